What follows belongs to an exercise in optimizing a design on an open flow for small area; a production flow would make more cautious choices. At most, simulation tests tie the RTL to the original design; equivalence was not proved. Order is by start time. A run may have started before the one above it ended, and the first run may already hold edits. Some runs may be left out. An edit can pass the tests and still lose a function that they never use. Only the layout flow was run in run 1; the RTL was not checked for function there. Power is estimated from default activity; no workload was simulated.

==> design.v <==
module stm_core (
    input  wire        clk,
    input  wire        rst,
    input  wire        cmd_valid,
    output wire        cmd_ready,
    input  wire [31:0] cmd_hdr,
    input  wire [31:0] cmd_w1,
    input  wire [31:0] cmd_w2,
    output reg         rsp_valid,
    output reg  [31:0] rsp_r0,
    output reg  [31:0] rsp_r1,
    input  wire [3:0]  rx_valid,
    input  wire [31:0] rx_data,
    input  wire [3:0]  txrdy,
    output reg         tx_valid,
    output reg  [1:0]  tx_chan,
    output reg  [7:0]  tx_data,
    input  wire [3:0]  tick,
    output reg         cb_valid,
    output reg  [1:0]  cb_timer,
    output reg  [31:0] cb_token
);
    localparam N_CH  = 4;
    localparam N_TIM = 4;
    localparam C     = 80;
    localparam [7:0] R_OK        = 8'h00;
    localparam [7:0] R_INV_INDEX = 8'h01;
    localparam [7:0] R_NOT_CONF  = 8'h02;
    localparam [7:0] R_ALREADY   = 8'h03;
    localparam [7:0] R_INV_CB    = 8'h04;
    localparam [7:0] R_INV_BASE  = 8'h05;
    localparam [7:0] R_NOT_OPEN  = 8'h06;
    localparam [7:0] R_ILLEGAL   = 8'hFF;
    localparam [1:0] L_UNCONF  = 2'd0;
    localparam [1:0] L_CONF    = 2'd1;
    localparam [1:0] L_RUNNING = 2'd2;
    localparam [1:0] L_CLOSED  = 2'd3;
    reg  [N_CH-1:0]   sc_bound;      
    reg  [N_CH-1:0]   sc_rxie;       
    reg  [N_CH-1:0]   sc_rxne;       
    reg  [N_CH-1:0]   sc_txe;        
    reg  [7:0]        sc_rdr  [0:N_CH-1];
    reg  [6:0]        sc_put  [0:N_CH-1];
    reg  [6:0]        sc_get  [0:N_CH-1];
    reg  [N_CH*C*8-1:0] rxbuf;
    reg  [1:0]        tm_life [0:N_TIM-1];
    reg  [N_TIM-1:0]  tm_base;       
    reg  [31:0]       tm_period [0:N_TIM-1];
    reg  [31:0]       tm_cb   [0:N_TIM-1];
    reg  [15:0]       tm_arr  [0:N_TIM-1];
    reg  [15:0]       tm_cnt  [0:N_TIM-1];
    reg  [N_TIM-1:0]  tm_cen;
    reg  [N_TIM-1:0]  tm_uie;
    reg  [N_TIM-1:0]  tm_uif;
    reg  [N_TIM-1:0]  tm_en;         
    reg               wait_tx;
    reg  [1:0]        wait_ch;
    reg  [7:0]        wait_byte;
    wire [N_CH-1:0]  sc_irq = sc_rxie & sc_rxne;
    wire [N_TIM-1:0] tm_irq = tm_en & tm_uie & tm_uif;
    wire             any_irq = (|sc_irq) | (|tm_irq);
    assign cmd_ready = !wait_tx && !any_irq;
    function [6:0] next_idx;
        input [6:0] k;
        begin
            next_idx = (k == C - 1) ? 7'd0 : k + 7'd1;
        end
    endfunction
    function [6:0] occupancy;
        input [6:0] put;
        input [6:0] get;
        begin
            occupancy = (put >= get) ? put - get : put + C - get;
        end
    endfunction
    function [15:0] reload;
        input        base;
        input [31:0] p;
        reg   [35:0] v;
        begin
            v = base ? ({4'b0, p} * 36'd10) : {4'b0, p};
            reload = (v > 36'd65535) ? 16'hFFFF : v[15:0];
        end
    endfunction
    wire [3:0]  c_unit = cmd_hdr[31:28];
    wire [3:0]  c_op   = cmd_hdr[27:24];
    wire [7:0]  c_id   = cmd_hdr[23:16];
    wire [15:0] c_imm  = cmd_hdr[15:0];
    wire c_imm_byte_op = (cmd_hdr[31:24] == 8'h14) || (cmd_hdr[31:24] == 8'h20) ||
                         (cmd_hdr[31:24] == 8'h21);
    wire c_imm_ok  = c_imm_byte_op ? (c_imm[15:8] == 8'h00) : (c_imm == 16'h0000);
    wire c_is_sc   = (c_unit == 4'h1) && (c_op <= 4'h6);
    wire c_is_tm   = (c_unit == 4'h2) && (c_op <= 4'h5);
    wire c_legal   = (c_is_sc || c_is_tm) && c_imm_ok;
    wire [1:0] c_ch = c_id[1:0];
    reg [1:0] sc_sel;
    reg [1:0] tm_sel;
    integer s;
    always @* begin
        sc_sel = 2'd0;
        for (s = N_CH - 1; s >= 0; s = s - 1)
            if (sc_irq[s]) sc_sel = s[1:0];
        tm_sel = 2'd0;
        for (s = N_TIM - 1; s >= 0; s = s - 1)
            if (tm_irq[s]) tm_sel = s[1:0];
    end
    wire            accept = cmd_valid && cmd_ready;
    wire            c_sc_clear = c_legal && c_is_sc && (c_id < N_CH) &&
                                 (c_op == 4'h0 || c_op == 4'h1 || c_op == 4'h3);
    reg  [N_CH-1:0] buf_clr;         
    reg  [N_CH-1:0] buf_wr;          
    integer b;
    always @* begin
        for (b = 0; b < N_CH; b = b + 1) begin
            buf_wr[b]  = (|sc_irq) && (sc_sel == b);
            buf_clr[b] = accept && c_sc_clear && (c_ch == b);
        end
    end
    wire [7:0]      buf_rd = rxbuf[(c_ch * C + sc_get[c_ch]) * 8 +: 8];
    genvar gc, gk;
    generate
        for (gc = 0; gc < N_CH; gc = gc + 1) begin : g_ch
            for (gk = 0; gk < C; gk = gk + 1) begin : g_slot
                always @(posedge clk) begin
                    if (buf_clr[gc])
                        rxbuf[(gc * C + gk) * 8 +: 8] <= 8'h00;
                    else if (buf_wr[gc] && sc_put[gc] == gk)
                        rxbuf[(gc * C + gk) * 8 +: 8] <= sc_rdr[gc];
                end
            end
        end
    endgenerate
    reg [N_CH-1:0]  n_rxne, n_txe;
    reg [16*N_TIM-1:0] n_cnt;
    reg [N_TIM-1:0] n_uif;
    reg [16:0]      cnt_inc;
    integer i;
    always @(posedge clk) begin
        if (rst) begin
            sc_bound  <= 0;
            sc_rxie   <= 0;
            sc_rxne   <= 0;
            sc_txe    <= {N_CH{1'b1}};
            tm_base   <= 0;
            tm_uie    <= 0;
            tm_uif    <= 0;
            tm_en     <= 0;
            wait_tx   <= 1'b0;
            wait_ch   <= 2'd0;
            wait_byte <= 8'h00;
            rsp_valid <= 1'b0;
            rsp_r0    <= 32'h0;
            rsp_r1    <= 32'h0;
            tx_valid  <= 1'b0;
            tx_chan   <= 2'd0;
            tx_data   <= 8'h00;
            cb_valid  <= 1'b0;
            cb_timer  <= 2'd0;
            cb_token  <= 32'h0;
            for (i = 0; i < N_CH; i = i + 1) begin
                sc_put[i] <= 7'd0;
                sc_get[i] <= 7'd0;
                sc_rdr[i] <= 8'h00;
            end
            for (i = 0; i < N_TIM; i = i + 1) begin
                tm_life[i]   <= L_UNCONF;
                tm_period[i] <= 32'h0;
                tm_cb[i]     <= 32'h0;
                tm_arr[i]    <= 16'h0;
                tm_cnt[i]    <= 16'h0;
            end
        end else begin
            rsp_valid <= 1'b0;
            tx_valid  <= 1'b0;
            cb_valid  <= 1'b0;
            n_rxne = sc_rxne;
            n_txe  = sc_txe;
            n_uif  = tm_uif;
            for (i = 0; i < N_TIM; i = i + 1)
                n_cnt[i*16 +: 16] = tm_cnt[i];
            if (|sc_irq) begin
                n_rxne[sc_sel] = 1'b0;
                sc_put[sc_sel] <= next_idx(sc_put[sc_sel]);
                if (occupancy(sc_put[sc_sel], sc_get[sc_sel]) == C - 1)
                    sc_get[sc_sel] <= next_idx(sc_get[sc_sel]);
            end else if (|tm_irq) begin
                n_uif[tm_sel] = 1'b0;
                if (tm_cb[tm_sel] != 32'h0) begin
                    cb_valid <= 1'b1;
                    cb_timer <= tm_sel;
                    cb_token <= tm_cb[tm_sel];
                end
            end else if (wait_tx) begin
                if (sc_txe[wait_ch]) begin
                    n_txe[wait_ch] = 1'b0;
                    tx_valid  <= 1'b1;
                    tx_chan   <= wait_ch;
                    tx_data   <= wait_byte;
                    wait_tx   <= 1'b0;
                    rsp_valid <= 1'b1;
                    rsp_r0    <= {24'h0, R_OK};
                    rsp_r1    <= 32'h0;
                end
            end else if (cmd_valid) begin
                rsp_valid <= 1'b1;
                rsp_r0    <= {24'h0, R_OK};
                rsp_r1    <= 32'h0;
                if (!c_legal) begin
                    rsp_r0 <= {24'h0, R_ILLEGAL};
                end else if (c_is_sc) begin
                    if (c_id >= N_CH) begin
                        rsp_r0 <= {24'h0, R_INV_INDEX};
                    end else begin
                        case (c_op)
                            4'h0, 4'h1: begin                
                                sc_bound[c_ch] <= 1'b1;
                                sc_put[c_ch]   <= 7'd0;
                                sc_get[c_ch]   <= 7'd0;
                            end
                            4'h2: begin                      
                                if (!sc_bound[c_ch])
                                    rsp_r0 <= {24'h0, R_NOT_CONF};
                                else
                                    sc_rxie[c_ch] <= 1'b1;
                            end
                            4'h3: begin                      
                                sc_bound[c_ch] <= 1'b0;
                                sc_put[c_ch]   <= 7'd0;
                                sc_get[c_ch]   <= 7'd0;
                            end
                            4'h4: begin                      
                                if (!sc_bound[c_ch]) begin
                                    rsp_r0 <= {24'h0, R_NOT_CONF};
                                end else if (sc_txe[c_ch]) begin
                                    n_txe[c_ch] = 1'b0;
                                    tx_valid <= 1'b1;
                                    tx_chan  <= c_ch;
                                    tx_data  <= c_imm[7:0];
                                end else begin
                                    rsp_valid <= 1'b0;
                                    wait_tx   <= 1'b1;
                                    wait_ch   <= c_ch;
                                    wait_byte <= c_imm[7:0];
                                end
                            end
                            default: begin                   
                                if (sc_put[c_ch] != sc_get[c_ch]) begin
                                    rsp_r0 <= {16'h0, buf_rd, R_OK};
                                    sc_get[c_ch] <= next_idx(sc_get[c_ch]);
                                end
                            end
                        endcase
                    end
                end else begin
                    if (c_id >= N_TIM) begin
                        rsp_r0 <= {24'h0, R_INV_INDEX};
                    end else begin
                        case (c_op)
                            4'h0, 4'h1: begin                
                                if (tm_life[c_ch] != L_UNCONF) begin
                                    rsp_r0 <= {24'h0, R_ALREADY};
                                end else if (c_imm[7:0] > 8'h01) begin
                                    rsp_r0 <= {24'h0, R_INV_BASE};
                                end else begin
                                    tm_base[c_ch]   <= c_imm[0];
                                    tm_period[c_ch] <= 32'h0;
                                    tm_arr[c_ch]    <= 16'h0;
                                    tm_cb[c_ch]     <= 32'h0;
                                    tm_life[c_ch]   <= L_CONF;
                                end
                            end
                            4'h2: begin                      
                                if (tm_life[c_ch] == L_UNCONF) begin
                                    rsp_r0 <= {24'h0, R_NOT_CONF};
                                end else begin
                                    tm_period[c_ch] <= cmd_w1;
                                    tm_arr[c_ch]    <= reload(tm_base[c_ch], cmd_w1);
                                    tm_uie[c_ch]    <= 1'b1;
                                    tm_en[c_ch]     <= 1'b1;
                                    if (cmd_w2 == 32'h0) begin
                                        rsp_r0 <= {24'h0, R_INV_CB};
                                    end else begin
                                        tm_cb[c_ch]   <= cmd_w2;
                                        n_cnt[c_ch*16 +: 16] = 16'h0;
                                        n_uif[c_ch]   = 1'b0;
                                        tm_life[c_ch] <= L_RUNNING;
                                    end
                                end
                            end
                            4'h3: begin                      
                                if (tm_life[c_ch] != L_RUNNING) begin
                                    rsp_r0 <= {24'h0, R_NOT_OPEN};
                                end else begin
                                    tm_period[c_ch] <= cmd_w1;
                                    tm_arr[c_ch]    <= reload(tm_base[c_ch], cmd_w1);
                                    tm_uie[c_ch]    <= 1'b1;
                                    n_cnt[c_ch*16 +: 16] = 16'h0;
                                    n_uif[c_ch]     = 1'b0;
                                end
                            end
                            4'h4: begin                      
                                if (tm_life[c_ch] != L_RUNNING) begin
                                    rsp_r0 <= {24'h0, R_NOT_OPEN};
                                end else begin
                                    tm_uie[c_ch]  <= 1'b0;
                                    tm_cb[c_ch]   <= 32'h0;
                                    tm_life[c_ch] <= L_CLOSED;
                                end
                            end
                            default: begin                   
                                rsp_r0 <= {15'h0, tm_life[c_ch] == L_RUNNING, 8'h00, R_OK};
                                rsp_r1 <= tm_period[c_ch];
                            end
                        endcase
                    end
                end
            end
            for (i = 0; i < N_CH; i = i + 1) begin
                if (rx_valid[i] && !n_rxne[i]) begin
                    n_rxne[i] = 1'b1;
                    sc_rdr[i] <= rx_data[i*8 +: 8];
                end
                if (txrdy[i])
                    n_txe[i] = 1'b1;
            end
            sc_rxne <= n_rxne;
            sc_txe  <= n_txe;
            for (i = 0; i < N_TIM; i = i + 1) begin
                if (tick[i] && cen_after[i] && arr_after[i*16 +: 16] != 16'h0) begin
                    cnt_inc = {1'b0, n_cnt[i*16 +: 16]} + 17'd1;
                    if (cnt_inc[15:0] == arr_after[i*16 +: 16]) begin
                        n_cnt[i*16 +: 16] = 16'h0;
                        n_uif[i] = 1'b1;
                    end else begin
                        n_cnt[i*16 +: 16] = cnt_inc[15:0];
                    end
                end
                tm_cnt[i] <= n_cnt[i*16 +: 16];
            end
            tm_uif <= n_uif;
        end
    end
    reg [N_TIM-1:0] cen_after;
    reg [16*N_TIM-1:0] arr_after;
    integer t;
    always @* begin
        cen_after = tm_cen;
        for (t = 0; t < N_TIM; t = t + 1)
            arr_after[t*16 +: 16] = tm_arr[t];
        if (!any_irq && !wait_tx && cmd_valid && c_legal && c_is_tm && c_id < N_TIM) begin
            if (c_op == 4'h2 && tm_life[c_ch] != L_UNCONF) begin
                arr_after[c_ch*16 +: 16] = reload(tm_base[c_ch], cmd_w1);
                if (cmd_w2 != 32'h0)
                    cen_after[c_ch] = 1'b1;
            end else if (c_op == 4'h3 && tm_life[c_ch] == L_RUNNING) begin
                arr_after[c_ch*16 +: 16] = reload(tm_base[c_ch], cmd_w1);
                cen_after[c_ch] = 1'b1;
            end else if (c_op == 4'h4 && tm_life[c_ch] == L_RUNNING) begin
                cen_after[c_ch] = 1'b0;
            end
        end
    end
    always @(posedge clk) begin
        if (rst)
            tm_cen <= 0;
        else
            tm_cen <= cen_after;
    end
endmodule
==> run.sh <==
#!/bin/bash
# synth_recipe.tcl (not shown) runs the flow's synth.tcl, then flattens the netlist and writes it again
# the make line also repeats each setting of config.mk as NAME=value (left out here)
make -C /OpenROAD-flow-scripts/flow DESIGN_CONFIG=/design/flow/config.mk WORK_HOME=/design/flow/orfs CLKGATE_MAP_FILE= SYNTH_SCRIPT=/design/flow/synth_recipe.tcl finish
==> config.mk <==
export PLATFORM = sky130hd
export DESIGN_NAME = stm_core
export DESIGN_NICKNAME = stm_core
export VERILOG_FILES = /design/flow/design.v
export SDC_FILE = /design/flow/constraint.sdc
export NUM_CORES = 4
export LEC_CHECK = 0
export CAP_MARGIN = 20
export CORE_MARGIN = 2
export CORE_UTILIZATION = 35
export SLEW_MARGIN = 20
==> constraint.sdc <==
create_clock -name core_clock -period 10.0 [get_ports {clk}]
set_input_delay 2.0000 -clock core_clock [delete_from_list [all_inputs] [get_ports {clk}]]
set_output_delay 2.0000 -clock core_clock [all_outputs]
set_load 0.01 [all_outputs]
==> impl_metrics.sql, run 1 <==
INSERT INTO impl_metrics (metric_group, metric, value, unit) VALUES
('yosys', 'synth-edff-count', '384', ''),
('routing', 'routed-via-count', '115000', ''),
('final_layout', 'ff_latch_area', '0.0676', 'mm²'),
('critical_path', 'worst-setup-path-type', 'input pin to register', ''),
('timing', 'hold_viol', '0', ''),
('yosys', 'yosysTopAreaCellShare', '38.3', '%'),
('die', 'row_count', '237', ''),
('clock_tree', 'root_buffer', 'sky130_fd_sc_hd__clkbuf_16', ''),
('die', 'floorplan.initialDensity', '35.1', '%'),
('yosys', 'yosysUniqueCellTypes', '100', ''),
('critical_path', 'critical_path.cell_chain', 'clkdlybuf4s50_1 -> nor3_1 -> nand3b_1 -> a2111o_1 -> nor4_4 -> nand2_1 -> nand2_1 -> inv_1 -> ha_1 -> and3_1 -> nand3_1 -> nor2_1 -> xnor2_1 -> o22ai_1 -> a2111oi_0 -> o22a_1 -> mux2i_1 -> o21ai_0 -> and3_1 -> a41o_4 -> nor3_1', ''),
('critical_path', 'path_buf_inv', '2', ''),
('timing', 'worst_slew_pin_slew', '1.26', 'ns'),
('critical_path', 'critical_path.startpoint_type', 'input pin', ''),
('final_layout', 'p_r_area_growth_vs_syn', '13.1', '%'),
('routing', 'drc', '0', ''),
('yosys', 'synthFlopType', 'sky130_fd_sc_hd__dfxtp_1', ''),
('routing', 'vias_per_cell', '5.60', ''),
('final_layout', 'fin_util', '39.7', '%'),
('die', 'die-width', '650', 'µm'),
('critical_path', 'critical_path_end_type', 'register', ''),
('routing', 'detail_route.wl_per_cell', '22.2', 'µm'),
('die', 'pin_count', '255', ''),
('critical_path', 'crit_arrival', '8.88', 'ns'),
('clock_tree', 'cts_post_setup_buffers_inserted', '0', ''),
('clock_tree', 'cts_tree', 'built', ''),
('timing', 'rsz0062_at_grt', 'no', ''),
('yosys', 'synthesis_warning_total', '3', ''),
('routing', 'final_antenna_net_count', '0', ''),
('final_layout', 'drive_above_1_share', '12.7', '%'),
('placement', 'port_buffers', '239', ''),
('grt', 'grt.total_usage', '20.7', '%'),
('timing', 'clock_skew', '0.117', 'ns'),
('yosys', 'synth.ff_latch_count', '3179', ''),
('power', 'internal_power', '21.4', 'mW'),
('clock_tree', 'clk-insertion-delay-late', '0.98', 'ns'),
('job', 'max_cap_viol_count', '0', ''),
('grt', 'grt_overflow', '0', ''),
('power', 'vdd_drop_max', '0.000130', 'V'),
('placement', 'dp.final_hpwl', '280', 'mm'),
('clock_tree', 'clockBufferDepth', '4', ''),
('critical_path', 'cpPeakStageDelay', '0.87', 'ns'),
('routing', 'first_iter_violations', '12700', ''),
('critical_path', 'cell_class_contributing_the_biggest_share_of_worst_path_delay', 'simple AND/OR/NAND/NOR gates', ''),
('timing', 'setup_viol', '0', ''),
('grt', 'pin_count_of_the_biggest_net_entering_global_routing', '240', ''),
('die', 'core_region_area', '0.416', 'mm²'),
('yosys', 'synthesis.area', '0.146', 'mm²'),
('critical_path', 'endpoint_required_time_on_the_critical_path', '10.77', 'ns'),
('final_layout', 'total_area_of_multi_input_combinational_cells', '0.0735', 'mm²'),
('power', 'pwr-share-seq', '46.7', '%'),
('yosys', 'ys_seq_area_share', '46.1', '%'),
('yosys', 'syn-mean-instance-area', '9.57', 'µm²'),
('status', 'status', 'no timing/DRC/antenna violations', ''),
('grt', 'grt_pass1_wl', '693', 'mm'),
('grt', 'grt_antenna_before_repair', '12', ''),
('yosys', 'share_of_async_settable_or_async_resettable_flops_after_synthesis', '0', '%'),
('min_path', 'timing.hold.worst.class', 'register to register', ''),
('timing', 'achievable-frequency', '0.123', 'GHz'),
('clock_tree', 'tritoncts_num_sinks', '3179', ''),
('grt', 'grt_pass1_vias', '109000', ''),
('yosys', 'synth.cells.most_frequent', '2,795 x sky130_fd_sc_hd__dfxtp_1, 2,143 x sky130_fd_sc_hd__nand2_1, 1,827 x sky130_fd_sc_hd__nor2_1', ''),
('final_layout', 'layout.filler_cells', '40800', ''),
('yosys', 'yosys.area.top_type', 'sky130_fd_sc_hd__dfxtp_1', ''),
('clock_tree', 'cts-buffers-inserted', '353', ''),
('placement', 'final_weighted_congestion_in_routability_driven_placement', '0.902', ''),
('yosys', 'synthesized_netlist_cell_count', '15300', ''),
('power', 'comb_power_share', '5.4', '%'),
('timing', 'setup-tns-final', '0', 'ns'),
('clock_tree', 'path_clk_slew', '0.05', 'ns'),
('power', 'p_leak', '61.5', 'nW');
## logic make-up (layout without fill, tap and decap cells)
family          after synthesis  count (layout)  synth area share (%)
compound gates             2196            2196                  8.41
flops                      3179            3179                  46.1
simple gates               6064            6064                  17.8
fa+ha+maj                    98              98                 0.879
xor+xnor                    190             190                  1.15
mux                        2040            2040                  21.6
other cells                   1              18               0.00256
buf+inv                    1518            1305                  4.01
## metrics by stage
| stage | std cells | hold WS [ns] | setup WS [ns] | area [µm²] | power (mW) |
|---|---|---|---|---|---|
| after global placement | 19900 | 0.435 | 1.23 | 153000 | 14.9 |
| after detailed placement | 19900 | 0.442 | 1.16 | 153000 | 14.9 |
| after floorplan | 15300 | 0.429 | 2.49 | 146000 | 14.4 |
| final | 20600 | 0.448 | 1.89 | 165000 | 28.1 |
| after CTS | 20600 | 0.449 | 2.14 | 165000 | 28.3 |
| after global routing | 20600 | 0.463 | 1.70 | 165000 | 28.9 |
## layout make-up
cell class	instances	area share [%]
multi-input cells	10600	44.4
clock buffers	506	6.28
flip-flops and latches	3179	40.9
inverters	162	0.368
well taps	5497	4.16
repair buffers	502	2.89
diodes	3	0.00454
clock inverters	135	0.987
## placed cells by master (no fill, tap or decap), drive strengths merged, types with 90 or more instances in the layout
| cell | netlist | layout |
|---|---|---|
| nor3 | 132 | 132 |
| buf | 196 | 264 |
| ha | 90 | 90 |
| nand2 | 2143 | 2143 |
| a21oi | 1658 | 1658 |
| clkdlybuf4s50 | 0 | 236 |
| mux4 | 892 | 892 |
| mux2i | 1140 | 1140 |
| nor2 | 1828 | 1828 |
| nand3 | 1605 | 1605 |
| o21ai | 143 | 143 |
| inv | 162 | 182 |
| clkbuf | 1160 | 508 |
| edfxtp | 384 | 384 |
| xnor2 | 118 | 118 |
| dfxtp | 2795 | 2795 |
## worst register-to-register path: cells and delay by family (launching register included)
family | cells | cell delay [ns]
flip-flops | 1 | 0.46
multiplexers | 1 | 0.39
AO/OA/AOI/OAI | 9 | 2.24
buffers and inverters | 2 | 0.40
adder cells (fa/ha/maj) | 2 | 0.72
AND/OR/NAND/NOR | 8 | 2.60
## registers in the layout, summed over array words and instances (netlist names), 28 cells and up, named ones only
register   flops
cb_token      32
tm_cnt        64
sc_put        28
rxbuf       2560
tm_period    128
sc_rdr        32
tm_arr        64
tm_cb        128
rsp_r1        32
sc_get        28
## power by group through the flow
stage / sequential (mW) / clock [mW] / combinational [mW]
after CTS: 13.1 / 13.6 / 1.51
after detailed placement: 13.4 / 0 / 1.50
after global routing: 13.1 / 14.2 / 1.62
after floorplan: 13.3 / 0 / 1.08
after global placement: 13.4 / 0 / 1.50
final: 13.1 / 13.4 / 1.53
## layer usage
layer	wire [µm]	part of all wire (%)	track usage, %	vias to the layer above
li1	-	-	-	53300
met1	198000	43	28.9	57000
met2	211000	46	32.7	4223
met3	31700	6.9	2.80	845
met4	16300	3.6	7.03	10
met5	71	0.016	0	-
## final timing paths
kind | from | endpoint | slack (ns) | cells after the start
worst max-delay path | cmd_hdr[7] | tm_cnt[1][4]$_SDFF_PP0_ | 1.89 | 21
worst max register to register | sc_rxie[0]$_SDFFE_PP0P_ | sc_get[2][3]$_SDFFCE_PN0P_ | 2.83 | 22
worst min register to register | rxbuf[2484]$_SDFFE_PP0P_ | rxbuf[2484]$_SDFFE_PP0P_ | 0.45 | 2
worst min-delay path | rxbuf[2484]$_SDFFE_PP0P_ | rxbuf[2484]$_SDFFE_PP0P_ | 0.45 | 2
==> inputs of run 2 (changes only) <==
==> design.v (replaced) <==
module stm_core (
    input  wire        clk,
    input  wire        rst,
    input  wire        cmd_valid,
    output wire        cmd_ready,
    input  wire [31:0] cmd_hdr,
    input  wire [31:0] cmd_w1,
    input  wire [31:0] cmd_w2,
    output reg         rsp_valid,
    output wire [31:0] rsp_r0,
    output reg  [31:0] rsp_r1,
    input  wire [3:0]  rx_valid,
    input  wire [31:0] rx_data,
    input  wire [3:0]  txrdy,
    output reg         tx_valid,
    output reg  [1:0]  tx_chan,
    output reg  [7:0]  tx_data,
    input  wire [3:0]  tick,
    output reg         cb_valid,
    output reg  [1:0]  cb_timer,
    output reg  [31:0] cb_token
);
    localparam D = 79;               
    reg  [3:0]        sc_bound;
    reg  [3:0]        sc_rxie;
    reg  [3:0]        sc_rxne;
    reg  [3:0]        sc_txe;
    reg  [6:0]        sc_cnt [0:3];
    reg  [D*8-1:0]    sr     [0:3];
    reg  [1:0]        tm_life [0:3];   
    reg  [3:0]        tm_base;
    reg  [3:0]        tm_uie;
    reg  [3:0]        tm_uif;
    reg  [31:0]       tm_period [0:3];
    reg  [31:0]       tm_cb   [0:3];
    reg  [15:0]       tm_arr  [0:3];
    reg  [15:0]       tm_cnt  [0:3];
    reg               wait_tx;         
    reg  [2:0]        r_code;
    reg               r_ill;
    reg  [7:0]        r_byte;
    reg               r_open;
    assign rsp_r0 = {15'h0, r_open, r_byte, {5{r_ill}}, r_code};
    wire [3:0] tm_run;
    genvar g;
    generate
        for (g = 0; g < 4; g = g + 1) begin : g_run
            assign tm_run[g] = (tm_life[g] == 2'd2);
        end
    endgenerate
    wire [3:0] sc_irq = sc_rxie & sc_rxne;
    wire [3:0] tm_irq = tm_uie & tm_uif;
    wire       any_sc = |sc_irq;
    wire       any_tm = |tm_irq;
    assign cmd_ready = !wait_tx && !any_sc && !any_tm;
    wire [3:0] sc_hot = sc_irq & ~{sc_irq[2:0], 1'b0} & ~{sc_irq[1:0], 2'b0} & ~{sc_irq[0], 3'b0};
    wire [3:0] tm_hot = tm_irq & ~{tm_irq[2:0], 1'b0} & ~{tm_irq[1:0], 2'b0} & ~{tm_irq[0], 3'b0};
    wire [3:0] tm_do  = any_sc ? 4'h0 : tm_hot;         
    wire [1:0] tm_sel = {tm_irq[0] == 1'b0 && tm_irq[1] == 1'b0,
                         tm_irq[0] == 1'b0 && (tm_irq[1] || !tm_irq[2])};
    wire [7:0]  c_top = cmd_hdr[31:24];
    wire [3:0]  c_op  = cmd_hdr[27:24];
    wire [15:0] c_imm = cmd_hdr[15:0];
    wire [1:0]  c_ch  = cmd_hdr[17:16];
    wire c_byte_op = (c_top == 8'h14) || (c_top == 8'h20) || (c_top == 8'h21);
    wire c_imm_ok  = (c_imm[15:8] == 8'h00) && (c_byte_op || c_imm[7:0] == 8'h00);
    wire c_is_sc   = (cmd_hdr[31:28] == 4'h1) && (c_op <= 4'h6);
    wire c_is_tm   = (cmd_hdr[31:28] == 4'h2) && (c_op <= 4'h5);
    wire c_legal   = (c_is_sc || c_is_tm) && c_imm_ok;
    wire c_idok    = (cmd_hdr[23:18] == 6'h0);
    wire accept = cmd_valid && cmd_ready;
    wire do_cmd = accept && c_legal && c_idok;      
    wire do_sc  = do_cmd && c_is_sc;
    wire do_tm  = do_cmd && c_is_tm;
    wire [3:0] ch_hot = 4'b1 << c_ch;
    wire sc_clr  = do_sc && (c_op == 4'h0 || c_op == 4'h1 || c_op == 4'h3);
    wire sc_strt = do_sc && (c_op == 4'h2);
    wire sc_putc = do_sc && (c_op == 4'h4);
    wire sc_getc = do_sc && (c_op == 4'h5 || c_op == 4'h6);
    wire tm_init = do_tm && (c_op == 4'h0 || c_op == 4'h1);
    wire tm_open = do_tm && (c_op == 4'h2);
    wire tm_wr   = do_tm && (c_op == 4'h3);
    wire tm_cls  = do_tm && (c_op == 4'h4);
    wire tm_rd   = do_tm && (c_op == 4'h5);
    wire       bound_c = sc_bound[c_ch];
    wire       txe_c   = sc_txe[c_ch];
    wire [1:0] life_c  = tm_life[c_ch];
    wire       run_c   = tm_run[c_ch];
    wire       unconf_c = (life_c == 2'd0);
    wire       cb_zero = (cmd_w2 == 32'h0);
    wire       base_bad = (c_imm[7:1] != 7'h0);
    wire        base_c = tm_base[c_ch];
    wire [19:0] p10    = {cmd_w1[15:0], 3'b000} + {2'b00, cmd_w1[15:0], 1'b0};
    wire        big_us = |cmd_w1[31:16];
    wire        big_ms = (|cmd_w1[31:13]) || (cmd_w1[12:0] > 13'd6553);
    wire [15:0] reload = base_c ? (big_ms ? 16'hFFFF : p10[15:0])
                                : (big_us ? 16'hFFFF : cmd_w1[15:0]);
    wire putc_send = sc_putc && bound_c && txe_c;
    wire putc_wait = sc_putc && bound_c && !txe_c;
    wire wait_go   = wait_tx && !any_sc && !any_tm && sc_txe[tx_chan];
    reg  [7:0] rd_byte;
    integer k, c;
    always @* begin
        rd_byte = 8'h00;
        for (c = 0; c < 4; c = c + 1)
            for (k = 0; k < D; k = k + 1)
                if (c_ch == c && sc_cnt[c] == k + 1)
                    rd_byte = rd_byte | sr[c][k*8 +: 8];
    end
    wire [3:0] sc_txe_clr = (putc_send ? ch_hot : 4'h0) |
                            (wait_go ? (4'b1 << tx_chan) : 4'h0);
    generate
        for (g = 0; g < 4; g = g + 1) begin : g_sc
            wire h     = sc_hot[g];                           
            wire mine  = (c_ch == g);
            wire clr   = sc_clr && mine;
            wire get   = sc_getc && mine && (sc_cnt[g] != 7'd0);
            wire rxne_s = sc_rxne[g] && !h;                   
            wire arr   = rx_valid[g] && !rxne_s;
            wire [6:0] cnt_s = h ? sc_cnt[g] + 7'd1 :
                               clr ? 7'd0 :
                               get ? sc_cnt[g] - 7'd1 : sc_cnt[g];
            always @(posedge clk) begin
                if (arr)
                    sr[g] <= {sr[g][(D-1)*8-1:0], rx_data[g*8 +: 8]};
            end
            always @(posedge clk) begin
                if (rst) begin
                    sc_cnt[g]   <= 7'd0;
                    sc_rxne[g]  <= 1'b0;
                    sc_txe[g]   <= 1'b1;
                    sc_bound[g] <= 1'b0;
                    sc_rxie[g]  <= 1'b0;
                end else begin
                    sc_cnt[g]  <= (arr && cnt_s == 7'd79) ? 7'd78 : cnt_s;
                    sc_rxne[g] <= rxne_s || rx_valid[g];
                    sc_txe[g]  <= (sc_txe[g] && !sc_txe_clr[g]) || txrdy[g];
                    if (sc_clr && mine)
                        sc_bound[g] <= (c_op != 4'h3);
                    if (sc_strt && mine && sc_bound[g])
                        sc_rxie[g] <= 1'b1;
                end
            end
        end
    endgenerate
    generate
        for (g = 0; g < 4; g = g + 1) begin : g_tm
            wire mine   = (c_ch == g);
            wire init   = tm_init && mine && unconf_c && !base_bad;
            wire open   = tm_open && mine && !unconf_c;
            wire openok = open && !cb_zero;
            wire wr     = tm_wr && mine && run_c;
            wire cls    = tm_cls && mine && run_c;
            wire setp   = open || wr;
            wire rst_cnt = openok || wr;
            wire        run_s = openok || (tm_run[g] && !cls);
            wire [15:0] arr_s = setp ? reload : tm_arr[g];
            wire [15:0] cnt_s = rst_cnt ? 16'h0 : tm_cnt[g];
            wire        uif_s = tm_uif[g] && !tm_do[g] && !rst_cnt;
            wire [15:0] inc   = cnt_s + 16'd1;
            wire        hit   = (inc == arr_s);
            wire        tk    = tick[g] && run_s && (arr_s != 16'h0);
            always @(posedge clk) begin
                if (setp)
                    tm_arr[g] <= reload;
                if (openok)
                    tm_cb[g] <= cmd_w2;
                if (init)
                    tm_base[g] <= c_imm[0];
                tm_cnt[g] <= tk ? (hit ? 16'h0 : inc) : cnt_s;
            end
            always @(posedge clk) begin
                if (rst) begin
                    tm_life[g]   <= 2'd0;
                    tm_uie[g]    <= 1'b0;
                    tm_uif[g]    <= 1'b0;
                    tm_period[g] <= 32'h0;
                end else begin
                    if (init)
                        tm_life[g] <= 2'd1;
                    else if (openok)
                        tm_life[g] <= 2'd2;
                    else if (cls)
                        tm_life[g] <= 2'd3;
                    if (init)
                        tm_period[g] <= 32'h0;
                    else if (setp)
                        tm_period[g] <= cmd_w1;
                    if (setp)
                        tm_uie[g] <= 1'b1;
                    else if (cls)
                        tm_uie[g] <= 1'b0;
                    tm_uif[g] <= uif_s || (tk && hit);
                end
            end
        end
    endgenerate
    reg [2:0] code;
    always @* begin
        code = 3'd0;
        if (!c_idok)
            code = 3'd1;
        else if (c_is_sc) begin
            if ((c_op == 4'h2 || c_op == 4'h4) && !bound_c)
                code = 3'd2;
        end else begin
            case (c_op)
                4'h0, 4'h1: code = !unconf_c ? 3'd3 : base_bad ? 3'd5 : 3'd0;
                4'h2:       code = unconf_c ? 3'd2 : cb_zero ? 3'd4 : 3'd0;
                4'h3, 4'h4: code = run_c ? 3'd0 : 3'd6;
                default:    code = 3'd0;
            endcase
        end
    end
    always @(posedge clk) begin
        r_ill    <= !c_legal;
        r_code   <= c_legal ? code : 3'd7;
        r_byte   <= sc_getc ? rd_byte : 8'h00;
        r_open   <= tm_rd && run_c;
        rsp_r1   <= tm_rd ? tm_period[c_ch] : 32'h0;
        cb_timer <= tm_sel;
        cb_token <= tm_cb[tm_sel];
        if (sc_putc && bound_c) begin
            tx_chan <= c_ch;
            tx_data <= c_imm[7:0];
        end
        if (wait_go) begin
            r_ill  <= 1'b0;
            r_code <= 3'd0;
            r_byte <= 8'h00;
            r_open <= 1'b0;
            rsp_r1 <= 32'h0;
        end
    end
    always @(posedge clk) begin
        if (rst) begin
            wait_tx   <= 1'b0;
            rsp_valid <= 1'b0;
            tx_valid  <= 1'b0;
            cb_valid  <= 1'b0;
        end else begin
            rsp_valid <= (accept && !putc_wait) || wait_go;
            tx_valid  <= putc_send || wait_go;
            cb_valid  <= (|tm_do) && tm_run[tm_sel];
            if (putc_wait)
                wait_tx <= 1'b1;
            else if (wait_go)
                wait_tx <= 1'b0;
        end
    end
endmodule
==> run 2 against run 1 <==
Against the previous run: global-route usage grew 18 points; critical path type unchanged; still clean on timing, DRC and antenna; clock skew shrank 0.017 ns; clock power is essentially flat.
==> impl_metrics.sql, run 2 <==
INSERT INTO impl_metrics (metric_group, metric, value, unit) VALUES
('yosys', 'synth.cells.most_frequent', '2,670 x sky130_fd_sc_hd__edfxtp_1, 593 x sky130_fd_sc_hd__nand2_1, 554 x sky130_fd_sc_hd__nor2_1', ''),
('job', 'max_cap_viol_count', '0', ''),
('placement', 'place.detailed.instances', '12200', ''),
('timing', 'worst_slew_pin_slew', '1.40', 'ns'),
('critical_path', 'critical_path.startpoint', 'cmd_hdr[16]', ''),
('critical_path', 'critical_path_end_type', 'register', ''),
('power', 'net-switching-power', '6.73', 'mW'),
('clock_tree', 'clk-insertion-delay-late', '1.02', 'ns'),
('die', 'die-area', '0.335', 'mm²'),
('final_layout', 'mostFrequentLayoutCells', '2,670 x sky130_fd_sc_hd__edfxtp_1, 593 x sky130_fd_sc_hd__nand2_1, 484 x sky130_fd_sc_hd__a22oi_1', ''),
('routing', 'drt-pass1-iter-count', '15', ''),
('yosys', 'synthesis_warning_total', '8', ''),
('clock_tree', 'cts.hold.buffers_added', '0', ''),
('routing', 'route.final.wire_length', '671', 'mm'),
('critical_path', 'regToRegStartpoint', 'sc_rxne[2]$_SDFF_PP0_', ''),
('critical_path', 'endpoint_required_time_on_the_critical_path', '10.81', 'ns'),
('grt', 'grt_pass1_wl', '836', 'mm'),
('final_layout', 'drive_above_1_share', '13.9', '%'),
('clock_tree', 'cts-buffers-inserted', '340', ''),
('final_layout', 'layout.filler_cells', '29500', ''),
('final_layout', 'design_area', '0.138', 'mm²'),
('final_layout', 'fin_cells', '13000', ''),
('clock_tree', 'cts_tree', 'built', ''),
('timing', 'final.hold.worst_slack', '0.425', 'ns'),
('placement', 'final_weighted_congestion_in_routability_driven_placement', '1.09', ''),
('yosys', 'synthFlopType', 'sky130_fd_sc_hd__edfxtp_1', ''),
('final_layout', 'biggestRegsByFlops', 'sr: 2528 flops, tm_cb: 128 flops, tm_period: 128 flops', ''),
('die', 'die_height', '579', 'µm'),
('yosys', 'share_of_async_settable_or_async_resettable_flops_after_synthesis', '0', '%'),
('critical_path', 'cp_max_fo', '18', ''),
('clock_tree', 'cts_htree_levels', '5', ''),
('grt', 'grt.total_usage', '38.8', '%'),
('clock_tree', 'path_clk_slew', '0.07', 'ns'),
('yosys', 'synth-edff-count', '2670', ''),
('grt', 'grt_overflow', '0', ''),
('timing', 'achievable-frequency', '0.136', 'GHz'),
('final_layout', 'top_register', 'sr', ''),
('yosys', 'synth_area_leaders', 'sky130_fd_sc_hd__edfxtp_1 69%, sky130_fd_sc_hd__dfxtp_1 6.9%, sky130_fd_sc_hd__a22oi_1 3.1%', ''),
('die', 'die-width', '579', 'µm'),
('yosys', 'synthMostInstantiatedCell', 'sky130_fd_sc_hd__edfxtp_1', ''),
('routing', 'final_antenna_net_count', '0', ''),
('critical_path', 'critical_path.startpoint_type', 'input pin', ''),
('timing', 'timing.final.crit_share', '73.3', '%'),
('grt', 'grt_antenna_before_repair', '134', ''),
('timing', 'hold_viol', '0', ''),
('critical_path', 'crit_arrival', '8.14', 'ns'),
('clock_tree', 'post_cts_resize_count', '0', ''),
('power', 'vdd_drop_max', '0.000134', 'V'),
('routing', 'drc', '0', ''),
('placement', 'port_buffers', '239', ''),
('power', 'netSwitchingFraction', '23.2', '%'),
('power', 'internal_power', '22.2', 'mW'),
('timing', 'clock_skew', '0.0994', 'ns'),
('timing', 'finalMaxSlewViolations', '0', ''),
('power', 'power-per-cell-area', '209', 'mW/mm²'),
('placement', 'placement.cell_area', '0.127', 'mm²'),
('clock_tree', 'clockBufferDepth', '4', ''),
('min_path', 'timing.hold.worst.start', 'sr[1][223]$_DFFE_PP_', ''),
('clock_tree', 'cts_post_setup_buffers_inserted', '0', ''),
('yosys', 'syn-mean-instance-area', '15.6', 'µm²'),
('power', 'comb_power_share', '2.0', '%'),
('critical_path', 'worst-setup-path-type', 'input pin to register', ''),
('grt', 'pin_count_of_the_biggest_net_entering_global_routing', '168', ''),
('min_path', 'timing.hold.worst.class', 'register to register', ''),
('routing', 'routed-via-count', '90900', ''),
('yosys', 'yosysTopAreaCellShare', '69.3', '%'),
('routing', 'first_iter_violations', '19800', ''),
('die', 'pin_count', '255', ''),
('yosys', 'yosysUniqueCellTypes', '101', ''),
('yosys', 'yosys.area.top_type', 'sky130_fd_sc_hd__edfxtp_1', ''),
('status', 'status', 'no timing/DRC/antenna violations', ''),
('final_layout', 'final_net_count', '8395', ''),
('power', 'p_leak', '44.5', 'nW'),
('yosys', 'ys_seq_area_share', '76.2', '%'),
('timing', 'finalWorstPathRequiredPeriod', '7.33', 'ns'),
('timing', 'rsz0062_at_grt', 'no', ''),
('power', 'pwr-share-seq', '52.6', '%'),
('yosys', 'synth.ff_latch_count', '3069', ''),
('timing', 'slew_headroom', '6.62', '%'),
('power', 'clock_power_share', '45.5', '%'),
('placement', 'dp.final_hpwl', '488', 'mm'),
('routing', 'detail_route.wl_per_cell', '51.6', 'µm'),
('timing', 'setup_viol', '0', ''),
('final_layout', 'most_common_library_cell_in_the_layout_ignoring_fill_and_taps', 'sky130_fd_sc_hd__edfxtp_1', ''),
('routing', 'vias_per_cell', '6.99', ''),
('die', 'floorplan.initialDensity', '35.1', '%'),
('yosys', 'synthesized_netlist_cell_count', '7438', ''),
('final_layout', 'largest_reg_flops', '2528', ''),
('die', 'row_count', '211', ''),
('clock_tree', 'tritoncts_num_sinks', '3069', ''),
('yosys', 'synthesis.area', '0.116', 'mm²'),
('final_layout', 'p_r_area_growth_vs_syn', '19.6', '%'),
('grt', 'grt_pass1_vias', '78000', ''),
('clock_tree', 'root_buffer', 'sky130_fd_sc_hd__clkbuf_16', ''),
('die', 'core_region_area', '0.330', 'mm²');
[run 2: cells by family (layout without fill, tap and decap cells)]
kind of cell / count (synthesis) / count (layout) / share of synthesized area, %
flip-flops: 3069 / 3069 / 76.2
buffers and inverters: 306 / 1344 / 1.12
AO/OA/AOI/OAI: 1836 / 1836 / 12.1
XOR/XNOR: 100 / 100 / 0.757
AND/OR/NAND/NOR: 2009 / 2009 / 8.28
other: 1 / 173 / 0.00324
adder cells (fa/ha/maj): 33 / 33 / 0.363
multiplexers: 84 / 84 / 1.14
[run 2: through the flow]
step	worst slack [ns]	TNS [ns]	total power, mW	utilization [%]
floorplan	-2.98	-5461.57	15.5	-
global placement	1.76	0	16.0	38.4
detailed placement	1.86	0	16.0	38.4
CTS	2.78	0	28.8	41.8
global route	2.25	0	29.4	41.9
finish	2.67	0	28.9	42.0
[run 2: worst paths after layout]
check	end	slack [ns]	cells past startpoint
worst min register to register	sr[1][231]$_DFFE_PP_	0.42	0
worst max-delay path	tm_cnt[3][14]$_DFF_P_	2.67	20
worst min-delay path	sr[1][231]$_DFFE_PP_	0.42	0
worst max register to register	tm_cnt[2][0]$_DFF_P_	3.77	17
[run 2: layer usage]
metal | global-route usage, % | wire (µm) | vias to the layer above
li1 | - | - | 32100
met1 | 49.9 | 248000 | 46600
met2 | 52.0 | 267000 | 10000
met3 | 18.2 | 107000 | 2182
met4 | 24.8 | 47500 | 54
met5 | 0.567 | 1380 | -
[run 2: layout make-up]
| type | count | area [µm²] | area share (%) |
|---|---|---|---|
| antenna | 158 | 395 | 0.286 |
| clock buffer | 428 | 9130 | 6.60 |
| clock inverter | 185 | 2180 | 1.57 |
| inverter | 76 | 285 | 0.206 |
| multi-input combinational | 4077 | 27100 | 19.6 |
| sequential | 3069 | 88200 | 63.7 |
| tap | 4366 | 5460 | 3.95 |
| timing repair buffer | 655 | 5660 | 4.09 |
[run 2: power groups by stage]
stage,Sequential (mW),Clock (mW),Combinational (mW)
2_1_floorplan,15.2,0,0.297
3_3_place_gp,15.4,0,0.550
3_5_place_dp,15.4,0,0.558
4_1_cts,15.1,13.1,0.557
5_1_grt,15.2,13.6,0.595
6_report,15.2,13.2,0.566
[run 2: worst max-delay path, cell delays in order]
cell,delay [ns]
sky130_fd_sc_hd__buf_2,0.49
sky130_fd_sc_hd__nand2_1,0.75
sky130_fd_sc_hd__o32ai_2,0.69
sky130_fd_sc_hd__nor3_1,0.15
sky130_fd_sc_hd__a21oi_1,0.47
sky130_fd_sc_hd__o21ai_0,0.38
sky130_fd_sc_hd__inv_1,0.14
sky130_fd_sc_hd__ha_1,0.35
sky130_fd_sc_hd__nand4_1,0.17
sky130_fd_sc_hd__nor3_1,0.41
sky130_fd_sc_hd__nand4_1,0.19
sky130_fd_sc_hd__xor2_1,0.18
sky130_fd_sc_hd__a21oi_1,0.15
sky130_fd_sc_hd__xnor2_1,0.14
sky130_fd_sc_hd__o211a_1,0.17
sky130_fd_sc_hd__nand4_1,0.14
sky130_fd_sc_hd__nor4_1,0.63
sky130_fd_sc_hd__nand2b_1,0.17
sky130_fd_sc_hd__nand2_1,0.25
sky130_fd_sc_hd__nor2_1,0.09
==> inputs of run 3 (changes only) <==
--- a/design.v
+++ b/design.v
@@ -87,6 +87,7 @@
     wire [1:0] life_c  = tm_life[c_ch];
     wire       run_c   = tm_run[c_ch];
     wire       unconf_c = (life_c == 2'd0);
+    wire       opened_c = life_c[1] || tm_uie[c_ch];
     wire       cb_zero = (cmd_w2 == 32'h0);
     wire       base_bad = (c_imm[7:1] != 7'h0);
     wire        base_c = tm_base[c_ch];
@@ -98,15 +99,17 @@
     wire putc_send = sc_putc && bound_c && txe_c;
     wire putc_wait = sc_putc && bound_c && !txe_c;
     wire wait_go   = wait_tx && !any_sc && !any_tm && sc_txe[tx_chan];
-    reg  [7:0] rd_byte;
+    reg  [7:0] rd_ch [0:3];
     integer k, c;
     always @* begin
-        rd_byte = 8'h00;
-        for (c = 0; c < 4; c = c + 1)
+        for (c = 0; c < 4; c = c + 1) begin
+            rd_ch[c] = 8'h00;
             for (k = 0; k < D; k = k + 1)
-                if (c_ch == c && sc_cnt[c] == k + 1)
-                    rd_byte = rd_byte | sr[c][k*8 +: 8];
-    end
+                if (sc_cnt[c] == k + 1)
+                    rd_ch[c] = rd_ch[c] | sr[c][k*8 +: 8];
+        end
+    end
+    wire [7:0] rd_byte = rd_ch[c_ch];
     wire [3:0] sc_txe_clr = (putc_send ? ch_hot : 4'h0) |
                             (wait_go ? (4'b1 << tx_chan) : 4'h0);
     generate
@@ -162,6 +165,8 @@
             wire        tk    = tick[g] && run_s && (arr_s != 16'h0);
             always @(posedge clk) begin
                 if (setp)
+                    tm_period[g] <= cmd_w1;
+                if (setp)
                     tm_arr[g] <= reload;
                 if (openok)
                     tm_cb[g] <= cmd_w2;
@@ -174,7 +179,6 @@
                     tm_life[g]   <= 2'd0;
                     tm_uie[g]    <= 1'b0;
                     tm_uif[g]    <= 1'b0;
-                    tm_period[g] <= 32'h0;
                 end else begin
                     if (init)
                         tm_life[g] <= 2'd1;
@@ -182,10 +186,6 @@
                         tm_life[g] <= 2'd2;
                     else if (cls)
                         tm_life[g] <= 2'd3;
-                    if (init)
-                        tm_period[g] <= 32'h0;
-                    else if (setp)
-                        tm_period[g] <= cmd_w1;
                     if (setp)
                         tm_uie[g] <= 1'b1;
                     else if (cls)
@@ -217,7 +217,7 @@
         r_code   <= c_legal ? code : 3'd7;
         r_byte   <= sc_getc ? rd_byte : 8'h00;
         r_open   <= tm_rd && run_c;
-        rsp_r1   <= tm_rd ? tm_period[c_ch] : 32'h0;
+        rsp_r1   <= (tm_rd && opened_c) ? tm_period[c_ch] : 32'h0;
         cb_timer <= tm_sel;
         cb_token <= tm_cb[tm_sel];
         if (sc_putc && bound_c) begin
==> run 3 against run 2 <==
Against the previous run: largest power group unchanged; die area grew 0.22%; cell area shrank 1.2%; flip-flop and latch count is the same; critical path depth shrank 1; non-clock buffer count fell by 135; count of clock-buffer cells in the layout is 32 lower.
==> impl_metrics.sql, run 3 <==
INSERT INTO impl_metrics (metric_group, metric, value, unit) VALUES
('yosys', 'synthMostInstantiatedCell', 'sky130_fd_sc_hd__edfxtp_1', ''),
('clock_tree', 'clockBufferDepth', '4', ''),
('critical_path', 'critical_path.cell_chain', 'clkdlybuf4s50_1 -> nor4_1 -> and4_1 -> a21oi_1 -> buf_4 -> o2111ai_1 -> and2_1 -> ha_1 -> and3_1 -> xor2_1 -> nand3_1 -> nand4_1 -> a21oi_1 -> a2111o_1 -> nor4_1 -> nand4_1 -> nor4_4 -> nand2_1 -> and3_1', ''),
('grt', 'grt_antenna_before_repair', '26', ''),
('timing', 'setup_viol', '0', ''),
('clock_tree', 'path_clk_slew', '0.06', 'ns'),
('critical_path', 'worst_reg_to_reg_path_cell_count', '19', ''),
('clock_tree', 'clk-insertion-delay-late', '0.95', 'ns'),
('routing', 'routed-via-count', '78800', ''),
('yosys', 'synth.cells.most_frequent', '2,798 x sky130_fd_sc_hd__edfxtp_1, 563 x sky130_fd_sc_hd__nor2_1, 524 x sky130_fd_sc_hd__a22oi_1', ''),
('yosys', 'yosys.area.top_type', 'sky130_fd_sc_hd__edfxtp_1', ''),
('final_layout', 'top_register', 'sr', ''),
('yosys', 'synthFlopType', 'sky130_fd_sc_hd__edfxtp_1', ''),
('routing', 'first_iter_violations', '15000', ''),
('clock_tree', 'cts_htree_levels', '5', ''),
('timing', 'finalMaxSlewViolations', '0', ''),
('routing', 'drt-pass1-iter-count', '7', ''),
('yosys', 'yosysTopAreaCellShare', '72.5', '%'),
('min_path', 'timing.hold.worst.start', 'sr[2][533]$_DFFE_PP_', ''),
('final_layout', 'final_net_count', '7945', ''),
('final_layout', 'biggestRegsByFlops', 'sr: 2528 flops, tm_cb: 128 flops, tm_period: 128 flops', ''),
('yosys', 'synthesis_warning_total', '9', ''),
('clock_tree', 'cts_tree', 'built', ''),
('critical_path', 'cp_max_fo', '14', ''),
('die', 'pin_count', '255', ''),
('final_layout', 'drive_above_1_share', '14.1', '%'),
('clock_tree', 'cts.hold.buffers_added', '0', ''),
('critical_path', 'endpoint_required_time_on_the_critical_path', '10.81', 'ns'),
('final_layout', 'mostFrequentLayoutCells', '2,798 x sky130_fd_sc_hd__edfxtp_1, 523 x sky130_fd_sc_hd__a22oi_1, 365 x sky130_fd_sc_hd__a22o_1', ''),
('yosys', 'share_of_async_settable_or_async_resettable_flops_after_synthesis', '0', '%'),
('yosys', 'synthesis.area', '0.116', 'mm²'),
('final_layout', 'design_area', '0.137', 'mm²'),
('critical_path', 'critical_path.startpoint_type', 'input pin', ''),
('final_layout', 'fin_cells', '12400', ''),
('min_path', 'min_to', 'sr[2][541]$_DFFE_PP_', ''),
('yosys', 'synth.ff_latch_count', '3069', ''),
('yosys', 'synth-edff-count', '2798', ''),
('grt', 'pin_count_of_the_biggest_net_entering_global_routing', '207', ''),
('timing', 'slew_headroom', '12.7', '%'),
('power', 'vdd_drop_max', '0.000145', 'V'),
('placement', 'place.detailed.instances', '11800', ''),
('placement', 'dp.final_hpwl', '277', 'mm'),
('timing', 'hold_viol', '0', ''),
('routing', 'final_antenna_net_count', '0', ''),
('timing', 'rsz0062_at_grt', 'no', ''),
('timing', 'worst_slew_pin_slew', '1.31', 'ns'),
('min_path', 'timing.hold.worst.class', 'register to register', ''),
('final_layout', 'largest_reg_flops', '2528', ''),
('final_layout', 'layout.filler_cells', '29400', ''),
('critical_path', 'worst-setup-path-type', 'input pin to register', ''),
('timing', 'setup-tns-final', '0', 'ns'),
('final_layout', 'fin_util', '41.4', '%'),
('die', 'core_region_area', '0.330', 'mm²'),
('die', 'die_height', '580', 'µm'),
('die', 'floorplan.initialDensity', '35.1', '%'),
('grt', 'grt_pass1_wl', '580', 'mm'),
('final_layout', 'most_common_library_cell_in_the_layout_ignoring_fill_and_taps', 'sky130_fd_sc_hd__edfxtp_1', ''),
('min_path', 'hold_depth', '0', ''),
('critical_path', 'regToRegStartpoint', 'tm_uie[1]$_SDFFE_PP0P_', ''),
('grt', 'grt_pass1_vias', '73200', ''),
('timing', 'clock_skew', '0.0682', 'ns'),
('power', 'p_leak', '43.6', 'nW'),
('placement', 'placement.cell_area', '0.126', 'mm²'),
('timing', 'timing.final.crit_share', '77.0', '%'),
('grt', 'grt_overflow', '0', ''),
('clock_tree', 'tritoncts_num_sinks', '3069', ''),
('grt', 'grt.total_usage', '24.5', '%'),
('placement', 'port_buffers', '239', ''),
('routing', 'detail_route.wl_per_cell', '34.6', 'µm'),
('yosys', 'syn-mean-instance-area', '16.4', 'µm²'),
('yosys', 'yosysUniqueCellTypes', '100', ''),
('die', 'die-width', '580', 'µm'),
('critical_path', 'critical_path.slowest_cell', 'sky130_fd_sc_hd__o2111ai_1', ''),
('yosys', 'synthesized_netlist_cell_count', '7079', ''),
('job', 'max_cap_viol_count', '0', ''),
('die', 'die-area', '0.336', 'mm²'),
('critical_path', 'critical_path_end_type', 'register', ''),
('yosys', 'ys_seq_area_share', '77.2', '%'),
('die', 'row_count', '211', ''),
('critical_path', 'r2r_setup_slack', '3.19', 'ns'),
('critical_path', 'cpPeakStageDelay', '0.79', 'ns'),
('clock_tree', 'root_buffer', 'sky130_fd_sc_hd__clkbuf_16', ''),
('critical_path', 'crit_arrival', '8.51', 'ns'),
('status', 'status', 'no timing/DRC/antenna violations', ''),
('critical_path', 'worst_r2r_endpoint', 'tm_cnt[0][5]$_DFF_P_', ''),
('routing', 'drc', '0', ''),
('routing', 'route.final.wire_length', '430', 'mm'),
('power', 'power-per-cell-area', '203', 'mW/mm²'),
('clock_tree', 'cts_post_setup_buffers_inserted', '0', ''),
('final_layout', 'p_r_area_growth_vs_syn', '17.9', '%'),
('timing', 'final.hold.worst_slack', '0.417', 'ns'),
('clock_tree', 'cts-buffers-inserted', '317', ''),
('yosys', 'synth_area_leaders', 'sky130_fd_sc_hd__edfxtp_1 72%, sky130_fd_sc_hd__dfxtp_1 4.7%, sky130_fd_sc_hd__a22oi_1 3.4%', ''),
('clock_tree', 'post_cts_resize_count', '0', ''),
('timing', 'achievable-frequency', '0.130', 'GHz'),
('routing', 'vias_per_cell', '6.35', ''),
('timing', 'finalWorstPathRequiredPeriod', '7.70', 'ns'),
('placement', 'final_weighted_congestion_in_routability_driven_placement', '0.956', '');
==> run 3: power breakdown <==
| group | total, mW | leakage (nW) | internal [mW] | switching (mW) |
|---|---|---|---|---|
| sequential | 15.1 | 28.0 | 14.7 | 0.387 |
| combinational | 0.563 | 10.5 | 0.132 | 0.431 |
| clock | 12.1 | 5.08 | 6.88 | 5.25 |
| total | 27.8 | 43.6 | 21.7 | 6.07 |
==> run 3: kinds of logic (layout without fill, tap and decap cells) <==
group / count (synthesis) / count (layout) / synth area share [%]
fa+ha+maj: 37 / 37 / 0.406
flops: 3069 / 3069 / 77.2
mux: 92 / 92 / 1.24
buf+inv: 226 / 1158 / 0.827
xor+xnor: 120 / 120 / 0.907
compound gates: 1791 / 1791 / 12.0
simple gates: 1743 / 1743 / 7.45
other cells: 1 / 38 / 0.00323
==> run 3: per-layer routing <==
layer  vias to the layer above  GRT usage, %  wire, µm
met5                         -         0.284       209
met4                        22          12.7     26200
met3                      1397          8.58     62700
met2                      6908          35.8    184000
met1                     39700          32.2    157000
li1                      30800             -         -
==> run 3: worst max-delay path by stage <==
| stage | from | endpoint | slack [ns] |
|---|---|---|---|
| global placement | cmd_w2[26] | tm_cnt[0][5]$_DFF_P_ | 1.54 |
| global route | cmd_w2[26] | tm_cnt[0][5]$_DFF_P_ | 1.88 |
| floorplan | rx_valid[0] | sc_cnt[0][0]$_SDFF_PP0_ | -3.13 |
| finish | cmd_w2[26] | tm_cnt[0][5]$_DFF_P_ | 2.30 |
| detailed placement | cmd_w2[26] | tm_cnt[0][5]$_DFF_P_ | 1.47 |
| CTS | cmd_w2[29] | tm_cnt[0][5]$_DFF_P_ | 2.39 |
==> run 3: worst max-delay path: cells and delay by family <==
kind                     cells  cell delay, ns
XOR/XNOR                     1            0.34
AO/OA/AOI/OAI                4            1.41
AND/OR/NAND/NOR             11            3.78
adder cells (fa/ha/maj)      1            0.28
buffers and inverters        2            0.69
==> run 3: layout make-up <==
cell class | count | area (µm²) | area share [%]
flip-flops and latches | 3069 | 89400 | 65.4
multi-input cells | 3798 | 26400 | 19.3
clock buffers | 396 | 8440 | 6.17
well taps | 4366 | 5460 | 4.00
repair buffers | 520 | 4670 | 3.42
clock inverters | 183 | 2020 | 1.48
inverters | 59 | 225 | 0.165
diodes | 23 | 57.6 | 0.0421
==> run 3: metrics by stage <==
stage	setup slack [ns]	power, mW
floorplan	-3.13	15.6
global placement	1.54	15.8
detailed placement	1.47	15.9
CTS	2.39	27.8
global route	1.88	28.4
finish	2.30	27.8
==> inputs of run 4 (changes only) <==
==> flow/run.sh (new file) <==
#!/bin/bash
export BUFFER_PORTS_ARGS="-buffer_cell sky130_fd_sc_hd__buf_1"
export CTS_ARGS="-sink_clustering_enable -repair_clock_nets -dont_use_dummy_load"
bash standard.sh finish > standard.log 2>&1
==> standard.sh (new file) <==
#!/bin/bash
# synth_recipe.tcl (not shown) runs the flow's synth.tcl, then flattens the netlist and writes it again
# the make line also repeats each setting of config.mk as NAME=value (left out here)
make -C /OpenROAD-flow-scripts/flow DESIGN_CONFIG=/design/flow/config.mk WORK_HOME=/design/flow/orfs CLKGATE_MAP_FILE= SYNTH_SCRIPT=/design/flow/synth_recipe.tcl "${@:-finish}"
--- a/config.mk
+++ b/config.mk
@@ -7,5 +7,6 @@
 export LEC_CHECK = 0
 export CAP_MARGIN = 20
 export CORE_MARGIN = 2
-export CORE_UTILIZATION = 35
+export CORE_UTILIZATION = 50
+export PLACE_DENSITY = 0.75
 export SLEW_MARGIN = 20
removed: run.sh
==> run 4 against run 3 <==
Against the previous run: sequential share of layout area grew 3.0 points; worst hold slack worse by 0.021 ns; cell area down 4.4%; fmax increased by 7.3%; cell count down 13%; count of clock-buffer cells in the layout is 83 lower; die area shrank 30%; worst setup slack better by 0.52 ns; flip-flop and latch count stayed put; routed wire length decreased by 6.7%; sequential power hardly changed; still clean on timing, DRC and antenna; core utilization increased by 15 points.
==> impl_metrics.sql, run 4 <==
INSERT INTO impl_metrics (metric_group, metric, value, unit) VALUES
('status', 'status', 'no timing/DRC/antenna violations', ''),
('power', 'pwr-share-seq', '58.9', '%'),
('placement', 'dp.final_hpwl', '256', 'mm'),
('yosys', 'synth_comb_area_leader', 'compound AO/OA/AOI/OAI gates', ''),
('yosys', 'yosysUniqueCellTypes', '100', ''),
('die', 'floorplan.initialDensity', '50.3', '%'),
('power', 'comb_power_share', '2.0', '%'),
('timing', 'setup_viol', '0', ''),
('timing', 'finalWorstPathRequiredPeriod', '7.18', 'ns'),
('yosys', 'syn-mean-instance-area', '16.4', 'µm²'),
('final_layout', 'fin_util', '56.7', '%'),
('power', 'internal_power', '20.3', 'mW'),
('critical_path', 'critical_path.slowest_cell', 'sky130_fd_sc_hd__nor4_1', ''),
('yosys', 'yosysTopAreaCellShare', '72.5', '%'),
('final_layout', 'biggestRegsByFlops', 'sr: 2528 flops, tm_cb: 128 flops, tm_period: 128 flops', ''),
('yosys', 'synth.ff_latch_count', '3069', ''),
('placement', 'final_weighted_congestion_in_routability_driven_placement', '1.03', ''),
('routing', 'drt-pass1-iter-count', '15', ''),
('power', 'total_power', '25.6', 'mW'),
('power', 'netSwitchingFraction', '20.8', '%'),
('clock_tree', 'tritoncts_num_sinks', '3069', ''),
('critical_path', 'critical_path_end_type', 'register', ''),
('yosys', 'synthesis_warning_total', '9', ''),
('clock_tree', 'post_cts_resize_count', '0', ''),
('power', 'vdd_drop_max', '0.000138', 'V'),
('timing', 'slew_headroom', '8.84', '%'),
('final_layout', 'largest_reg_flops', '2528', ''),
('final_layout', 'layout.filler_cells', '17200', ''),
('grt', 'grt_overflow', '0', ''),
('routing', 'drc', '0', ''),
('clock_tree', 'cts-buffers-inserted', '313', ''),
('clock_tree', 'clk-insertion-delay-late', '0.99', 'ns'),
('clock_tree', 'clockBufferDepth', '4', ''),
('yosys', 'yosys.area_share.xor_xnor', '0.907', '%'),
('yosys', 'synthMostInstantiatedCell', 'sky130_fd_sc_hd__edfxtp_1', ''),
('routing', 'vias_per_cell', '7.35', ''),
('die', 'die-width', '486', 'µm'),
('yosys', 'synthFlopType', 'sky130_fd_sc_hd__edfxtp_1', ''),
('clock_tree', 'cts_tree', 'built', ''),
('yosys', 'synthesis.area', '0.116', 'mm²'),
('yosys', 'yosys.area.top_type', 'sky130_fd_sc_hd__edfxtp_1', ''),
('final_layout', 'mostFrequentLayoutCells', '2,798 x sky130_fd_sc_hd__edfxtp_1, 523 x sky130_fd_sc_hd__a22oi_1, 365 x sky130_fd_sc_hd__a22o_1', ''),
('grt', 'grt.total_usage', '32.8', '%'),
('critical_path', 'critical_path.most_common_cell', 'sky130_fd_sc_hd__nor2_1', ''),
('routing', 'first_iter_violations', '17600', ''),
('yosys', 'synth-edff-count', '2798', ''),
('yosys', 'share_of_async_settable_or_async_resettable_flops_after_synthesis', '0', '%'),
('critical_path', 'cpPeakStageDelay', '0.79', 'ns'),
('timing', 'achievable-frequency', '0.139', 'GHz'),
('yosys', 'synth_compound_area_share', '12.0', '%'),
('critical_path', 'path_buf_inv', '1', ''),
('routing', 'detail_route.wl_per_cell', '37.1', 'µm'),
('power', 'net-switching-power', '5.32', 'mW'),
('routing', 'routed-via-count', '79400', ''),
('clock_tree', 'cts_post_setup_buffers_inserted', '0', ''),
('routing', 'route.final.wire_length', '401', 'mm'),
('critical_path', 'worst-setup-path-type', 'input pin to register', ''),
('min_path', 'timing.hold.worst.class', 'register to register', ''),
('final_layout', 'total_area_of_multi_input_combinational_cells', '0.0262', 'mm²'),
('final_layout', 'p_r_area_growth_vs_syn', '12.7', '%'),
('yosys', 'synth.cells.most_frequent', '2,798 x sky130_fd_sc_hd__edfxtp_1, 563 x sky130_fd_sc_hd__nor2_1, 524 x sky130_fd_sc_hd__a22oi_1', ''),
('job', 'max_cap_viol_count', '0', ''),
('die', 'die_height', '486', 'µm'),
('yosys', 'synth_area_leaders', 'sky130_fd_sc_hd__edfxtp_1 72%, sky130_fd_sc_hd__dfxtp_1 4.7%, sky130_fd_sc_hd__a22oi_1 3.4%', ''),
('critical_path', 'cell_class_contributing_the_biggest_share_of_worst_path_delay', 'simple AND/OR/NAND/NOR gates', ''),
('power', 'clock_power_share', '39.1', '%'),
('placement', 'place.detailed.instances', '10500', ''),
('critical_path', 'cp_max_fo', '32', ''),
('grt', 'pin_count_of_the_biggest_net_entering_global_routing', '211', ''),
('clock_tree', 'path_clk_slew', '0.07', 'ns'),
('grt', 'grt_pass1_vias', '73600', ''),
('critical_path', 'endpoint_required_time_on_the_critical_path', '10.78', 'ns'),
('timing', 'finalMaxSlewViolations', '0', ''),
('clock_tree', 'cts.hold.buffers_added', '0', ''),
('die', 'die-area', '0.236', 'mm²'),
('timing', 'timing.final.crit_share', '71.8', '%'),
('critical_path', 'critical_path.startpoint_type', 'input pin', ''),
('critical_path', 'r2r_setup_slack', '4.02', 'ns'),
('placement', 'port_buffers', '239', ''),
('yosys', 'ys_seq_area_share', '77.2', '%'),
('yosys', 'post_synth_and_or_nand_nor_area_fraction', '7.45', '%'),
('timing', 'hold_viol', '0', ''),
('timing', 'worst_slew_pin_slew', '1.37', 'ns'),
('die', 'pin_count', '255', ''),
('die', 'row_count', '176', ''),
('critical_path', 'crit_arrival', '7.95', 'ns'),
('grt', 'grt_antenna_before_repair', '36', ''),
('final_layout', 'most_common_library_cell_in_the_layout_ignoring_fill_and_taps', 'sky130_fd_sc_hd__edfxtp_1', ''),
('grt', 'grt_pass1_wl', '547', 'mm'),
('timing', 'rsz0062_at_grt', 'no', ''),
('yosys', 'portion_of_netlist_area_occupied_by_mux_cells', '1.24', '%'),
('final_layout', 'ff_latch_area', '0.0894', 'mm²'),
('final_layout', 'drive_above_1_share', '12.0', '%'),
('routing', 'final_antenna_net_count', '0', ''),
('yosys', 'share_of_synthesized_cell_area_in_full_adder_half_adder_and_majority_cells', '0.406', '%'),
('clock_tree', 'cts_htree_levels', '5', ''),
('die', 'core_region_area', '0.230', 'mm²'),
('power', 'power-per-cell-area', '196', 'mW/mm²'),
('critical_path', 'critical_path.cell_chain', 'buf_1 -> nor3b_1 -> o21ai_1 -> nand2_1 -> o2111a_2 -> nor2b_1 -> ha_1 -> nand3_1 -> nor4_1 -> xor2_1 -> nor2_1 -> nor2_1 -> nor4_1 -> a41oi_1 -> a211oi_1 -> nand4bb_1 -> a22oi_1 -> nor2_1', ''),
('final_layout', 'fin_cells', '10800', ''),
('final_layout', 'top_register', 'sr', ''),
('final_layout', 'final_net_count', '7933', ''),
('power', 'p_leak', '41.7', 'nW'),
('yosys', 'synthesized_netlist_cell_count', '7079', ''),
('clock_tree', 'root_buffer', 'sky130_fd_sc_hd__clkbuf_16', ''),
('timing', 'clock_skew', '0.0792', 'ns');
run 4: changes by cell type in the layout (fill, tap and decap cells not counted), moves of 41 or more:
cell                              change
sky130_fd_sc_hd__clkbuf_1            -66
sky130_fd_sc_hd__clkinv_2            -51
sky130_fd_sc_hd__clkinv_1            -53
sky130_fd_sc_hd__nor2_2              -41
sky130_fd_sc_hd__buf_1              +236
sky130_fd_sc_hd__nor2_1              +43
sky130_fd_sc_hd__clkdlybuf4s50_1    -236
run 4: power groups by stage:
| stage | registers (mW) | logic (mW) | clock network (mW) |
|---|---|---|---|
| final | 15.1 | 0.513 | 9.99 |
| after global routing | 15.1 | 0.547 | 10.5 |
| after CTS | 15.0 | 0.500 | 9.99 |
| after detailed placement | 15.3 | 0.502 | 0 |
| after global placement | 15.3 | 0.485 | 0 |
| after floorplan | 15.3 | 0.311 | 0 |
run 4: path summary, 6_finish.rpt:
check                                       startpoint                   end  cells past startpoint
worst min-delay path              sr[0][146]$_DFFE_PP_  sr[0][154]$_DFFE_PP_                      0
worst max-delay path                       cmd_hdr[26]  tm_cnt[2][3]$_DFF_P_                     18
worst max register to register  tm_uie[1]$_SDFFE_PP0P_  tm_cnt[3][9]$_DFF_P_                     18
worst min register to register    sr[0][146]$_DFFE_PP_  sr[0][154]$_DFFE_PP_                      0
run 4: area by class of cell:
type | count | area share (%)
antenna | 25 | 0.0479
clock buffer | 313 | 5.99
inverter | 59 | 0.172
multi-input combinational | 3798 | 20.1
sequential | 3069 | 68.4
tap | 3026 | 2.90
timing repair buffer | 512 | 2.38
run 4: through the flow:
step | TNS, ns | hold WS (ns) | area (µm²) | worst slack (ns)
after detailed placement | 0 | 0.433 | 123000 | 1.34
after CTS | 0 | 0.401 | 131000 | 2.25
final | 0 | 0.395 | 131000 | 2.82
after global placement | 0 | 0.428 | 123000 | 1.52
after global routing | 0 | 0.401 | 131000 | 2.40
after floorplan | -6626.97 | 0.425 | 116000 | -3.13
run 4: per-layer routing:
layer,up-vias,track usage [%],part of all wire [%]
met3,2063,15.9,18
li1,30500,-,-
met2,8333,45.8,41
met5,-,1.41,0.22
met4,59,20.3,8.0
met1,38500,40.8,33
run 4: cell families after synthesis:
| kind of cell | Yosys count |
|---|---|
| flip-flops | 3069 |
| AO/OA/AOI/OAI | 1791 |
| AND/OR/NAND/NOR | 1743 |
| buffers and inverters | 226 |
| XOR/XNOR | 120 |
| multiplexers | 92 |
| adder cells (fa/ha/maj) | 37 |
| other | 1 |
==> inputs of run 5 (changes only) <==
==> flow/run.sh (replaced) <==
#!/bin/bash
export BUFFER_PORTS_ARGS="-buffer_cell sky130_fd_sc_hd__buf_1"
export CTS_ARGS="-sink_clustering_enable -repair_clock_nets -dont_use_dummy_load -buf_list {sky130_fd_sc_hd__clkbuf_8}"
bash standard.sh finish > standard.log 2>&1
==> run 5 against run 4 <==
Against the previous run: cell count rose by 1.5%; combinational power barely moved; count of clock-buffer cells in the layout rose by 153; clock skew rose by 0.067 ns; flip-flop and latch count did not move; sequential share of layout area rose by 0.76 points; power fell by 5.7%; register-to-register slack got worse by 0.06 ns; synthesized cell count did not move.
==> impl_metrics.sql, run 5 <==
INSERT INTO impl_metrics (metric_group, metric, value, unit) VALUES
('timing', 'hold_viol', '0', ''),
('grt', 'pin_count_of_the_biggest_net_entering_global_routing', '211', ''),
('timing', 'achievable-frequency', '0.143', 'GHz'),
('routing', 'detail_route.wl_per_cell', '36.6', 'µm'),
('routing', 'final_antenna_net_count', '0', ''),
('grt', 'grt_pass1_vias', '74600', ''),
('critical_path', 'crit_arrival', '7.97', 'ns'),
('yosys', 'synthesized_netlist_cell_count', '7079', ''),
('clock_tree', 'cts-buffers-inserted', '466', ''),
('clock_tree', 'tritoncts_num_sinks', '3069', ''),
('routing', 'drc', '0', ''),
('routing', 'first_iter_violations', '17700', ''),
('clock_tree', 'cts_post_setup_buffers_inserted', '0', ''),
('placement', 'dp.final_hpwl', '256', 'mm'),
('critical_path', 'cell_class_contributing_the_biggest_share_of_worst_path_delay', 'simple AND/OR/NAND/NOR gates', ''),
('final_layout', 'p_r_area_growth_vs_syn', '11.5', '%'),
('min_path', 'hold_depth', '0', ''),
('timing', 'finalMaxSlewViolations', '0', ''),
('timing', 'worst_slew_pin_slew', '1.37', 'ns'),
('final_layout', 'fin_util', '56.1', '%'),
('yosys', 'yosysUniqueCellTypes', '100', ''),
('grt', 'grt_antenna_before_repair', '35', ''),
('yosys', 'syn-mean-instance-area', '16.4', 'µm²'),
('final_layout', 'biggestRegsByFlops', 'sr: 2528 flops, tm_cb: 128 flops, tm_period: 128 flops', ''),
('yosys', 'synthFlopType', 'sky130_fd_sc_hd__edfxtp_1', ''),
('die', 'core_region_area', '0.230', 'mm²'),
('final_layout', 'layout.filler_cells', '17400', ''),
('yosys', 'synth.cells.most_frequent', '2,798 x sky130_fd_sc_hd__edfxtp_1, 563 x sky130_fd_sc_hd__nor2_1, 524 x sky130_fd_sc_hd__a22oi_1', ''),
('final_layout', 'largest_reg_flops', '2528', ''),
('timing', 'rsz0062_at_grt', 'no', ''),
('status', 'status', 'no timing/DRC/antenna violations', ''),
('critical_path', 'critical_path.most_common_cell', 'sky130_fd_sc_hd__buf_4', ''),
('placement', 'final_weighted_congestion_in_routability_driven_placement', '1.03', ''),
('clock_tree', 'path_clk_slew', '0.06', 'ns'),
('critical_path', 'path_buf_inv', '4', ''),
('die', 'die_height', '486', 'µm'),
('die', 'die-width', '486', 'µm'),
('final_layout', 'design_area', '0.129', 'mm²'),
('clock_tree', 'clk-insertion-delay-late', '1.21', 'ns'),
('routing', 'drt-pass1-iter-count', '14', ''),
('die', 'die-area', '0.236', 'mm²'),
('power', 'power-per-cell-area', '187', 'mW/mm²'),
('die', 'row_count', '176', ''),
('timing', 'timing.final.crit_share', '70.2', '%'),
('timing', 'setup_viol', '0', ''),
('yosys', 'synthesis.area', '0.116', 'mm²'),
('job', 'max_cap_viol_count', '0', ''),
('final_layout', 'drive_above_1_share', '13.7', '%'),
('yosys', 'synthesis_warning_total', '9', ''),
('power', 'vdd_drop_max', '0.000112', 'V'),
('critical_path', 'endpoint_required_time_on_the_critical_path', '10.96', 'ns'),
('critical_path', 'critical_path.slowest_cell', 'sky130_fd_sc_hd__buf_4', ''),
('clock_tree', 'cts_htree_levels', '5', ''),
('critical_path', 'cp_max_fo', '38', ''),
('routing', 'route.final.wire_length', '402', 'mm'),
('min_path', 'timing.hold.worst.class', 'register to register', ''),
('timing', 'final.hold.worst_slack', '0.377', 'ns'),
('placement', 'placement.cell_area', '0.123', 'mm²'),
('clock_tree', 'clockBufferDepth', '4', ''),
('clock_tree', 'root_buffer', 'sky130_fd_sc_hd__clkbuf_8', ''),
('critical_path', 'critical_path.startpoint_type', 'input pin', ''),
('critical_path', 'critical_path_end_type', 'register', ''),
('grt', 'grt.total_usage', '32.9', '%'),
('timing', 'clock_skew', '0.146', 'ns'),
('final_layout', 'most_common_library_cell_in_the_layout_ignoring_fill_and_taps', 'sky130_fd_sc_hd__edfxtp_1', ''),
('die', 'pin_count', '255', ''),
('timing', 'finalWorstPathRequiredPeriod', '7.02', 'ns'),
('critical_path', 'worst_reg_to_reg_path_cell_count', '18', ''),
('final_layout', 'mostFrequentLayoutCells', '2,798 x sky130_fd_sc_hd__edfxtp_1, 523 x sky130_fd_sc_hd__a22oi_1, 466 x sky130_fd_sc_hd__clkbuf_8', ''),
('yosys', 'synthMostInstantiatedCell', 'sky130_fd_sc_hd__edfxtp_1', ''),
('routing', 'routed-via-count', '80200', ''),
('yosys', 'yosys.area.top_type', 'sky130_fd_sc_hd__edfxtp_1', ''),
('power', 'p_leak', '41.2', 'nW'),
('critical_path', 'cpPeakStageDelay', '0.71', 'ns'),
('final_layout', 'final_net_count', '8085', ''),
('placement', 'port_buffers', '239', ''),
('yosys', 'synth.ff_latch_count', '3069', ''),
('clock_tree', 'cts_tree', 'built', ''),
('die', 'floorplan.initialDensity', '50.3', '%'),
('yosys', 'ys_seq_area_share', '77.2', '%'),
('clock_tree', 'post_cts_resize_count', '0', ''),
('clock_tree', 'cts.hold.buffers_added', '0', ''),
('critical_path', 'critical_path.cell_chain', 'clkbuf_4 -> buf_4 -> buf_4 -> nand2b_1 -> buf_4 -> a21oi_1 -> o211ai_1 -> and2_1 -> ha_1 -> nand3_1 -> nor4_1 -> xnor2_1 -> nor2_1 -> a22oi_1 -> a21bo_2 -> a211oi_1 -> nand4_1 -> or4_1 -> o21ai_4 -> nor2_1', ''),
('yosys', 'synth_area_leaders', 'sky130_fd_sc_hd__edfxtp_1 72%, sky130_fd_sc_hd__dfxtp_1 4.7%, sky130_fd_sc_hd__a22oi_1 3.4%', ''),
('grt', 'grt_pass1_wl', '548', 'mm'),
('yosys', 'synth-edff-count', '2798', ''),
('yosys', 'share_of_async_settable_or_async_resettable_flops_after_synthesis', '0', '%'),
('grt', 'grt_overflow', '0', ''),
('critical_path', 'cp.depth', '20', ''),
('final_layout', 'top_register', 'sr', ''),
('critical_path', 'worst-setup-path-type', 'input pin to register', ''),
('timing', 'slew_headroom', '8.77', '%'),
('yosys', 'yosysTopAreaCellShare', '72.5', '%'),
('routing', 'vias_per_cell', '7.32', '');
[run 5: changes by cell type in the layout (fill, tap and decap cells not counted), sizes merged]
cell    delta
clkbuf   +153
diode     +12
buf        -1
[run 5: kinds of logic (layout without fill, tap and decap cells)]
group | after synthesis | after routing | synth area share (%)
compound gates | 1791 | 1791 | 12.0
xor+xnor | 120 | 120 | 0.907
fa+ha+maj | 37 | 37 | 0.406
buf+inv | 226 | 1036 | 0.827
flops | 3069 | 3069 | 77.2
mux | 92 | 92 | 1.24
other cells | 1 | 52 | 0.00323
simple gates | 1743 | 1743 | 7.45
[run 5: per-layer routing]
layer	share of wire, %	global-route usage [%]	wire, µm
met5	0.20	1.78	817
met2	41	45.7	164000
met1	33	41.0	132000
met3	18	16.2	73700
met4	7.9	20.1	31700
[run 5: final timing paths]
check                         startpoint  slack (ns)              endpoint
setup / recovery             cmd_hdr[16]        2.98  tm_cnt[1][7]$_DFF_P_
setup reg to reg  tm_uie[1]$_SDFFE_PP0P_        3.96  tm_cnt[3][9]$_DFF_P_
hold / removal      sr[0][137]$_DFFE_PP_        0.38  sr[0][145]$_DFFE_PP_
hold reg to reg     sr[0][137]$_DFFE_PP_        0.38  sr[0][145]$_DFFE_PP_
[run 5: area by class of cell]
type,count,area [µm²],share of cell area [%]
well taps,3026,3790,2.93
clock buffers,466,6410,4.96
multi-input cells,3798,26200,20.3
inverters,59,225,0.174
diodes,37,92.6,0.0716
flip-flops and latches,3069,89400,69.2
repair buffers,511,3090,2.39
[run 5: power breakdown]
group	total, mW	switching (mW)	leakage [nW]	internal, mW
sequential	15.1	0.392	28.0	14.7
combinational	0.511	0.418	9.85	0.0933
clock	8.52	4.43	3.35	4.09
[run 5: per-stage QoR]
stage	cells	worst slack, ns	total power [mW]	TNS, ns
6_report	11000	2.98	24.1	0
5_1_grt	10900	2.55	24.7	0
4_1_cts	10900	2.52	24.1	0
3_5_place_dp	10500	1.34	15.8	0
3_3_place_gp	10500	1.52	15.8	0
2_1_floorplan	7093	-3.13	15.6	-6626.97

-- what the ideal ports hide --
No port has a modelled driver above. Below, the same layouts with a new extraction and two added sets of constraints.
Step 1 sets driving cells, clkbuf_16 on the clock port and buf_2 on the other inputs (assumed; they add their load-dependent delay and slew).
Step 2 moves the port delays by t, midway between the first and last clock arrival at a register: inputs arrive t later, outputs are due t later. That takes back most of the time a late clock gives input paths.
Slacks: ideal / step 1 / step 2; pairs: ideal / step 1.
run | shift t [ns] | setup WS [ns] | worst setup path at the end | worst data-port slew with drivers (ns)
run 1 | 1.034 | 1.893 / 1.964 / 0.930 | input to register | 0.22
run 2 | 1.065 | 2.671 / 2.655 / 1.590 | input to register | 0.18
run 3 | 1.030 | 2.300 / 2.380 / 1.350 | input to register | 0.17
run 4 | 1.037 | 2.822 / 2.895 / 1.858 | input to register | 0.30
run 5 | 1.224 | 2.983 / 2.984 / 1.760 | input to register | 0.40
After both steps setup and hold are still met in every run listed. The setup slack of run 5, which loses most, moves by +0.001 ns with the drivers and by -1.223 ns with both steps.
